This is an optimization exercise on Yosys and OpenROAD, whose aim is small area, not a production implementation. At most, simulation tests tie the RTL to the original design; equivalence was not proved. The runs stand in the order in which they began. Some may have run side by side, so a run need not build on the results above it, and the first need not be the original design. The series may have gaps, and a smaller design here may also do less where the tests do not look. Only the layout flow was run in run 1; the RTL was not checked for function there. Power and IR drop assume default switching activity.

==> flow/design.v <==
module acio_core (
    input             clk,
    input             rst,             
    input             cmd_valid,
    output            cmd_ready,
    input      [31:0] cmd_word,
    input      [31:0] cmd_data,
    output reg        resp_valid,
    output reg [7:0]  resp_code,
    output reg [31:0] resp_rdata,
    input             ch_present,
    input      [15:0] ch_avail,
    input      [7:0]  ch_rdata,
    output            ch_rd,
    output            ch_open,
    output     [31:0] ch_baud,
    output            ch_close,
    output            ch_discard,
    output            ch_wr,
    output     [7:0]  ch_wdata,
    output            ch_flush,
    input             ch_flush_done,
    output            ring_wr,
    input      [31:0] now
);
    localparam PAYLOAD_CAP = 32;
    localparam MIN_FRAME   = 6;
    localparam MAX_LEN     = MIN_FRAME + PAYLOAD_CAP;
    localparam SYNC_N      = 10;
    localparam NBAUD_MAX   = 8;
    localparam [7:0] C_OK          = 8'h00;
    localparam [7:0] C_FRAME_READY = 8'h01;
    localparam [7:0] C_PENDING     = 8'h02;
    localparam [7:0] C_CSUM_FAIL   = 8'h03;
    localparam [7:0] C_BUS_DOWN    = 8'h04;
    localparam [7:0] C_BUS_RESET   = 8'h05;
    localparam [7:0] C_NO_ACTIVITY = 8'h06;
    localparam [7:0] C_CH_UNAVAIL  = 8'h07;
    localparam [7:0] C_CONFIG_ERR  = 8'h08;
    localparam [7:0] C_AD_EXHAUST  = 8'h09;
    localparam [7:0] C_LENGTH_ERR  = 8'h0A;
    localparam [7:0] C_ILLEGAL     = 8'h0B;
    localparam [7:0] C_BAD_CSR     = 8'h0C;
    localparam [4:0] S_IDLE      = 5'd0,
                     S_RESP      = 5'd1,
                     S_RESET     = 5'd2,
                     S_B_CHECK   = 5'd3,
                     S_BB_CLOSE  = 5'd4,
                     S_BB_OPEN   = 5'd5,
                     S_BB_DISC   = 5'd6,
                     S_B_FINISH  = 5'd7,
                     S_AD_CHECK  = 5'd8,
                     S_AD_CLOSE  = 5'd9,
                     S_AD_OPEN   = 5'd10,
                     S_AD_DISC   = 5'd11,
                     S_AD_WAIT   = 5'd12,
                     S_AD_READ   = 5'd13,
                     S_AD_EVAL   = 5'd14,
                     S_AD_EXH    = 5'd15,
                     S_POLL      = 5'd16,
                     S_ASM       = 5'd17,
                     S_COMPLETE  = 5'd18,
                     S_REC_CLOSE = 5'd19,
                     S_SEND      = 5'd20,
                     S_TX        = 5'd21,
                     S_TX_ESC    = 5'd22,
                     S_FLUSH     = 5'd23,
                     S_FLUSH_W   = 5'd24,
                     S_CSR       = 5'd25;
    reg [4:0]  state;
    reg [31:0] cmd_r;
    reg [31:0] data_r;
    reg        begin_auto;    
    reg        nested;        
    reg        st_ready, st_fatal, st_chopen;
    reg        codec_esc;
    reg [7:0]  codec_sync;
    reg [7:0]  fa_pos;
    reg [7:0]  w_pre, w_node, w_cmd, w_fid, w_len, w_csum;
    reg [7:0]  w_pay [0:PAYLOAD_CAP-1];
    reg [31:0] ad_attempts;
    reg [2:0]  ad_idx;
    reg [3:0]  ad_cnt;
    reg        ad_allsync;
    reg        cfg_mode, cfg_no_restart, cfg_ring_en;
    reg [31:0] quiet_timeout;
    reg [31:0] cur_baud;
    reg [31:0] last_act;
    reg [3:0]  baud_count;
    reg [2:0]  baud_index;
    reg [31:0] ad_max;
    reg [31:0] baud_list [0:NBAUD_MAX-1];
    reg [7:0]  rx_pre, rx_node, rx_cmd, rx_fid, rx_len, rx_csum;
    reg [7:0]  rx_pay [0:PAYLOAD_CAP-1];
    reg [7:0]  tx_node, tx_cmd, tx_fid, tx_len;
    reg [7:0]  tx_pay [0:PAYLOAD_CAP-1];
    reg [7:0]  tx_k;         
    reg [7:0]  tx_sum;       
    integer i;
    wire [7:0]  op   = cmd_word[7:0];
    wire        fmtN = (cmd_word[31:8] == 24'd0);
    wire        fmtF = (cmd_word[31:9] == 23'd0);
    wire        fmtA = (cmd_word[15:8] == 8'd0);
    wire [15:0] addr = cmd_r[31:16];
    wire [4:0]  pay_sel  = addr[4:0];     
    wire [2:0]  baud_sel = addr[2:0];     
    assign cmd_ready = (state == S_IDLE);
    reg        csr_mapped;
    reg        csr_ro;
    reg [31:0] csr_value;
    always @(*) begin
        csr_mapped = 1'b1;
        csr_ro     = 1'b0;
        csr_value  = 32'd0;
        if (addr >= 16'h0100 && addr < 16'h0100 + PAYLOAD_CAP) begin
            csr_ro    = 1'b1;
            csr_value = {24'd0, rx_pay[pay_sel]};
        end else if (addr >= 16'h0200 && addr < 16'h0200 + PAYLOAD_CAP) begin
            csr_value = {24'd0, tx_pay[pay_sel]};
        end else if (addr >= 16'h0010 && addr < 16'h0010 + NBAUD_MAX) begin
            csr_value = baud_list[baud_sel];
        end else begin
            case (addr)
                16'h0000: begin
                    csr_ro    = 1'b1;
                    csr_value = {8'd0, codec_sync, fa_pos, 4'd0,
                                 codec_esc, st_chopen, st_fatal, st_ready};
                end
                16'h0001: csr_value = {29'd0, cfg_ring_en, cfg_no_restart, cfg_mode};
                16'h0002: csr_value = quiet_timeout;
                16'h0003: begin csr_ro = 1'b1; csr_value = cur_baud; end
                16'h0004: begin csr_ro = 1'b1; csr_value = last_act; end
                16'h0005: csr_value = {28'd0, baud_count};
                16'h0006: begin csr_ro = 1'b1; csr_value = {29'd0, baud_index}; end
                16'h0007: csr_value = ad_max;
                16'h0020: begin csr_ro = 1'b1; csr_value = {rx_fid, rx_cmd, rx_node, rx_pre}; end
                16'h0021: begin csr_ro = 1'b1; csr_value = {16'd0, rx_csum, rx_len}; end
                16'h0030: csr_value = {tx_fid, tx_cmd, tx_node, 8'hAA};
                16'h0031: csr_value = {24'd0, tx_len};
                default:  csr_mapped = 1'b0;
            endcase
        end
    end
    reg [7:0] rx_sum;
    always @(*) begin
        rx_sum = w_pre + w_node + w_cmd + w_fid + w_len;
        for (i = 0; i < PAYLOAD_CAP; i = i + 1)
            rx_sum = rx_sum + w_pay[i];
    end
    reg [7:0] tx_frame_sum;
    always @(*) begin
        tx_frame_sum = 8'hAA + tx_node + tx_cmd + tx_fid + tx_len;
        for (i = 0; i < PAYLOAD_CAP; i = i + 1)
            if (i + MIN_FRAME < tx_len)
                tx_frame_sum = tx_frame_sum + tx_pay[i];
    end
    wire       rd_now    = (state == S_ASM) && (ch_avail != 16'd0);
    wire       raw_esc   = !codec_esc && (ch_rdata == 8'hFF);
    wire       raw_aa    = !codec_esc && (ch_rdata == 8'hAA);
    wire [7:0] logical   = codec_esc ? ~ch_rdata : ch_rdata;
    wire [7:0] w_pidx    = fa_pos - 8'd5;
    wire [7:0] sync_inc  = (codec_sync == 8'hFF) ? 8'hFF : codec_sync + 8'd1;
    assign ring_wr = rd_now && raw_aa && (codec_sync == 8'd0) && cfg_ring_en;
    reg [7:0] tx_byte;
    wire [7:0] tx_pidx = tx_k - 8'd5;
    always @(*) begin
        case (tx_k)
            8'd0: tx_byte = 8'hAA;
            8'd1: tx_byte = tx_node;
            8'd2: tx_byte = tx_cmd;
            8'd3: tx_byte = tx_fid;
            8'd4: tx_byte = tx_len;
            default: begin
                if (tx_k == tx_len - 8'd1)
                    tx_byte = tx_sum;
                else
                    tx_byte = tx_pay[tx_pidx[4:0]];
            end
        endcase
    end
    wire tx_needs_esc = (tx_k != 8'd0) && (tx_byte == 8'hAA || tx_byte == 8'hFF);
    assign ch_rd      = rd_now || (state == S_AD_READ);
    assign ch_open    = (state == S_BB_OPEN) || (state == S_AD_OPEN);
    assign ch_baud    = (state == S_AD_OPEN) ? baud_list[ad_idx] : data_r;
    assign ch_close   = (state == S_RESET) || (state == S_BB_CLOSE) ||
                        (state == S_AD_CLOSE) || (state == S_AD_EXH) ||
                        (state == S_REC_CLOSE);
    assign ch_discard = (state == S_BB_DISC) || (state == S_AD_DISC);
    assign ch_wr      = (state == S_TX) || (state == S_TX_ESC);
    assign ch_wdata   = (state == S_TX_ESC) ? ~tx_byte :
                        tx_needs_esc ? 8'hFF : tx_byte;
    assign ch_flush   = (state == S_FLUSH);
    task respond(input [7:0] code, input [31:0] rdata);
        begin
            resp_code  <= code;
            resp_rdata <= rdata;
            state      <= S_RESP;
        end
    endtask
    task fa_clear;
        begin
            fa_pos <= 8'd0;
            w_pre  <= 8'd0;
            w_node <= 8'd0;
            w_cmd  <= 8'd0;
            w_fid  <= 8'd0;
            w_len  <= 8'd0;
            w_csum <= 8'd0;
            for (i = 0; i < PAYLOAD_CAP; i = i + 1)
                w_pay[i] <= 8'd0;
        end
    endtask
    always @(posedge clk) begin
        resp_valid <= 1'b0;
        if (rst) begin
            state          <= S_IDLE;
            cmd_r          <= 32'd0;
            data_r         <= 32'd0;
            begin_auto     <= 1'b0;
            nested         <= 1'b0;
            resp_code      <= 8'd0;
            resp_rdata     <= 32'd0;
            st_ready       <= 1'b0;
            st_fatal       <= 1'b0;
            st_chopen      <= 1'b0;
            codec_esc      <= 1'b0;
            codec_sync     <= 8'd0;
            ad_attempts    <= 32'd0;
            ad_idx         <= 3'd0;
            ad_cnt         <= 4'd0;
            ad_allsync     <= 1'b0;
            cfg_mode       <= 1'b0;
            cfg_no_restart <= 1'b0;
            cfg_ring_en    <= 1'b1;
            quiet_timeout  <= 32'd50000;
            cur_baud       <= 32'd0;
            last_act       <= 32'd0;
            baud_count     <= 4'd0;
            baud_index     <= 3'd0;
            ad_max         <= 32'd0;
            for (i = 0; i < NBAUD_MAX; i = i + 1)
                baud_list[i] <= 32'd0;
            rx_pre  <= 8'd0;
            rx_node <= 8'd0;
            rx_cmd  <= 8'd0;
            rx_fid  <= 8'd0;
            rx_len  <= 8'd0;
            rx_csum <= 8'd0;
            for (i = 0; i < PAYLOAD_CAP; i = i + 1) begin
                rx_pay[i] <= 8'd0;
                tx_pay[i] <= 8'd0;
            end
            tx_node <= 8'd0;
            tx_cmd  <= 8'd0;
            tx_fid  <= 8'd0;
            tx_len  <= 8'd0;
            tx_k    <= 8'd0;
            tx_sum  <= 8'd0;
            fa_clear;
        end else begin
            case (state)
            S_IDLE: begin
                if (cmd_valid) begin
                    cmd_r  <= cmd_word;
                    data_r <= cmd_data;
                    nested <= 1'b0;
                    case (op)
                        8'h01: if (fmtN) begin begin_auto <= 1'b1; state <= S_B_CHECK; end
                               else respond(C_ILLEGAL, 32'd0);
                        8'h02: if (fmtN) begin begin_auto <= 1'b0; state <= S_B_CHECK; end
                               else respond(C_ILLEGAL, 32'd0);
                        8'h03: if (fmtN) state <= S_POLL;
                               else respond(C_ILLEGAL, 32'd0);
                        8'h04: if (fmtN) state <= S_RESET;
                               else respond(C_ILLEGAL, 32'd0);
                        8'h05: if (fmtF) begin
                                   cfg_no_restart <= cmd_word[8];
                                   respond(C_OK, 32'd0);
                               end else respond(C_ILLEGAL, 32'd0);
                        8'h06: if (fmtN) state <= S_SEND;
                               else respond(C_ILLEGAL, 32'd0);
                        8'h07, 8'h08: if (fmtA) state <= S_CSR;
                               else respond(C_ILLEGAL, 32'd0);
                        default: respond(C_ILLEGAL, 32'd0);
                    endcase
                end
            end
            S_RESP: begin
                resp_valid <= 1'b1;
                state      <= S_IDLE;
            end
            S_CSR: begin
                if (!csr_mapped) begin
                    respond(C_BAD_CSR, 32'd0);
                end else if (cmd_r[7:0] == 8'h07) begin
                    respond(C_OK, csr_value);
                end else if (csr_ro) begin
                    respond(C_BAD_CSR, 32'd0);
                end else if (addr == 16'h0005 && data_r[3:0] > NBAUD_MAX) begin
                    respond(C_BAD_CSR, 32'd0);
                end else begin
                    if (addr >= 16'h0200 && addr < 16'h0200 + PAYLOAD_CAP)
                        tx_pay[pay_sel] <= data_r[7:0];
                    else if (addr >= 16'h0010 && addr < 16'h0010 + NBAUD_MAX)
                        baud_list[baud_sel] <= data_r;
                    else begin
                        case (addr)
                            16'h0001: begin
                                cfg_mode       <= data_r[0];
                                cfg_no_restart <= data_r[1];
                                cfg_ring_en    <= data_r[2];
                            end
                            16'h0002: quiet_timeout <= data_r;
                            16'h0005: baud_count    <= data_r[3:0];
                            16'h0007: ad_max        <= data_r;
                            16'h0030: begin
                                tx_node <= data_r[15:8];
                                tx_cmd  <= data_r[23:16];
                                tx_fid  <= data_r[31:24];
                            end
                            16'h0031: tx_len <= data_r[7:0];
                            default: ;
                        endcase
                    end
                    respond(C_OK, 32'd0);
                end
            end
            S_RESET: begin
                st_chopen <= 1'b0;
                st_ready  <= 1'b0;
                respond(C_OK, 32'd0);
            end
            S_B_CHECK: begin
                if (st_fatal) begin
                    respond(nested ? C_BUS_DOWN : C_CH_UNAVAIL, 32'd0);
                end else if (!ch_present) begin
                    st_fatal <= 1'b1;
                    st_ready <= 1'b0;
                    respond(nested ? C_BUS_DOWN : C_CH_UNAVAIL, 32'd0);
                end else if (begin_auto && baud_count == 4'd0) begin
                    respond(nested ? C_BUS_DOWN : C_CONFIG_ERR, 32'd0);
                end else begin
                    st_ready <= 1'b0;
                    if (begin_auto) begin
                        ad_idx      <= 3'd0;
                        ad_attempts <= 32'd0;
                        state       <= S_AD_CHECK;
                    end else begin
                        state <= S_BB_CLOSE;
                    end
                end
            end
            S_BB_CLOSE: begin
                st_chopen <= 1'b0;
                state     <= S_BB_OPEN;
            end
            S_BB_OPEN: begin
                st_chopen <= 1'b1;
                state     <= S_BB_DISC;
            end
            S_BB_DISC: begin
                cur_baud <= data_r;
                state    <= S_B_FINISH;
            end
            S_B_FINISH: begin
                codec_esc  <= 1'b0;
                codec_sync <= 8'd0;
                fa_clear;
                last_act   <= now;
                st_ready   <= 1'b1;
                respond(nested ? C_BUS_RESET : C_OK, 32'd0);
            end
            S_AD_CHECK: begin
                if (ad_max != 32'd0 && ad_attempts == ad_max) begin
                    state <= S_AD_EXH;
                end else begin
                    ad_attempts <= ad_attempts + 32'd1;
                    baud_index  <= ad_idx;
                    state       <= S_AD_CLOSE;
                end
            end
            S_AD_CLOSE: begin
                st_chopen <= 1'b0;
                state     <= S_AD_OPEN;
            end
            S_AD_OPEN: begin
                st_chopen <= 1'b1;
                state     <= S_AD_DISC;
            end
            S_AD_DISC: begin
                ad_cnt     <= 4'd0;
                ad_allsync <= 1'b1;
                state      <= S_AD_WAIT;
            end
            S_AD_WAIT: begin
                if (ch_avail >= SYNC_N)
                    state <= S_AD_READ;
            end
            S_AD_READ: begin
                if (ch_rdata != 8'hAA)
                    ad_allsync <= 1'b0;
                ad_cnt <= ad_cnt + 4'd1;
                if (ad_cnt == SYNC_N - 1)
                    state <= S_AD_EVAL;
            end
            S_AD_EVAL: begin
                if (ad_allsync) begin
                    cur_baud <= baud_list[ad_idx];
                    state    <= S_B_FINISH;
                end else begin
                    if ({1'b0, ad_idx} + 4'd1 == baud_count)
                        ad_idx <= 3'd0;
                    else
                        ad_idx <= ad_idx + 3'd1;
                    state <= S_AD_CHECK;
                end
            end
            S_AD_EXH: begin
                st_chopen <= 1'b0;
                respond(nested ? C_BUS_DOWN : C_AD_EXHAUST, 32'd0);
            end
            S_POLL: begin
                if (!st_ready) begin
                    respond(C_BUS_DOWN, 32'd0);
                end else if (ch_avail >= MIN_FRAME) begin
                    last_act <= now;
                    state    <= S_ASM;
                end else if ((now - last_act) > quiet_timeout) begin
                    state <= S_REC_CLOSE;
                end else begin
                    respond(C_NO_ACTIVITY, 32'd0);
                end
            end
            S_ASM: begin
                if (ch_avail == 16'd0) begin
                    if (!codec_esc)
                        respond(C_PENDING, 32'd0);
                end else if (raw_esc) begin
                    codec_esc  <= 1'b1;
                    codec_sync <= sync_inc;
                end else begin
                    codec_esc  <= 1'b0;
                    codec_sync <= raw_aa ? 8'd0 : sync_inc;
                    if (fa_pos == 8'd0) begin
                        if (logical != 8'hAA) begin
                            respond(C_PENDING, 32'd0);
                        end else begin
                            w_pre  <= logical;
                            fa_pos <= 8'd1;
                        end
                    end else if (fa_pos == 8'd1) begin
                        w_node <= logical;
                        fa_pos <= 8'd2;
                    end else if (fa_pos == 8'd2) begin
                        w_cmd  <= logical;
                        fa_pos <= 8'd3;
                    end else if (fa_pos == 8'd3) begin
                        w_fid  <= logical;
                        fa_pos <= 8'd4;
                    end else if (fa_pos == 8'd4) begin
                        if (logical < MIN_FRAME || logical > MAX_LEN) begin
                            fa_clear;
                            respond(C_PENDING, 32'd0);
                        end else begin
                            w_len  <= logical;
                            fa_pos <= 8'd5;
                        end
                    end else if (fa_pos < w_len - 8'd1) begin
                        w_pay[w_pidx[4:0]] <= logical;
                        fa_pos <= fa_pos + 8'd1;
                    end else begin
                        w_csum <= logical;
                        fa_pos <= w_len;
                        state  <= S_COMPLETE;
                    end
                end
            end
            S_COMPLETE: begin
                if (rx_sum == w_csum) begin
                    rx_pre  <= w_pre;
                    rx_node <= w_node;
                    rx_cmd  <= w_cmd;
                    rx_fid  <= w_fid;
                    rx_len  <= w_len;
                    rx_csum <= w_csum;
                    for (i = 0; i < PAYLOAD_CAP; i = i + 1)
                        rx_pay[i] <= w_pay[i];
                    respond(C_FRAME_READY, 32'd0);
                end else begin
                    respond(C_CSUM_FAIL, 32'd0);
                end
                fa_clear;
            end
            S_REC_CLOSE: begin
                st_chopen <= 1'b0;
                st_ready  <= 1'b0;
                if (cfg_no_restart) begin
                    respond(C_BUS_DOWN, 32'd0);
                end else begin
                    nested     <= 1'b1;
                    begin_auto <= 1'b1;
                    state      <= S_B_CHECK;
                end
            end
            S_SEND: begin
                if (!st_ready) begin
                    respond(C_BUS_DOWN, 32'd0);
                end else if (tx_len < MIN_FRAME || tx_len > MAX_LEN) begin
                    respond(C_LENGTH_ERR, 32'd0);
                end else begin
                    tx_sum <= tx_frame_sum;
                    tx_k   <= 8'd0;
                    state  <= S_TX;
                end
            end
            S_TX: begin
                if (tx_needs_esc) begin
                    state <= S_TX_ESC;
                end else if (tx_k == tx_len - 8'd1) begin
                    state <= S_FLUSH;
                end else begin
                    tx_k <= tx_k + 8'd1;
                end
            end
            S_TX_ESC: begin
                if (tx_k == tx_len - 8'd1) begin
                    state <= S_FLUSH;
                end else begin
                    tx_k  <= tx_k + 8'd1;
                    state <= S_TX;
                end
            end
            S_FLUSH: begin
                state <= S_FLUSH_W;
            end
            S_FLUSH_W: begin
                if (ch_flush_done)
                    respond(C_OK, 32'd0);
            end
            default: state <= S_IDLE;
            endcase
        end
    end
endmodule
==> flow/run.sh <==
#!/bin/bash
# synth_recipe.tcl (not shown) runs the flow's synth.tcl, then flattens the netlist and writes it again
# the make line also repeats each setting of config.mk as NAME=value (left out here)
make -C /OpenROAD-flow-scripts/flow DESIGN_CONFIG=/design/flow/config.mk WORK_HOME=/design/flow/orfs CLKGATE_MAP_FILE= SYNTH_SCRIPT=/design/flow/synth_recipe.tcl finish
==> flow/config.mk <==
export PLATFORM = sky130hd
export DESIGN_NAME = acio_core
export DESIGN_NICKNAME = acio_core
export VERILOG_FILES = /design/flow/design.v
export SDC_FILE = /design/flow/constraint.sdc
export NUM_CORES = 4
export LEC_CHECK = 0
export CAP_MARGIN = 20
export CORE_MARGIN = 2
export CORE_UTILIZATION = 40
export SLEW_MARGIN = 20
==> flow/constraint.sdc <==
create_clock -name core_clock -period 40.0 [get_ports {clk}]
set_input_delay 8.0000 -clock core_clock [delete_from_list [all_inputs] [get_ports {clk}]]
set_output_delay 8.0000 -clock core_clock [all_outputs]
set_load 0.01 [all_outputs]
==> results_dict.tcl, run 1 <==
set metrics [dict create \
    drt_iter0_markers 9604 \
    status "complete, no violations" \
    pwr-share-clk_pct 31.3 \
    cts_buffers 161 \
    hp-start "cmd_r[2]$_SDFFE_PP0P_" \
    slew_headroom_pct 17.2 \
    cp_max_fo 5 \
    drt_wl_total_um 369000 \
    place_area_um2 96100 \
    cts_setup_buffers 0 \
    async_reset_ff_share_pct 0 \
    r2r-end "tx_sum[7]$_SDFFE_PP0P_" \
    hold_viol_final 0 \
    drive_above_1_share_pct 9.83 \
    comb_power_share_pct 34.6 \
    wl_per_cell_um 30.2 \
    top_layer_used "met5" \
    port_buffers 209 \
    layout.cells.non_filler 12200 \
    cts.path.max_buffers 3 \
    p_sw_uw 1770 \
    vias_per_cell 6.11 \
    wl_met3_um 34700 \
    synthesis.area_um2 90900 \
    swShare_pct 35.3 \
    drtPass1Iterations 10 \
    clock-sinks 1474 \
    place_congestion 1.00 \
    min_path_type "reg -> reg" \
    rsz0062_at_grt "no" \
    syn_avg_cell_area_um2 9.97 \
    r2r_start "tx_cmd[2]$_SDFFE_PP0P_" \
    grt_max_degree 289 \
    critical-path-max-stage-delay_ns 0.60 \
    syn2layout_area_growth_pct 11.9 \
    power_density_nw_per_um2 49.3 \
    yosysSeqAreaShare_pct 40.9 \
    fin_crit_sh_pct 85.7 \
    grt_pass1_vias 71300 \
    p_seq_share_pct 34.1 \
    fin_skew_ns 0.0483 \
    drt-met1-wl_um 147000 \
    core_um2 225000 \
    reg2regPathDepth 157 \
    layout_min_cycle_time_ns 34.26 \
    final_nets 9815 \
    antenna_found_initial 16 \
    start_kind "flop" \
    total_power_uw 5020 \
    start_util_pct 40.3 \
    synthTopCellsByCount "nor2_1 (1,162), nand2_1 (793), edfxtp_1 (768)" \
    wl_met2_um 164000 \
    grt_use_total_pct 31.2 \
    critPathRequiredTime_ns 40.67 \
    drv_cap 0 \
    final_cell_area_um2 102000 \
    min_path_cells 2 \
    tightest_slew_ns 1.23 \
    cts_resized 0 \
    cts_tree "done" \
    final-setup-viol-count 0 \
    yosys.area.top_type_share_pct 25.4 \
    ys_seq_elements 1474 \
    post-dp-hpwl_um 271000 \
    overflow 0 \
    insertion_delay_ns 0.87 \
    internal_power_uw 3250 \
    route.detailed.drc 0 \
    hold_end "cmd_r[2]$_SDFFE_PP0P_" \
    die_area_um2 231000 \
    cts-root-buf "clkbuf_16" \
    netlist_instances 9122 \
    yosysMostFrequentCell "nor2_1" \
    leakagePower_uw 0.0383 \
    crit_path_top_delay_cell "o21ai_0" \
    path_clk_slew_ns 0.06 \
    fin_tns_setup_ns 0 \
    synth_cell_type_count 96 \
    critical_path.most_common_cell "ha_1" \
    synth_ff_type "edfxtp_1" \
    cp.arrival_ns 34.93 \
    critPathKind "reg -> reg" \
    cts-htree-levels 4 \
    max_freq_mhz 29.2 \
    ys_top_cells_by_area "edfxtp_1 (25%), dfxtp_1 (16%), mux4_2 (7.1%), fa_1 (5.7%), ha_1 (4.9%)" \
    end_kind "flop" \
    nFillCells 21200 \
    rows 174 \
    pin_count 214 \
    cts_hold_buf 0 \
    synth_edf_count 768 \
    die_height_um 481 \
    drtAntennaViolNets 0 \
    reg2reg_slack_ns 5.74 \
    grt_pass1_wl_um 523000 \
    die_w_um 481 \
    placed_cells 11900 \
    finalMaxSlewViolations 0 \
    via_count 74600 \
    peakVddDrop_mv 0.199 \
    synth.largest_area_cell "edfxtp_1" \
    yosys_warnings 2 \
]
## cell families after synthesis
| kind of cell | Yosys count | share of synthesized area (%) |
|---|---|---|
| simple gates | 3178 | 16.4 |
| compound gates | 1637 | 11.6 |
| flops | 1474 | 40.9 |
| buf+inv | 1089 | 4.59 |
| mux | 726 | 12.0 |
| fa+ha+maj | 613 | 10.6 |
| xor+xnor | 404 | 3.95 |
| other cells | 1 | 0.00413 |
## worst max-delay path: cells and delay by family (launching register included)
family / cells / cell delay, ns
xor gates and xnor gates: 25 / 4.72
and+or+nand+nor: 42 / 5.32
buffers and inverters: 9 / 0.84
DFF: 1 / 0.50
adders and majority gates: 37 / 12.55
AOI/OAI and AO/OA: 40 / 8.98
muxes: 4 / 1.08
## stage by stage
stage	util, %	worst slack (ns)	hold slack [ns]
finish	45.1	5.74	0.451
global route	45.1	3.49	0.481
CTS	45.1	6.06	0.454
detailed placement	42.7	6.26	0.445
global placement	42.7	6.64	0.439
floorplan	-	9.67	0.428
## cells in the final DEF (no fill, tap or decap), drive strengths merged, types with 44 or more instances in the layout
cell type | synthesis | final
nand3 | 110 | 110
edfxtp | 768 | 768
and2 | 280 | 280
ha | 353 | 353
a221oi | 65 | 65
a31oi | 78 | 78
fa | 260 | 260
a22oi | 117 | 117
a21oi | 559 | 559
o21ai | 276 | 276
clkdlybuf4s50 | 0 | 208
nand4 | 52 | 52
dfxtp | 706 | 706
xor2 | 140 | 140
mux4 | 288 | 288
a21o | 123 | 123
nand2b | 44 | 44
buf | 108 | 190
clkinv | 0 | 65
inv | 480 | 485
mux2i | 406 | 406
nor2 | 1163 | 1163
o21a | 47 | 47
nor4 | 67 | 67
nand2 | 794 | 794
a211oi | 64 | 64
clkbuf | 501 | 204
nor2b | 84 | 84
xnor2 | 260 | 260
and3 | 293 | 293
nor3 | 140 | 140
## layer usage
layer	track usage [%]	vias to the layer above
li1	-	32400
met1	41.6	37300
met2	48.3	4086
met3	5.82	766
met4	16.5	14
met5	0	-
## worst max-delay path by stage
stage                                  end  cells after the start  slack [ns]                    start
floorplan           tx_sum[7]$_SDFFE_PP0P_                    143        9.67  tx_node[0]$_SDFFE_PP0P_
global placement    tx_sum[7]$_SDFFE_PP0P_                    144        6.64  tx_node[0]$_SDFFE_PP0P_
detailed placement  tx_sum[7]$_SDFFE_PP0P_                    154        6.26  tx_node[1]$_SDFFE_PP0P_
CTS                 tx_sum[7]$_SDFFE_PP0P_                    154        6.06  tx_node[1]$_SDFFE_PP0P_
global route        tx_sum[7]$_SDFFE_PP0P_                    154        3.49  tx_node[1]$_SDFFE_PP0P_
finish              tx_sum[7]$_SDFFE_PP0P_                    157        5.74   tx_cmd[2]$_SDFFE_PP0P_
## sequential cells by signal, summed over array words and instances (netlist names), 24 cells and up, named ones only
| name | flops |
|---|---|
| baud_list | 256 |
| rx_pay | 256 |
| tx_pay | 256 |
| w_pay | 256 |
| ad_attempts | 32 |
| ad_max | 32 |
| cur_baud | 32 |
| data_r | 32 |
| last_act | 32 |
| quiet_timeout | 32 |
| resp_rdata | 32 |
| cmd_r | 24 |
## final cells by class
type	instances	area, um^2	area share [%]
clock inverter	99	1090	1.07
inverter	480	1800	1.77
tap	2992	3740	3.68
antenna	8	20.0	0.0197
clock buffer	204	4420	4.34
sequential	1474	37200	36.6
multi-input combinational	6562	49800	49.0
timing repair buffer	398	3580	3.52
## power by group through the flow
stage	clock (uW)	sequential, uW	combinational [uW]
floorplan	0	1690	1190
global route	1630	1720	1880
global placement	0	1740	1680
CTS	1580	1710	1720
detailed placement	0	1740	1700
finish	1570	1710	1740
==> inputs of run 2 (changes only) <==
==> flow/design.v (replaced) <==
module acio_core (
    input             clk,
    input             rst,             
    input             cmd_valid,
    output            cmd_ready,
    input      [31:0] cmd_word,
    input      [31:0] cmd_data,
    output            resp_valid,
    output     [7:0]  resp_code,
    output     [31:0] resp_rdata,
    input             ch_present,
    input      [15:0] ch_avail,
    input      [7:0]  ch_rdata,
    output            ch_rd,
    output            ch_open,
    output     [31:0] ch_baud,
    output            ch_close,
    output            ch_discard,
    output            ch_wr,
    output     [7:0]  ch_wdata,
    output            ch_flush,
    input             ch_flush_done,
    output            ring_wr,
    input      [31:0] now
);
    localparam [3:0] C_OK          = 4'h0;
    localparam [3:0] C_FRAME_READY = 4'h1;
    localparam [3:0] C_PENDING     = 4'h2;
    localparam [3:0] C_CSUM_FAIL   = 4'h3;
    localparam [3:0] C_BUS_DOWN    = 4'h4;
    localparam [3:0] C_BUS_RESET   = 4'h5;
    localparam [3:0] C_NO_ACTIVITY = 4'h6;
    localparam [3:0] C_CH_UNAVAIL  = 4'h7;
    localparam [3:0] C_CONFIG_ERR  = 4'h8;
    localparam [3:0] C_AD_EXHAUST  = 4'h9;
    localparam [3:0] C_LENGTH_ERR  = 4'hA;
    localparam [3:0] C_ILLEGAL     = 4'hB;
    localparam [3:0] C_BAD_CSR     = 4'hC;
    localparam [4:0] S_IDLE  = 5'd0,
                     S_RESP  = 5'd1,
                     S_WWAIT = 5'd2,    
                     S_WIN   = 5'd3,    
                     S_RSTC  = 5'd4,
                     S_BCHK  = 5'd5,
                     S_BBCL  = 5'd6,
                     S_BBOP  = 5'd7,
                     S_BBDI  = 5'd8,
                     S_ADDEC = 5'd9,
                     S_ADCL  = 5'd10,
                     S_ADOP  = 5'd11,
                     S_ADDI  = 5'd12,
                     S_ADWT  = 5'd13,
                     S_ADRD  = 5'd14,
                     S_ADEV  = 5'd15,
                     S_ADEX  = 5'd16,
                     S_PDEC  = 5'd17,
                     S_ASM   = 5'd18,
                     S_RECL  = 5'd19,
                     S_SCHK  = 5'd20,
                     S_TX    = 5'd21,
                     S_FL    = 5'd22,
                     S_FLW   = 5'd23;
    localparam [2:0] K_RD    = 3'd1,    
                     K_WR32  = 3'd2,    
                     K_BWR   = 3'd3,    
                     K_PCMP  = 3'd4,    
                     K_ADCHK = 3'd5,    
                     K_ADLD  = 3'd6,    
                     K_FIN   = 3'd7;    
    localparam [3:0] R_ST = 4'd0, R_CFG = 4'd1, R_QT = 4'd2, R_CB = 4'd3,
                     R_LA = 4'd4, R_BC = 4'd5, R_BI = 4'd6, R_AM = 4'd7,
                     R_BAUD = 4'd8, R_RXH = 4'd9, R_RXT = 4'd10, R_TXH = 4'd11,
                     R_TXT = 4'd12, R_RXP = 4'd13, R_TXP = 4'd14;
    reg [4:0]  state;
    reg [2:0]  kind;
    reg [3:0]  rsel;
    reg [4:0]  ridx;          
    reg [3:0]  code;
    reg        auto_b;        
    reg        nested;        
    reg        ad_first;
    reg        f1, f2, f3;    
    reg        allsync;
    reg        ffdone;        
    reg [7:0]  tc;
    reg        clearing;
    reg [31:0] obuf;
    reg        st_ready, st_fatal, st_chopen;
    reg        codec_esc;
    reg [7:0]  codec_sync;
    reg [5:0]  fa_pos;
    reg        cfg_mode, cfg_nr, cfg_re;
    reg [3:0]  baud_count;
    reg [2:0]  baud_index;
    reg [7:0]  tx_node, tx_cmd, tx_fid, tx_len;
    reg [5:0]  tx_k;
    reg [7:0]  tx_sum;
    reg [7:0]  w_node, w_cmd, w_fid;
    reg [5:0]  w_len;
    reg [7:0]  rx_sum;
    reg [7:0]  rx_node, rx_cmd, rx_fid, rx_csum;
    reg [5:0]  rx_len;
    reg        rbank;         
    reg [255:0] baud_r;
    reg [31:0]  qt_r, am_r, cb_r, la_r, cn_r;
    reg [255:0] txp_r, rxa_r, rxb_r;
    wire [4:0] k5 = tc[4:0];
    wire       k0 = (k5 == 5'd0);
    wire       now_bit = now[k5];
    wire [7:0]  op   = cmd_word[7:0];
    wire        fmtN = (cmd_word[31:8] == 24'd0);
    wire        fmtF = (cmd_word[31:9] == 23'd0);
    wire        fmtA = (cmd_word[15:8] == 8'd0);
    wire [15:0] caddr = cmd_word[31:16];
    reg        d_mapped, d_ro;
    reg [3:0]  d_sel;
    always @(*) begin
        d_mapped = 1'b1;
        d_ro     = 1'b0;
        d_sel    = R_ST;
        if (caddr[15:5] == 11'h008) begin               
            d_sel = R_RXP; d_ro = 1'b1;
        end else if (caddr[15:5] == 11'h010) begin      
            d_sel = R_TXP;
        end else if (caddr[15:3] == 13'h0002) begin     
            d_sel = R_BAUD;
        end else begin
            case (caddr)
                16'h0000: begin d_sel = R_ST;  d_ro = 1'b1; end
                16'h0001: d_sel = R_CFG;
                16'h0002: d_sel = R_QT;
                16'h0003: begin d_sel = R_CB;  d_ro = 1'b1; end
                16'h0004: begin d_sel = R_LA;  d_ro = 1'b1; end
                16'h0005: d_sel = R_BC;
                16'h0006: begin d_sel = R_BI;  d_ro = 1'b1; end
                16'h0007: d_sel = R_AM;
                16'h0020: begin d_sel = R_RXH; d_ro = 1'b1; end
                16'h0021: begin d_sel = R_RXT; d_ro = 1'b1; end
                16'h0030: d_sel = R_TXH;
                16'h0031: d_sel = R_TXT;
                default:  d_mapped = 1'b0;
            endcase
        end
    end
    wire byte_rd = (kind == K_RD) && (rsel == R_RXP || rsel == R_TXP);
    wire [4:0] sm1 = byte_rd ? (ridx - 5'd8) :
                     (kind == K_BWR) ? ridx : 5'd31;
    wire balign = (((kind == K_RD) || (kind == K_WR32)) && rsel == R_BAUD) ||
                  (kind == K_ADLD) || ((kind == K_FIN) && auto_b);
    wire at_sm1 = (k5 == sm1);
    wire w_start = (state == S_WWAIT) && at_sm1 && !clearing &&
                   (!balign || tc[7:5] == ridx[2:0] - 3'd1);
    wire in_win = (state == S_WIN);
    wire w_end  = in_win && at_sm1;
    wire        rx_v = (rx_len != 6'd0);
    reg  [31:0] rword;
    always @(*) begin
        case (rsel)
            R_ST:  rword = {8'd0, codec_sync, 2'd0, fa_pos, 4'd0,
                            codec_esc, st_chopen, st_fatal, st_ready};
            R_CFG: rword = {29'd0, cfg_re, cfg_nr, cfg_mode};
            R_BC:  rword = {28'd0, baud_count};
            R_BI:  rword = {29'd0, baud_index};
            R_RXH: rword = rx_v ? {rx_fid, rx_cmd, rx_node, 8'hAA} : 32'd0;
            R_RXT: rword = {16'd0, rx_v ? rx_csum : 8'd0, 2'd0, rx_len};
            R_TXH: rword = {tx_fid, tx_cmd, tx_node, 8'hAA};
            R_TXT: rword = {24'd0, tx_len};
            default: rword = 32'd0;
        endcase
    end
    reg rd_bit;
    always @(*) begin
        case (rsel)
            R_QT:   rd_bit = qt_r[0];
            R_CB:   rd_bit = cb_r[0];
            R_LA:   rd_bit = la_r[0];
            R_AM:   rd_bit = am_r[0];
            R_BAUD: rd_bit = baud_r[0];
            default: rd_bit = rword[k5];
        endcase
    end
    wire [7:0] rx_head = rbank ? rxb_r[7:0] : rxa_r[7:0];
    wire       rxp_ok  = ({2'b00, ridx} + 7'd6) < {1'b0, rx_len};
    wire [7:0] pbyte   = (rsel == R_TXP) ? txp_r[7:0] : (rxp_ok ? rx_head : 8'd0);
    wire       ldtop   = in_win && byte_rd && (k5 == ridx);
    wire p_bor  = k0 ? 1'b0 : f1;
    wire p_gt   = k0 ? 1'b0 : f2;
    wire p_d    = now_bit ^ la_r[0] ^ p_bor;
    wire p_bor_n = (~now_bit & la_r[0]) | (~(now_bit ^ la_r[0]) & p_bor);
    wire p_gt_n  = (p_d & ~qt_r[0]) | (~(p_d ^ qt_r[0]) & p_gt);
    wire a_c    = ad_first ? 1'b0 : cn_r[0];
    wire a_eq   = k0 ? 1'b1 : f1;
    wire a_nz   = k0 ? 1'b0 : f2;
    wire a_cy   = k0 ? 1'b1 : f3;
    wire       avail0   = (ch_avail == 16'd0);
    wire       avail6   = (ch_avail >= 16'd6);
    wire       raw_esc  = !codec_esc && (ch_rdata == 8'hFF);
    wire       raw_aa   = !codec_esc && (ch_rdata == 8'hAA);
    wire [7:0] logical  = codec_esc ? ~ch_rdata : ch_rdata;
    wire [7:0] sync_inc = (codec_sync == 8'hFF) ? 8'hFF : codec_sync + 8'd1;
    wire [5:0] pidx     = fa_pos - 6'd5;
    wire       in_pay   = (fa_pos >= 6'd5) && (fa_pos < w_len - 6'd1);
    wire       asm_act  = (state == S_ASM) && !avail0;
    wire       asm_take = asm_act && (raw_esc || !in_pay || (k5 == pidx[4:0]));
    wire       asm_pwr  = asm_take && !raw_esc && in_pay;
    wire [7:0] rx_sum_n = rx_sum + logical;
    assign ring_wr = asm_take && raw_aa && (codec_sync == 8'd0) && cfg_re;
    wire       tx_last = ({2'b00, tx_k} == tx_len - 8'd1);
    reg  [7:0] tx_b;
    always @(*) begin
        case (tx_k)
            6'd0: tx_b = 8'hAA;
            6'd1: tx_b = tx_node;
            6'd2: tx_b = tx_cmd;
            6'd3: tx_b = tx_fid;
            6'd4: tx_b = tx_len;
            default: tx_b = tx_last ? tx_sum : txp_r[7:0];
        endcase
    end
    wire [5:0] tx_pidx = tx_k - 6'd5;
    wire tx_pay  = (tx_k >= 6'd5) && !tx_last;
    wire tx_rdy  = (state == S_TX) && (!tx_pay || (k5 == tx_pidx[4:0] && !clearing));
    wire tx_esc  = (tx_k != 6'd0) && (tx_b == 8'hAA || tx_b == 8'hFF);
    wire wr_ff   = tx_rdy && tx_esc && !ffdone;
    wire wr_val  = tx_rdy && (!tx_esc || ffdone);
    assign cmd_ready  = (state == S_IDLE);
    assign resp_valid = (state == S_RESP);
    assign resp_code  = {4'd0, code};
    assign resp_rdata = obuf;
    assign ch_baud    = obuf;
    assign ch_rd      = asm_take || (state == S_ADRD);
    assign ch_open    = (state == S_BBOP) || (state == S_ADOP);
    assign ch_close   = (state == S_RSTC) || (state == S_BBCL) ||
                        (state == S_ADCL) || (state == S_ADEX) ||
                        (state == S_RECL);
    assign ch_discard = (state == S_BBDI) || (state == S_ADDI);
    assign ch_wr      = wr_ff || wr_val;
    assign ch_wdata   = wr_ff ? 8'hFF : (ffdone ? ~tx_b : tx_b);
    assign ch_flush   = (state == S_FL);
    localparam [31:0] QT_RST = 32'd50000;
    wire wr32  = in_win && (kind == K_WR32);
    wire fin_w = in_win && (kind == K_FIN);
    wire baud_in = clearing ? 1'b0 :
                   (wr32 && rsel == R_BAUD) ? obuf[0] : baud_r[0];
    wire qt_in   = clearing ? QT_RST[k5] :
                   (wr32 && rsel == R_QT) ? obuf[0] : qt_r[0];
    wire am_in   = clearing ? 1'b0 :
                   (wr32 && rsel == R_AM) ? obuf[0] : am_r[0];
    wire cb_in   = clearing ? 1'b0 :
                   fin_w ? (auto_b ? baud_r[0] : obuf[0]) : cb_r[0];
    wire la_in   = clearing ? 1'b0 :
                   (fin_w || (in_win && kind == K_PCMP && st_ready && avail6)) ?
                   now_bit : la_r[0];
    wire cn_in   = (in_win && kind == K_ADCHK) ? (a_c ^ a_cy) : cn_r[0];
    wire [7:0] txp_in = clearing ? 8'd0 :
                        (w_start && kind == K_BWR) ? obuf[7:0] : txp_r[7:0];
    wire [7:0] rxa_in = (asm_pwr && rbank)  ? logical : rxa_r[7:0];
    wire [7:0] rxb_in = (asm_pwr && !rbank) ? logical : rxb_r[7:0];
    always @(posedge clk) begin
        baud_r <= {baud_in, baud_r[255:1]};
        qt_r   <= {qt_in, qt_r[31:1]};
        am_r   <= {am_in, am_r[31:1]};
        cb_r   <= {cb_in, cb_r[31:1]};
        la_r   <= {la_in, la_r[31:1]};
        cn_r   <= {cn_in, cn_r[31:1]};
        txp_r  <= {txp_in, txp_r[255:8]};
        rxa_r  <= {rxa_in, rxa_r[255:8]};
        rxb_r  <= {rxb_in, rxb_r[255:8]};
    end
    wire obuf_sin = (kind == K_RD) ? rd_bit :
                    (kind == K_ADLD) ? baud_r[0] : 1'b0;
    task respond(input [3:0] c);
        begin
            code     <= c;
            state    <= S_RESP;
            obuf     <= 32'd0;
        end
    endtask
    task window(input [2:0] k);
        begin
            kind  <= k;
            state <= S_WWAIT;
        end
    endtask
    always @(posedge clk) begin
        if (state == S_IDLE && cmd_valid)
            obuf <= cmd_data;
        else if (in_win) begin
            obuf[23:0]  <= obuf[24:1];
            obuf[31:24] <= ldtop ? pbyte : {obuf_sin, obuf[31:25]};
        end
        if (rst) begin
            state      <= S_IDLE;
            tc         <= 8'd0;
            clearing   <= 1'b1;
            st_ready   <= 1'b0;
            st_fatal   <= 1'b0;
            st_chopen  <= 1'b0;
            codec_esc  <= 1'b0;
            codec_sync <= 8'd0;
            fa_pos     <= 6'd0;
            cfg_mode   <= 1'b0;
            cfg_nr     <= 1'b0;
            cfg_re     <= 1'b1;
            baud_count <= 4'd0;
            baud_index <= 3'd0;
            tx_node    <= 8'd0;
            tx_cmd     <= 8'd0;
            tx_fid     <= 8'd0;
            tx_len     <= 8'd0;
            rx_len     <= 6'd0;
        end else begin
            tc <= tc + 8'd1;
            if (tc == 8'hFF)
                clearing <= 1'b0;
            case (state)
            S_IDLE: begin
                if (cmd_valid) begin
                    nested <= 1'b0;
                    case (op)
                        8'h01, 8'h02: begin
                            if (fmtN) begin
                                auto_b <= (op == 8'h01);
                                state  <= S_BCHK;
                            end else respond(C_ILLEGAL);
                        end
                        8'h03: if (fmtN) window(K_PCMP);
                               else respond(C_ILLEGAL);
                        8'h04: if (fmtN) state <= S_RSTC;
                               else respond(C_ILLEGAL);
                        8'h05: if (fmtF) begin
                                   cfg_nr <= cmd_word[8];
                                   respond(C_OK);
                               end else respond(C_ILLEGAL);
                        8'h06: if (fmtN) state <= S_SCHK;
                               else respond(C_ILLEGAL);
                        8'h07, 8'h08: begin
                            if (!fmtA) respond(C_ILLEGAL);
                            else begin
                                rsel <= d_sel;
                                ridx <= caddr[4:0];
                                if (!d_mapped) respond(C_BAD_CSR);
                                else if (op == 8'h07) begin
                                    code <= C_OK;
                                    window(K_RD);
                                end else if (d_ro) respond(C_BAD_CSR);
                                else begin
                                    case (d_sel)
                                        R_CFG: begin
                                            cfg_mode <= cmd_data[0];
                                            cfg_nr   <= cmd_data[1];
                                            cfg_re   <= cmd_data[2];
                                            respond(C_OK);
                                        end
                                        R_BC: begin
                                            if (cmd_data[3:0] > 4'd8)
                                                respond(C_BAD_CSR);
                                            else begin
                                                baud_count <= cmd_data[3:0];
                                                respond(C_OK);
                                            end
                                        end
                                        R_TXH: begin
                                            tx_node <= cmd_data[15:8];
                                            tx_cmd  <= cmd_data[23:16];
                                            tx_fid  <= cmd_data[31:24];
                                            respond(C_OK);
                                        end
                                        R_TXT: begin
                                            tx_len <= cmd_data[7:0];
                                            respond(C_OK);
                                        end
                                        R_TXP: window(K_BWR);
                                        default: window(K_WR32);    
                                    endcase
                                end
                            end
                        end
                        default: respond(C_ILLEGAL);
                    endcase
                end
            end
            S_RESP: state <= S_IDLE;
            S_WWAIT: if (w_start) state <= S_WIN;
            S_WIN: begin
                case (kind)
                    K_PCMP: begin
                        f1 <= p_bor_n;
                        f2 <= p_gt_n;
                    end
                    K_ADCHK: begin
                        f1 <= a_eq & (a_c == am_r[0]);
                        f2 <= a_nz | am_r[0];
                        f3 <= a_cy & a_c;
                    end
                    default: ;
                endcase
                if (at_sm1) begin
                    case (kind)
                        K_RD:    state <= S_RESP;
                        K_PCMP:  state <= S_PDEC;
                        K_ADCHK: begin
                            ad_first <= 1'b0;
                            state    <= S_ADDEC;
                        end
                        K_ADLD:  state <= S_ADOP;
                        K_FIN: begin
                            codec_esc  <= 1'b0;
                            codec_sync <= 8'd0;
                            fa_pos     <= 6'd0;
                            st_ready   <= 1'b1;
                            respond(nested ? C_BUS_RESET : C_OK);
                        end
                        default: respond(C_OK);         
                    endcase
                end
            end
            S_RSTC: begin
                st_chopen <= 1'b0;
                st_ready  <= 1'b0;
                respond(C_OK);
            end
            S_BCHK: begin
                if (st_fatal) begin
                    respond(nested ? C_BUS_DOWN : C_CH_UNAVAIL);
                end else if (!ch_present) begin
                    st_fatal <= 1'b1;
                    st_ready <= 1'b0;
                    respond(nested ? C_BUS_DOWN : C_CH_UNAVAIL);
                end else if (auto_b && baud_count == 4'd0) begin
                    respond(nested ? C_BUS_DOWN : C_CONFIG_ERR);
                end else begin
                    st_ready <= 1'b0;
                    if (auto_b) begin
                        ridx     <= 5'd0;
                        ad_first <= 1'b1;
                        window(K_ADCHK);
                    end else begin
                        state <= S_BBCL;
                    end
                end
            end
            S_BBCL: begin
                st_chopen <= 1'b0;
                state     <= S_BBOP;
            end
            S_BBOP: begin
                st_chopen <= 1'b1;
                state     <= S_BBDI;
            end
            S_BBDI: window(K_FIN);
            S_ADDEC: begin
                if (f1 && f2) begin
                    state <= S_ADEX;
                end else begin
                    baud_index <= ridx[2:0];
                    state      <= S_ADCL;
                end
            end
            S_ADCL: begin
                st_chopen <= 1'b0;
                window(K_ADLD);
            end
            S_ADOP: begin
                st_chopen <= 1'b1;
                state     <= S_ADDI;
            end
            S_ADDI: begin
                allsync <= 1'b1;
                state   <= S_ADWT;
            end
            S_ADWT: begin
                if (ch_avail >= 16'd10 && tc[3:0] == 4'hF)
                    state <= S_ADRD;
            end
            S_ADRD: begin
                if (ch_rdata != 8'hAA)
                    allsync <= 1'b0;
                if (tc[3:0] == 4'd9)
                    state <= S_ADEV;
            end
            S_ADEV: begin
                if (allsync) begin
                    window(K_FIN);
                end else begin
                    if ({1'b0, ridx[2:0]} + 4'd1 == baud_count)
                        ridx[2:0] <= 3'd0;
                    else
                        ridx[2:0] <= ridx[2:0] + 3'd1;
                    window(K_ADCHK);
                end
            end
            S_ADEX: begin
                st_chopen <= 1'b0;
                respond(nested ? C_BUS_DOWN : C_AD_EXHAUST);
            end
            S_PDEC: begin
                if (!st_ready)
                    respond(C_BUS_DOWN);
                else if (avail6)
                    state <= S_ASM;
                else if (f2)
                    state <= S_RECL;
                else
                    respond(C_NO_ACTIVITY);
            end
            S_ASM: begin
                if (avail0) begin
                    if (!codec_esc)
                        respond(C_PENDING);
                end else if (asm_take) begin
                    if (raw_esc) begin
                        codec_esc  <= 1'b1;
                        codec_sync <= sync_inc;
                    end else begin
                        codec_esc  <= 1'b0;
                        codec_sync <= raw_aa ? 8'd0 : sync_inc;
                        if (fa_pos == 6'd0) begin
                            if (logical != 8'hAA) begin
                                respond(C_PENDING);
                            end else begin
                                rx_sum <= 8'hAA;
                                fa_pos <= 6'd1;
                            end
                        end else if (fa_pos == 6'd1) begin
                            w_node <= logical;
                            rx_sum <= rx_sum_n;
                            fa_pos <= 6'd2;
                        end else if (fa_pos == 6'd2) begin
                            w_cmd  <= logical;
                            rx_sum <= rx_sum_n;
                            fa_pos <= 6'd3;
                        end else if (fa_pos == 6'd3) begin
                            w_fid  <= logical;
                            rx_sum <= rx_sum_n;
                            fa_pos <= 6'd4;
                        end else if (fa_pos == 6'd4) begin
                            if (logical < 8'd6 || logical > 8'd38) begin
                                fa_pos <= 6'd0;
                                respond(C_PENDING);
                            end else begin
                                w_len  <= logical[5:0];
                                rx_sum <= rx_sum_n;
                                fa_pos <= 6'd5;
                            end
                        end else if (in_pay) begin
                            rx_sum <= rx_sum_n;
                            fa_pos <= fa_pos + 6'd1;
                        end else begin
                            fa_pos <= 6'd0;
                            if (rx_sum == logical) begin
                                rbank   <= ~rbank;
                                rx_node <= w_node;
                                rx_cmd  <= w_cmd;
                                rx_fid  <= w_fid;
                                rx_csum <= logical;
                                rx_len  <= w_len;
                                respond(C_FRAME_READY);
                            end else begin
                                respond(C_CSUM_FAIL);
                            end
                        end
                    end
                end
            end
            S_RECL: begin
                st_chopen <= 1'b0;
                st_ready  <= 1'b0;
                if (cfg_nr) begin
                    respond(C_BUS_DOWN);
                end else begin
                    nested <= 1'b1;
                    auto_b <= 1'b1;
                    state  <= S_BCHK;
                end
            end
            S_SCHK: begin
                if (!st_ready) begin
                    respond(C_BUS_DOWN);
                end else if (tx_len < 8'd6 || tx_len > 8'd38) begin
                    respond(C_LENGTH_ERR);
                end else begin
                    tx_k   <= 6'd0;
                    tx_sum <= 8'd0;
                    ffdone <= 1'b0;
                    state  <= S_TX;
                end
            end
            S_TX: begin
                if (wr_ff)
                    ffdone <= 1'b1;
                if (wr_val) begin
                    ffdone <= 1'b0;
                    tx_sum <= tx_sum + tx_b;
                    if (tx_last)
                        state <= S_FL;
                    else
                        tx_k <= tx_k + 6'd1;
                end
            end
            S_FL: state <= S_FLW;
            S_FLW: begin
                if (ch_flush_done)
                    respond(C_OK);
            end
            default: state <= S_IDLE;
            endcase
        end
    end
endmodule
==> run 2 against run 1 <==
  * Die area down 57%
  * Critical path depth down 151
  * Combinational power down 94%
  * Sequential share of layout area up 26 points
  * Sequential cell count down 69
  * Routed wire length down 77%
  * Sequential power down 15%
  * Synthesized cell count down 67%
  * Global-route usage down 14 points
==> results_dict.tcl, run 2 <==
set metrics [dict create \
    final-setup-viol-count 0 \
    crit_path_top_delay_cell "nor3b_1" \
    yosys.area.top_type_share_pct 66.3 \
    yosysMostFrequentCell "dfxtp_1" \
    drt_wl_total_um 85400 \
    layout_min_cycle_time_ns 19.50 \
    fin_skew_ns 0.0501 \
    drtAntennaViolNets 0 \
    insertion_delay_ns 0.70 \
    min_path_type "reg -> reg" \
    cts_buffers 120 \
    antenna_cells 0 \
    fin_tns_setup_ns 0 \
    path_clk_slew_ns 0.07 \
    core_um2 96900 \
    route.detailed.drc 0 \
    netlist_instances 3005 \
    cts_resized 0 \
    clock-sinks 1405 \
    finalMaxSlewViolations 0 \
    cts_hold_buf 0 \
    syn2layout_area_growth_pct 19.0 \
    wl_per_cell_um 18.6 \
    fin_crit_sh_pct 48.8 \
    overflow 0 \
    status "complete, no violations" \
    hold_ws_ns 0.281 \
    power_density_nw_per_um2 59.3 \
    place_congestion 0.925 \
    leakagePower_uw 0.0176 \
    slew_headroom_pct 27.1 \
    rsz0062_at_grt "no" \
    port_buffers 209 \
    layout_common_cells "dfxtp_1 (1,295), nand2_1 (215), clkdlybuf4s50_1 (208)" \
    place_area_um2 42300 \
    critPathRequiredTime_ns 32.00 \
    max_freq_mhz 51.3 \
    cp.arrival_ns 11.50 \
    cts_tree "done" \
    critical-path-max-stage-delay_ns 0.75 \
    yosys_warnings 1 \
    drt_iter0_markers 2011 \
    hold_viol_final 0 \
    antenna_found_initial 1 \
    via_count 22400 \
    grt_pass1_wl_um 129000 \
    ys_top_cells_by_area "dfxtp_1 (66%), edfxtp_1 (8.4%), nand2_1 (2.1%), nor2_1 (1.7%), ha_1 (1.6%)" \
    pin_count 214 \
    die_area_um2 100000 \
    critical_path.most_common_cell "clkdlybuf4s50_1" \
    drtPass1Iterations 6 \
    end_kind "primary output" \
    grt_use_total_pct 16.8 \
    grt_max_degree 58 \
    synth_ff_type "dfxtp_1" \
    async_reset_ff_share_pct 0 \
    post-dp-hpwl_um 58300 \
    synth_edf_count 109 \
    layout.cells.non_filler 4594 \
    synth.largest_area_cell "dfxtp_1" \
    cp_max_fo 8 \
    placed_cells 4367 \
    synthTopCellsByCount "dfxtp_1 (1,296), nand2_1 (216), nor2_1 (177)" \
    syn_avg_cell_area_um2 13.0 \
    start_kind "input pin" \
    final_cell_area_um2 46600 \
    die_w_um 317 \
    start_util_pct 40.4 \
    total_power_uw 2760 \
    path_cells "clkdlybuf4s50_1, or4b_2, nor3b_1, nand3_1, nor2_1, clkdlybuf4s50_1" \
    synthesis.area_um2 39100 \
    grt_pass1_vias 21100 \
    vias_per_cell 4.88 \
    rows 114 \
    final_nets 3391 \
    cts.path.max_buffers 3 \
    tightest_slew_ns 1.09 \
    cts-htree-levels 3 \
    critPathKind "in -> out" \
    yosysSeqAreaShare_pct 74.6 \
    cts-root-buf "clkbuf_16" \
    peakVddDrop_mv 0.0367 \
    drv_cap 0 \
    ys_seq_elements 1405 \
    die_height_um 317 \
    cts_setup_buffers 0 \
    drive_above_1_share_pct 9.16 \
    synth_cell_type_count 99 \
    final_common_cell "dfxtp_1" \
]
==> run 2: metrics by stage <==
stage	setup slack, ns	util, %
final	20.50	48.1
after global routing	20.45	48.1
after CTS	20.53	48.1
after detailed placement	20.55	43.7
after global placement	20.58	43.7
after floorplan	22.61	-
==> run 2: logic make-up after synthesis <==
group                      count (synthesis)  synth area share, %
other                                      1              0.00958
DFF                                     1405                 74.6
xor gates and xnor gates                  87                 1.98
buffers and inverters                    225                 2.62
and+or+nand+nor                          712                 8.96
muxes                                     59                 1.84
adders and majority gates                 53                 1.75
AOI/OAI and AO/OA                        463                 8.19
==> run 2: area by class of cell <==
class | count | area (um^2)
Clock inverter | 58 | 702
Inverter | 70 | 263
Multi-Input combinational cell | 1378 | 8940
Timing Repair Buffer | 238 | 2300
Tap cell | 1276 | 1600
Sequential cell | 1405 | 29200
Fill cell | 8495 | 50300
Clock buffer | 169 | 3550
==> run 2: final timing paths <==
path | depth (start not counted) | startpoint | slack, ns | end
max | 6 | ch_rdata[5] | 20.50 | ring_wr
min | 0 | cn_r[28]$_DFF_P_ | 0.28 | cn_r[27]$_DFF_P_
max reg2reg | 18 | tx_len[0]$_SDFFE_PP0P_ | 35.20 | tx_sum[7]$_SDFFCE_PN0P_
min reg2reg | 0 | cn_r[28]$_DFF_P_ | 0.28 | cn_r[27]$_DFF_P_
==> run 2: power breakdown <==
part	switching, uW	total (uW)	internal (uW)
registers	19.4	1450	1430
logic	53.4	112	58.9
clock network	507	1200	696
total	579	2760	2180
==> run 2: per-layer routing <==
layer  part of all wire, %  up-vias  GRT usage [%]
li1                      -    10800              -
met2                    44      761           25.8
met3                   6.6      187           3.58
met4                   4.0        2           7.26
met1                    45    10700           23.0
met5                 0.015        -              0
==> run 2: critical path, delay by kind of cell <==
kind / cells / cell delay (ns)
AND/OR/NAND/NOR: 4 / 2.19
buffers and inverters: 2 / 1.30
==> inputs of run 3 (changes only) <==
--- a/flow/config.mk
+++ b/flow/config.mk
@@ -9,3 +9,4 @@
 export CORE_MARGIN = 2
-export CORE_UTILIZATION = 40
+export CORE_UTILIZATION = 60
+export CTS_BUF_LIST = sky130_fd_sc_hd__clkbuf_4
 export SLEW_MARGIN = 20
==> run 3 against run 2 <==
  * Worst setup slack improved by 0.48 ns
  * Cell area down 1.9%
  * Synthesized cell count stayed put
  * Register-to-register slack got worse by 0.07 ns
  * Largest power group unchanged
==> results_dict.tcl, run 3 <==
set metrics [dict create \
    status "complete, no violations" \
    yosysSeqAreaShare_pct 74.6 \
    grt_use_total_pct 25.8 \
    min_path_cells 0 \
    final_nets 3599 \
    end_kind "primary output" \
    cts_buffers 335 \
    reg2regPathDepth 18 \
    grt_util_met2_pct 40.5 \
    synth_compound_area_share_pct 8.19 \
    fin_skew_ns 0.137 \
    ys_top_cells_by_area "dfxtp_1 (66%), edfxtp_1 (8.4%), nand2_1 (2.1%), nor2_1 (1.7%), ha_1 (1.6%)" \
    r2r_start "tx_len[0]$_SDFFE_PP0P_" \
    yosysMostFrequentCell "dfxtp_1" \
    min_path_type "reg -> reg" \
    drtPass1Iterations 7 \
    synth_ff_type "dfxtp_1" \
    pin_count 214 \
    drtAntennaViolNets 0 \
    drv_cap 0 \
    drt_iter0_markers 1673 \
    grt_pass1_wl_um 134000 \
    synth_edf_count 109 \
    yosys.area.top_type_share_pct 66.3 \
    max_freq_mhz 52.6 \
    hold_viol_final 0 \
    vias_per_cell 5.28 \
    place_congestion 0.924 \
    antenna_found_initial 7 \
    reg2reg_slack_ns 35.13 \
    muxShareOfSynthArea_pct 1.84 \
    grt_busiest_layer "met2" \
    die_area_um2 67300 \
    drt_wl_total_um 86300 \
    cp_max_fo 9 \
    final-setup-viol-count 0 \
    final_common_cell "dfxtp_1" \
    rsz0062_at_grt "no" \
    hold_end "txp_r[4]$_DFF_P_" \
    synth_comb_area_leader "simple AND/OR/NAND/NOR gates" \
    cts.path.max_buffers 4 \
    place_area_um2 41800 \
    via_count 23800 \
    synth_fa_ha_area_share_pct 1.75 \
    slew_headroom_pct 30.2 \
    die_w_um 259 \
    synthTopCellsByCount "dfxtp_1 (1,296), nand2_1 (216), nor2_1 (177)" \
    route.detailed.drc 0 \
    cts-root-buf "clkbuf_4" \
    port_buffers 209 \
    synth_cell_type_count 99 \
    cts_tree "done" \
    syn2layout_area_growth_pct 16.8 \
    die_height_um 259 \
    rows 93 \
    ys_seq_elements 1405 \
    synth-simple-area-share_pct 8.96 \
    multiInputGateArea_um2 8960 \
    fin_tns_setup_ns 0 \
    crit_start "ch_rdata[4]" \
    grt_util_met3_pct 6.40 \
    wl_per_cell_um 19.1 \
    post-route-util_pct 70.9 \
    cts_hold_buf 0 \
    hp-start "txp_r[12]$_DFF_P_" \
    peakVddDrop_mv 0.0480 \
    finalMaxSlewViolations 0 \
    async_reset_ff_share_pct 0 \
    overflow 0 \
    nFillCells 4392 \
    insertion_delay_ns 1.13 \
    start_kind "input pin" \
    clock-sinks 1405 \
    synthesis.area_um2 39100 \
    r2r-end "tx_sum[7]$_SDFFCE_PN0P_" \
    grt_pass1_vias 24300 \
    cts_resized 0 \
    netlist_instances 3005 \
    yosys_warnings 1 \
    fin_crit_sh_pct 47.6 \
    power_density_nw_per_um2 57.2 \
    critPathRequiredTime_ns 32.00 \
    drive_above_1_share_pct 15.8 \
    critPathKind "in -> out" \
    seqCellArea_um2 29200 \
    hold_ws_ns 0.258 \
    cp.arrival_ns 11.03 \
    start_util_pct 60.7 \
    tightest_slew_ns 1.04 \
    cts_setup_buffers 0 \
    layout_min_cycle_time_ns 19.03 \
    synth.largest_area_cell "dfxtp_1" \
    cts-htree-levels 5 \
    grt_max_degree 59 \
    core_um2 64500 \
    syn_avg_cell_area_um2 13.0 \
    path_clk_slew_ns 0.06 \
    leakagePower_uw 0.0178 \
    final_cell_area_um2 45700 \
    synth_xor_area_share_pct 1.98 \
    post-dp-hpwl_um 57100 \
    grtUsageMet1_pct 33.9 \
    layout_common_cells "dfxtp_1 (1,295), clkbuf_4 (463), nand2_1 (215)" \
]
run 3: cell types whose count changed in the layout (fill, tap and decap cells not counted), moves of 6 or more:
cell / change
buf_4: -6
clkinv_2: -19
bufinv_16: -9
clkbuf_8: -24
clkbuf_1: -19
clkinv_1: +74
clkbuf_4: +463
inv_2: +6
clkbuf_16: -126
diode_2: +12
run 3: cell type report:
| type | count | area share (%) |
|---|---|---|
| antenna | 12 | 0.0657 |
| clock inverter | 96 | 0.964 |
| inverter | 70 | 0.575 |
| clock buffer | 463 | 7.60 |
| tap | 855 | 2.34 |
| multi-input combinational | 1378 | 19.6 |
| timing repair buffer | 231 | 4.93 |
| sequential | 1405 | 63.9 |
run 3: cell families (layout without fill, tap and decap cells):
logic type	Yosys count	count (layout)
AOI/OAI and AO/OA	463	463
xor gates and xnor gates	87	87
adders and majority gates	53	53
buffers and inverters	225	860
DFF	1405	1405
muxes	59	59
other	1	16
and+or+nand+nor	712	712
run 3: critical path, cell delays in order:
cell,delay [ns]
clkdlybuf4s50_1,0.58
or4b_2,0.76
nor3b_1,0.66
nand3_1,0.19
nor2_1,0.26
clkdlybuf4s50_1,0.59
run 3: worst max path at each step:
stage / end / slack (ns) / depth (start not counted)
after floorplan: ch_rd / 22.61 / 6
after global placement: ch_rd / 21.02 / 9
after detailed placement: ch_rd / 20.96 / 9
after CTS: ch_rd / 20.95 / 9
after global routing: ring_wr / 20.93 / 6
final: ring_wr / 20.97 / 6
run 3: where the power goes:
group          switching, uW  internal [uW]
clock network            515            547
logic                   53.6           59.1
registers               15.4           1430
total                    584           2030
run 3: metal layers:
layer  share of wire, %  up-vias
li1                   -    11400
met1                 43    11400
met2                 47      876
met3                6.9      182
met4                2.9        2
met5              0.015        -
run 3: per-stage QoR:
step	total power [uW]	instances	worst slack [ns]
floorplan	1530	3008	22.61
global placement	1580	3939	21.02
detailed placement	1590	3939	20.96
CTS	2650	4498	20.95
global route	2730	4508	20.93
finish	2620	4510	20.97
==> inputs of run 4 (changes only) <==
--- a/flow/design.v
+++ b/flow/design.v
@@ -104,3 +104,3 @@
     reg [255:0] baud_r;
-    reg [31:0]  qt_r, am_r, cb_r, la_r, cn_r;
+    reg [31:0]  qt_r, am_r, cb_r, la_r;
     reg [255:0] txp_r, rxa_r, rxb_r;
@@ -190,3 +190,4 @@
     wire p_gt_n  = (p_d & ~qt_r[0]) | (~(p_d ^ qt_r[0]) & p_gt);
-    wire a_c    = ad_first ? 1'b0 : cn_r[0];
+    wire cn_head = rbank ? rxa_r[0] : rxb_r[0];
+    wire a_c    = ad_first ? 1'b0 : cn_head;
     wire a_eq   = k0 ? 1'b1 : f1;
@@ -253,7 +254,10 @@
                    now_bit : la_r[0];
-    wire cn_in   = (in_win && kind == K_ADCHK) ? (a_c ^ a_cy) : cn_r[0];
+    wire cn_wr   = in_win && (kind == K_ADCHK);
+    wire cn_in   = a_c ^ a_cy;
     wire [7:0] txp_in = clearing ? 8'd0 :
                         (w_start && kind == K_BWR) ? obuf[7:0] : txp_r[7:0];
-    wire [7:0] rxa_in = (asm_pwr && rbank)  ? logical : rxa_r[7:0];
-    wire [7:0] rxb_in = (asm_pwr && !rbank) ? logical : rxb_r[7:0];
+    wire [7:0] rxa_in = (asm_pwr && rbank)  ? logical :
+                        (cn_wr && rbank)   ? {rxa_r[7:1], cn_in} : rxa_r[7:0];
+    wire [7:0] rxb_in = (asm_pwr && !rbank) ? logical :
+                        (cn_wr && !rbank)  ? {rxb_r[7:1], cn_in} : rxb_r[7:0];
     always @(posedge clk) begin
@@ -264,3 +268,2 @@
         la_r   <= {la_in, la_r[31:1]};
-        cn_r   <= {cn_in, cn_r[31:1]};
         txp_r  <= {txp_in, txp_r[255:8]};
--- a/flow/config.mk
+++ b/flow/config.mk
@@ -10,3 +10,4 @@
 export CORE_UTILIZATION = 60
-export CTS_BUF_LIST = sky130_fd_sc_hd__clkbuf_4
+export CTS_CLUSTER_DIAMETER = 60
+export CTS_CLUSTER_SIZE = 30
 export SLEW_MARGIN = 20
==> run 4 against run 3 <==
  * Still clean
  * Fmax increased by 3.2%
  * Final cell count decreased by 12%
  * Die area decreased by 1.9%
  * Hold slack improved by 0.059 ns
  * Register-to-register slack got worse by 0.25 ns
  * Combinational power increased by 9.7%
  * Power decreased by 12%
  * Synthesized cell count decreased by 2.6%
  * Sequential cell count decreased by 32
  * Cell area decreased by 5.7%
==> results_dict.tcl, run 4 <==
set metrics [dict create \
    status "complete, no violations" \
    hold_viol_final 0 \
    route.detailed.drc 0 \
    cp_top_family "buffers and inverters" \
    rows 92 \
    synth_cell_type_count 93 \
    end_kind "primary output" \
    drtPass1Iterations 8 \
    cts_hold_buf 0 \
    r2r_start "tx_len[0]$_SDFFE_PP0P_" \
    peakVddDrop_mv 0.0528 \
    ys_top_cells_by_area "dfxtp_1 (66%), edfxtp_1 (8.5%), nor2_1 (2.1%), mux2i_1 (2.1%), nand2_1 (1.9%)" \
    overflow 0 \
    critical_path.most_common_cell "clkdlybuf4s50_1" \
    critPathKind "in -> out" \
    min_path_cells 0 \
    cts_tree "done" \
    drt_iter0_markers 1901 \
    reg2regPathDepth 18 \
    drv_cap 0 \
    layout_min_cycle_time_ns 18.43 \
    start_util_pct 60.7 \
    hold_end "am_r[21]$_DFF_P_" \
    r2r-end "tx_sum[7]$_SDFFCE_PN0P_" \
    yosysMostFrequentCell "dfxtp_1" \
    top_layer_used "met4" \
    place_congestion 0.902 \
    nFillCells 4381 \
    yosys.area.top_type_share_pct 65.9 \
    finalMaxSlewViolations 0 \
    cts-root-buf "clkbuf_16" \
    die_height_um 257 \
    power_density_nw_per_um2 53.4 \
    fin_crit_sh_pct 46.1 \
    path_cells "clkdlybuf4s50_1, and4_1, nand4_1, a31o_2, nor2_1, clkdlybuf4s50_1" \
    syn2layout_area_growth_pct 12.4 \
    drt_wl_total_um 80700 \
    fin_skew_ns 0.0588 \
    insertion_delay_ns 0.68 \
    synthTopCellsByCount "dfxtp_1 (1,264), nor2_1 (218), nand2_1 (192)" \
    cts-htree-levels 2 \
    netlist_instances 2926 \
    tightest_slew_ns 1.11 \
    yosysSeqAreaShare_pct 74.5 \
    drt-met1-wl_um 36400 \
    hp-start "am_r[22]$_DFF_P_" \
    pin_count 214 \
    yosys_warnings 1 \
    fin_tns_setup_ns 0 \
    cts_buffers 61 \
    max_freq_mhz 54.3 \
    drive_above_1_share_pct 5.50 \
    cp_max_fo 8 \
    critical-path-max-stage-delay_ns 0.68 \
    crit_path_top_delay_cell "clkdlybuf4s50_1" \
    core_um2 63200 \
    syn_avg_cell_area_um2 13.1 \
    path_clk_slew_ns 0.10 \
    synth_ff_type "dfxtp_1" \
    cts.path.max_buffers 3 \
    vias_per_cell 5.43 \
    final_common_cell "dfxtp_1" \
    wl_met2_um 36800 \
    critPathRequiredTime_ns 32.00 \
    min_path_type "reg -> reg" \
    antenna_found_initial 1 \
    wl_per_cell_um 20.4 \
    cts_resized 0 \
    slew_headroom_pct 25.2 \
    grt_pass1_vias 21400 \
    via_count 21500 \
    port_buffers 209 \
    grt_max_degree 66 \
    layout.cells.non_filler 3959 \
    leakagePower_uw 0.0164 \
    cts_setup_buffers 0 \
    layout_common_cells "dfxtp_1 (1,263), nor2_1 (218), clkdlybuf4s50_1 (208)" \
    synth_edf_count 109 \
    post-dp-hpwl_um 53900 \
    synthesis.area_um2 38400 \
    crit_buf_inv 2 \
    ys_seq_elements 1373 \
    die_area_um2 66000 \
    rsz0062_at_grt "no" \
    final-setup-viol-count 0 \
    start_kind "input pin" \
    placed_cells 3861 \
    grt_use_total_pct 24.3 \
    grt_pass1_wl_um 125000 \
    async_reset_ff_share_pct 0 \
    clock-sinks 1373 \
    die_w_um 257 \
    wl_met3_um 4880 \
    synth.largest_area_cell "dfxtp_1" \
    reg2reg_slack_ns 34.88 \
    drtAntennaViolNets 0 \
    cp.arrival_ns 10.43 \
    final_nets 3257 \
]
==> run 4: cell count changes after synthesis, moves of 17 or more <==
cell / change
nor2_1: +41
dfxtp_1: -32
nand2_1: -24
a21oi_1: -25
nor3_1: -20
mux2i_1: +36
o21ai_0: -17
==> run 4: metrics by stage <==
stage | hold slack [ns] | total power (uW) | instance area [um^2] | setup WS [ns] | utilization, %
after floorplan | 0.310 | 1500 | 38400 | 22.92 | -
after global placement | 0.310 | 1560 | 41000 | 21.62 | 64.9
after detailed placement | 0.312 | 1570 | 41000 | 21.60 | 64.9
after CTS | 0.305 | 2320 | 43100 | 21.54 | 68.2
after global routing | 0.316 | 2370 | 43100 | 21.36 | 68.2
final | 0.317 | 2300 | 43100 | 21.57 | 68.2
==> run 4: layout make-up <==
class                   instances  area (um^2)  share of cell area [%]
flip-flops and latches       1373        28600                    66.3
multi-input cells            1349         8880                    20.6
repair buffers                234         2270                    5.27
clock buffers                  69         1610                    3.73
well taps                     846         1060                    2.45
clock inverters                26          495                    1.15
inverters                      60          225                   0.522
diodes                          2         5.00                  0.0116
==> run 4: worst max path at each step <==
| stage | start | endpoint | slack [ns] | cells after the start |
|---|---|---|---|---|
| finish | ch_rdata[1] | ring_wr | 21.57 | 6 |
| detailed placement | ch_rdata[5] | ring_wr | 21.60 | 6 |
| global route | ch_rdata[1] | ring_wr | 21.36 | 6 |
| CTS | ch_rdata[1] | ring_wr | 21.54 | 6 |
| global placement | ch_rdata[1] | ring_wr | 21.62 | 6 |
| floorplan | ch_rdata[1] | ring_wr | 22.92 | 5 |
==> run 4: power by group <==
part | internal, uW | total (uW) | switching (uW)
combinational | 64.6 | 124 | 59.7
sequential | 1400 | 1410 | 17.1
clock | 325 | 765 | 440
total | 1790 | 2300 | 517
==> run 4: cell families (layout without fill, tap and decap cells) <==
family                   count (synthesis)  in the layout  synth area share, %
flip-flops                            1373           1373                 74.5
AND/OR/NAND/NOR                        696            696                 8.76
AO/OA/AOI/OAI                          414            414                 7.57
buffers and inverters                  207            389                 2.50
multiplexers                            98             98                 2.98
XOR/XNOR                                84             84                 1.92
adder cells (fa/ha/maj)                 53             53                 1.79
other                                    1              6              0.00977
==> run 4: per-layer routing <==
layer / global-route usage [%] / up-vias
met5: 0 / -
met4: 8.38 / 0
met3: 3.94 / 160
met2: 38.7 / 751
met1: 34.0 / 10300
li1: - / 10300
==> run 4: worst register-to-register path: cells and delay by family (launching register included) <==
kind	cells	cell delay (ns)
compound gates	9	2.20
xor+xnor	2	0.33
fa+ha+maj	2	0.56
buf+inv	1	0.12
flops	1	0.41
mux	1	0.29
simple gates	3	0.92
==> inputs of run 5 (changes only) <==
--- a/flow/design.v
+++ b/flow/design.v
@@ -97,6 +97,5 @@
     reg [7:0]  tx_sum;
-    reg [7:0]  w_node, w_cmd, w_fid;
     reg [5:0]  w_len;
     reg [7:0]  rx_sum;
-    reg [7:0]  rx_node, rx_cmd, rx_fid, rx_csum;
+    reg        hdr_armed;     
     reg [5:0]  rx_len;
@@ -106,2 +105,3 @@
     reg [255:0] txp_r, rxa_r, rxb_r;
+    reg [31:0]  ha_r, hb_r;    
     wire [4:0] k5 = tc[4:0];
@@ -146,3 +146,4 @@
     wire [4:0] sm1 = byte_rd ? (ridx - 5'd8) :
-                     (kind == K_BWR) ? ridx : 5'd31;
+                     (kind == K_BWR) ? ridx :
+                     (kind == K_RD && rsel == R_RXT) ? 5'd23 : 5'd31;
     wire balign = (((kind == K_RD) || (kind == K_WR32)) && rsel == R_BAUD) ||
@@ -155,2 +156,3 @@
     wire        rx_v = (rx_len != 6'd0);
+    wire        rh_head = rbank ? hb_r[0] : ha_r[0];
     reg  [31:0] rword;
@@ -163,4 +165,4 @@
             R_BI:  rword = {29'd0, baud_index};
-            R_RXH: rword = rx_v ? {rx_fid, rx_cmd, rx_node, 8'hAA} : 32'd0;
-            R_RXT: rword = {16'd0, rx_v ? rx_csum : 8'd0, 2'd0, rx_len};
+            R_RXH: rword = {24'd0, rx_v ? 8'hAA : 8'd0};
+            R_RXT: rword = {24'd0, 2'd0, rx_len} << 24;    
             R_TXH: rword = {tx_fid, tx_cmd, tx_node, 8'hAA};
@@ -178,2 +180,4 @@
             R_BAUD: rd_bit = baud_r[0];
+            R_RXH:  rd_bit = (k5[4:3] == 2'd0) ? rword[k5] : (rh_head & rx_v);
+            R_RXT:  rd_bit = (k5[4:3] == 2'd0) ? (rh_head & rx_v) : rword[k5];
             default: rd_bit = rword[k5];
@@ -204,3 +208,10 @@
     wire       asm_act  = (state == S_ASM) && !avail0;
-    wire       asm_take = asm_act && (raw_esc || !in_pay || (k5 == pidx[4:0]));
+    wire       hdr_pos  = (fa_pos != 6'd0 && fa_pos < 6'd4) || (fa_pos >= 6'd5 && !in_pay);
+    wire [1:0] hslot    = (fa_pos < 6'd4) ? fa_pos[1:0] : 2'd0;
+    wire       hdr_wr   = asm_act && !raw_esc && hdr_pos && (k5[4:3] == hslot);
+    wire       hdr_bit  = logical[k5[2:0]];
+    wire       asm_take = asm_act && (raw_esc ||
+                          (!in_pay && !hdr_pos) ||
+                          (in_pay && k5 == pidx[4:0]) ||
+                          (hdr_wr && hdr_armed && k5[2:0] == 3'd7));
     wire       asm_pwr  = asm_take && !raw_esc && in_pay;
@@ -262,3 +273,7 @@
                         (cn_wr && !rbank)  ? {rxb_r[7:1], cn_in} : rxb_r[7:0];
+    wire ha_in = (hdr_wr && rbank)  ? hdr_bit : ha_r[0];
+    wire hb_in = (hdr_wr && !rbank) ? hdr_bit : hb_r[0];
     always @(posedge clk) begin
+        ha_r   <= {ha_in, ha_r[31:1]};
+        hb_r   <= {hb_in, hb_r[31:1]};
         baud_r <= {baud_in, baud_r[255:1]};
@@ -314,2 +329,3 @@
             rx_len     <= 6'd0;
+            hdr_armed  <= 1'b0;
         end else begin
@@ -510,2 +526,6 @@
             S_ASM: begin
+                if (hdr_wr && k5[2:0] == 3'd0)
+                    hdr_armed <= 1'b1;
+                if (asm_take)
+                    hdr_armed <= 1'b0;
                 if (avail0) begin
@@ -527,14 +547,5 @@
                             end
-                        end else if (fa_pos == 6'd1) begin
-                            w_node <= logical;
+                        end else if (fa_pos < 6'd4) begin
                             rx_sum <= rx_sum_n;
-                            fa_pos <= 6'd2;
-                        end else if (fa_pos == 6'd2) begin
-                            w_cmd  <= logical;
-                            rx_sum <= rx_sum_n;
-                            fa_pos <= 6'd3;
-                        end else if (fa_pos == 6'd3) begin
-                            w_fid  <= logical;
-                            rx_sum <= rx_sum_n;
-                            fa_pos <= 6'd4;
+                            fa_pos <= fa_pos + 6'd1;
                         end else if (fa_pos == 6'd4) begin
@@ -555,6 +566,2 @@
                                 rbank   <= ~rbank;
-                                rx_node <= w_node;
-                                rx_cmd  <= w_cmd;
-                                rx_fid  <= w_fid;
-                                rx_csum <= logical;
                                 rx_len  <= w_len;
==> flow/flow/run.sh (new file) <==
#!/bin/bash
# Own layout flow: the standard ORFS flow (standard.sh) unchanged, with
# two settings passed to it:
#  - every port still gets its own buffer, but of the smallest buffer cell
#    (buffer_ports -buffer_cell sky130_fd_sc_hd__buf_1);
#  - clock tree synthesis clusters up to 30 sinks within 60 um and inserts
#    no dummy loads.
# The whole make output goes to standard_flow.log in the work folder; each
# ORFS tool writes its own log under orfs/logs/.
set -euo pipefail
export BUFFER_PORTS_ARGS="-buffer_cell sky130_fd_sc_hd__buf_1"
export CTS_ARGS="-sink_clustering_enable -repair_clock_nets -sink_clustering_size 30 -sink_clustering_max_diameter 60 -dont_use_dummy_load"
bash standard.sh > standard_flow.log 2>&1
==> flow/standard.sh (new file) <==
#!/bin/bash
# synth_recipe.tcl (not shown) runs the flow's synth.tcl, then flattens the netlist and writes it again
# the make line also repeats each setting of config.mk as NAME=value (left out here)
make -C /OpenROAD-flow-scripts/flow DESIGN_CONFIG=/design/flow/config.mk WORK_HOME=/design/flow/orfs CLKGATE_MAP_FILE= SYNTH_SCRIPT=/design/flow/synth_recipe.tcl "${@:-finish}"
removed: flow/run.sh
==> run 5 against run 4 <==
  * Largest cell class unchanged
  * Final cell count rose by 0.30%
  * Still clean on timing, DRC and antenna
  * Utilization fell by 2.8 points
  * Global-route usage rose by 1.1 points
  * Synthesized area barely moved
  * Count of clock-buffer cells in the layout fell by 3
  * Clock skew rose by 0.054 ns
  * Die area barely moved
  * Worst setup slack got worse by 0.022 ns
  * Clock power fell by 9.4%
  * Sequential power barely moved
==> results_dict.tcl, run 5 <==
set metrics [dict create \
    die_area_um2 66000 \
    via_count 21600 \
    layout_min_cycle_time_ns 18.45 \
    leakagePower_uw 0.0159 \
    final_nets 3302 \
    final_common_cell "dfxtp_1" \
    cts_hold_buf 0 \
    critPathKind "in -> out" \
    synth_ff_type "dfxtp_1" \
    fin_tns_setup_ns 0 \
    max_freq_mhz 54.2 \
    overflow 0 \
    synth_xor_area_share_pct 2.10 \
    cts_buffers 66 \
    synth-simple-area-share_pct 9.38 \
    port_buffers 209 \
    wl_per_cell_um 21.2 \
    syn2layout_area_growth_pct 7.61 \
    p_sw_uw 468 \
    yosys.area.top_type_share_pct 69.4 \
    cts_setup_buffers 0 \
    tightest_slew_ns 1.03 \
    cp_max_fo 8 \
    hold_viol_final 0 \
    grt_max_degree 65 \
    insertion_delay_ns 0.65 \
    drtPass1Iterations 6 \
    internal_power_uw 1720 \
    muxShareOfSynthArea_pct 3.54 \
    yosysMostFrequentCell "dfxtp_1" \
    syn_avg_cell_area_um2 12.9 \
    async_reset_ff_share_pct 0 \
    route.detailed.drc 0 \
    ys_seq_elements 1382 \
    cts-root-buf "clkbuf_16" \
    start_util_pct 60.8 \
    path_clk_slew_ns 0.10 \
    path_cells "buf_1, nand4_1, nor4_1, a21oi_1, o31ai_1, a31oi_1, nand2b_1, nor4_1, buf_1" \
    synth_cell_type_count 103 \
    netlist_instances 2972 \
    pin_count 214 \
    min_path_type "reg -> reg" \
    comb_power_share_pct 3.8 \
    drtAntennaViolNets 0 \
    place_congestion 0.873 \
    synth_comb_area_leader "simple AND/OR/NAND/NOR gates" \
    cp.arrival_ns 10.45 \
    layout_common_cells "dfxtp_1 (1,327), nor2_1 (224), buf_1 (208)" \
    clock-sinks 1382 \
    power_density_nw_per_um2 53.0 \
    status "complete, no violations" \
    peakVddDrop_mv 0.0467 \
    slew_headroom_pct 30.9 \
    drv_cap 0 \
    cp_top_family "simple AND/OR/NAND/NOR gates" \
    end_kind "primary output" \
    cts-htree-levels 3 \
    drt_iter0_markers 1601 \
    yosysSeqAreaShare_pct 73.5 \
    fin_skew_ns 0.113 \
    vias_per_cell 5.45 \
    synth_edf_count 53 \
    post-dp-hpwl_um 55100 \
    yosys_warnings 1 \
    cts_resized 0 \
    cts.path.max_buffers 3 \
    grt_pass1_wl_um 129000 \
    synth_fa_ha_area_share_pct 1.76 \
    start_kind "input pin" \
    synthTopCellsByCount "dfxtp_1 (1,329), nor2_1 (224), nand2_1 (203)" \
    ys_top_cells_by_area "dfxtp_1 (69%), edfxtp_1 (4.1%), mux2i_1 (2.2%), nor2_1 (2.2%), nand2_1 (2.0%)" \
    fin_crit_sh_pct 46.1 \
    finalMaxSlewViolations 0 \
    crit_buf_inv 2 \
    drive_above_1_share_pct 5.54 \
    p_seq_share_pct 64.5 \
    final-setup-viol-count 0 \
    critPathRequiredTime_ns 32.00 \
    final_cell_area_um2 41300 \
    drt_wl_total_um 84300 \
    place_area_um2 39600 \
    crit_path_top_delay_cell "nor4_1" \
    synthesis.area_um2 38400 \
    antenna_found_initial 4 \
    rows 92 \
    grt_pass1_vias 21600 \
    critical-path-max-stage-delay_ns 0.82 \
    grt_use_total_pct 25.5 \
    core_um2 63100 \
    pwr-share-clk_pct 31.7 \
    synth.largest_area_cell "dfxtp_1" \
    synth_compound_area_share_pct 7.16 \
    die_height_um 257 \
    cts_tree "done" \
    swShare_pct 21.4 \
    die_w_um 257 \
    rsz0062_at_grt "no" \
]
[run 5: power groups by stage]
stage,clock network (uW),logic (uW),registers [uW]
finish,693,83.2,1410
global route,750,89.9,1410
CTS,707,83.0,1410
detailed placement,0,81.0,1440
global placement,0,79.4,1440
floorplan,0,57.5,1440
[run 5: stage by stage]
step | hold slack [ns] | utilization [%] | cells | worst slack [ns] | total power [uW]
finish | 0.262 | 65.4 | 3971 | 21.55 | 2190
global placement | 0.309 | 62.8 | 3902 | 21.69 | 1520
global route | 0.241 | 65.4 | 3970 | 21.27 | 2250
floorplan | 0.310 | - | 2975 | 22.46 | 1500
detailed placement | 0.312 | 62.8 | 3902 | 21.51 | 1520
CTS | 0.251 | 65.4 | 3968 | 21.50 | 2200
[run 5: final timing paths]
path / startpoint / endpoint / slack [ns] / cells after the start
worst max-delay path: ch_rdata[3] / ring_wr / 21.55 / 9
worst min-delay path: cb_r[26]$_DFF_P_ / cb_r[25]$_DFF_P_ / 0.26 / 0
worst max register to register: w_len[0]$_DFFE_PP_ / rxb_r[252]$_DFF_P_ / 35.35 / 13
worst min register to register: cb_r[26]$_DFF_P_ / cb_r[25]$_DFF_P_ / 0.26 / 0
[run 5: per-layer routing]
metal | track usage (%) | vias up | share of wire, %
met5 | 0 | - | 0.028
met4 | 7.53 | 4 | 3.1
met3 | 3.61 | 151 | 5.5
met2 | 42.0 | 689 | 47
met1 | 35.1 | 10500 | 44
li1 | - | 10300 | -
[run 5: final cells by class]
class,count,area [um^2]
clock buffer,66,1650
sequential,1382,28200
multi-input combinational,1392,9210
timing repair buffer,233,963
antenna,2,5.00
fill,4613,21800
tap,846,1060
inverter,50,188
[run 5: kinds of logic after synthesis]
family / count (synthesis)
AOI/OAI and AO/OA: 400
xor gates and xnor gates: 92
adders and majority gates: 52
buffers and inverters: 201
DFF: 1382
muxes: 114
other: 1
and+or+nand+nor: 730
[run 5: worst register-to-register path: stages (launching register included)]
cell,delay (ns)
edfxtp_1,0.47
nor3_1,0.31
nor3b_1,0.27
xnor2_1,0.15
ha_1,0.27
a21oi_1,0.15
nand2_1,0.12
or3_1,0.32
o31ai_1,0.22
a31oi_1,0.10
nor2b_1,0.61
nand3_1,0.32
nor2_1,0.81
mux2_2,0.43
==> inputs of run 6 (changes only) <==
--- a/flow/design.v
+++ b/flow/design.v
@@ -145,8 +145,8 @@
     wire byte_rd = (kind == K_RD) && (rsel == R_RXP || rsel == R_TXP);
-    wire [4:0] sm1 = byte_rd ? (ridx - 5'd8) :
-                     (kind == K_BWR) ? ridx :
-                     (kind == K_RD && rsel == R_RXT) ? 5'd23 : 5'd31;
+    wire [4:0] km5 = k5 - 5'd5;
+    wire [4:0] sm1 = (kind == K_RD && rsel == R_RXT) ? 5'd23 : 5'd31;
     wire balign = (((kind == K_RD) || (kind == K_WR32)) && rsel == R_BAUD) ||
                   (kind == K_ADLD) || ((kind == K_FIN) && auto_b);
-    wire at_sm1 = (k5 == sm1);
+    wire at_sm1 = byte_rd ? (km5 == {ridx[4:3] - 2'd1, ridx[2:0]}) :
+                  (kind == K_BWR) ? (km5 == ridx) : (k5 == sm1);
     wire w_start = (state == S_WWAIT) && at_sm1 && !clearing &&
@@ -157,17 +157,29 @@
     wire        rh_head = rbank ? hb_r[0] : ha_r[0];
-    reg  [31:0] rword;
+    wire [1:0]  lane = k5[4:3];
+    reg  [7:0]  rlane;
     always @(*) begin
+        rlane = 8'd0;
         case (rsel)
-            R_ST:  rword = {8'd0, codec_sync, 2'd0, fa_pos, 4'd0,
-                            codec_esc, st_chopen, st_fatal, st_ready};
-            R_CFG: rword = {29'd0, cfg_re, cfg_nr, cfg_mode};
-            R_BC:  rword = {28'd0, baud_count};
-            R_BI:  rword = {29'd0, baud_index};
-            R_RXH: rword = {24'd0, rx_v ? 8'hAA : 8'd0};
-            R_RXT: rword = {24'd0, 2'd0, rx_len} << 24;    
-            R_TXH: rword = {tx_fid, tx_cmd, tx_node, 8'hAA};
-            R_TXT: rword = {24'd0, tx_len};
-            default: rword = 32'd0;
+            R_ST: case (lane)
+                      2'd0: rlane = {4'd0, codec_esc, st_chopen, st_fatal, st_ready};
+                      2'd1: rlane = {2'd0, fa_pos};
+                      2'd2: rlane = codec_sync;
+                      default: ;
+                  endcase
+            R_CFG: if (lane == 2'd0) rlane = {5'd0, cfg_re, cfg_nr, cfg_mode};
+            R_BC:  if (lane == 2'd0) rlane = {4'd0, baud_count};
+            R_BI:  if (lane == 2'd0) rlane = {5'd0, baud_index};
+            R_RXH: if (lane == 2'd0) rlane = rx_v ? 8'hAA : 8'd0;
+            R_RXT: if (lane == 2'd3) rlane = {2'd0, rx_len};    
+            R_TXH: case (lane)
+                      2'd0: rlane = 8'hAA;
+                      2'd1: rlane = tx_node;
+                      2'd2: rlane = tx_cmd;
+                      default: rlane = tx_fid;
+                  endcase
+            R_TXT: if (lane == 2'd0) rlane = tx_len;
+            default: ;
         endcase
     end
+    wire rlane_bit = rlane[k5[2:0]];
     reg rd_bit;
@@ -180,5 +192,5 @@
             R_BAUD: rd_bit = baud_r[0];
-            R_RXH:  rd_bit = (k5[4:3] == 2'd0) ? rword[k5] : (rh_head & rx_v);
-            R_RXT:  rd_bit = (k5[4:3] == 2'd0) ? (rh_head & rx_v) : rword[k5];
-            default: rd_bit = rword[k5];
+            R_RXH:  rd_bit = (lane == 2'd0) ? rlane_bit : (rh_head & rx_v);
+            R_RXT:  rd_bit = (lane == 2'd0) ? (rh_head & rx_v) : rlane_bit;
+            default: rd_bit = rlane_bit;
         endcase
@@ -188,3 +200,3 @@
     wire [7:0] pbyte   = (rsel == R_TXP) ? txp_r[7:0] : (rxp_ok ? rx_head : 8'd0);
-    wire       ldtop   = in_win && byte_rd && (k5 == ridx);
+    wire       ldtop   = in_win && byte_rd && (km5 == ridx);
     wire p_bor  = k0 ? 1'b0 : f1;
@@ -205,4 +217,4 @@
     wire [7:0] sync_inc = (codec_sync == 8'hFF) ? 8'hFF : codec_sync + 8'd1;
-    wire [5:0] pidx     = fa_pos - 6'd5;
-    wire       in_pay   = (fa_pos >= 6'd5) && (fa_pos < w_len - 6'd1);
+    wire [5:0] fa_pos1  = fa_pos + 6'd1;
+    wire       in_pay   = (fa_pos >= 6'd5) && (fa_pos1 < w_len);
     wire       asm_act  = (state == S_ASM) && !avail0;
@@ -214,3 +226,3 @@
                           (!in_pay && !hdr_pos) ||
-                          (in_pay && k5 == pidx[4:0]) ||
+                          (in_pay && k5 == fa_pos[4:0]) ||
                           (hdr_wr && hdr_armed && k5[2:0] == 3'd7));
@@ -219,3 +231,4 @@
     assign ring_wr = asm_take && raw_aa && (codec_sync == 8'd0) && cfg_re;
-    wire       tx_last = ({2'b00, tx_k} == tx_len - 8'd1);
+    wire [5:0] tx_k1   = tx_k + 6'd1;
+    wire       tx_last = (tx_k1 == tx_len[5:0]);      
     reg  [7:0] tx_b;
@@ -231,5 +244,4 @@
     end
-    wire [5:0] tx_pidx = tx_k - 6'd5;
     wire tx_pay  = (tx_k >= 6'd5) && !tx_last;
-    wire tx_rdy  = (state == S_TX) && (!tx_pay || (k5 == tx_pidx[4:0] && !clearing));
+    wire tx_rdy  = (state == S_TX) && (!tx_pay || (k5 == tx_k[4:0] && !clearing));
     wire tx_esc  = (tx_k != 6'd0) && (tx_b == 8'hAA || tx_b == 8'hFF);
@@ -549,3 +561,3 @@
                             rx_sum <= rx_sum_n;
-                            fa_pos <= fa_pos + 6'd1;
+                            fa_pos <= fa_pos1;
                         end else if (fa_pos == 6'd4) begin
@@ -561,3 +573,3 @@
                             rx_sum <= rx_sum_n;
-                            fa_pos <= fa_pos + 6'd1;
+                            fa_pos <= fa_pos1;
                         end else begin
@@ -607,3 +619,3 @@
                     else
-                        tx_k <= tx_k + 6'd1;
+                        tx_k <= tx_k1;
                 end
==> run 6 against run 5 <==
  * Utilization rose by 0.26 points
  * Hold slack worse by 0.0073 ns
  * Count of clock-buffer cells in the layout unchanged
  * Routed wire length decreased by 5.8%
  * Synthesized cell count decreased by 3.5%
  * Highest routed layer is now met4
  * Combinational power up 6.4%
  * Register-to-register slack worse by 0.27 ns
==> results_dict.tcl, run 6 <==
set metrics [dict create \
    fin_tns_setup_ns 0 \
    synth_cell_type_count 93 \
    grt_max_degree 57 \
    start_util_pct 60.9 \
    port_buffers 209 \
    synthesis.area_um2 37700 \
    reg2regPathDepth 13 \
    nFillCells 4518 \
    cts_resized 0 \
    critPathKind "in -> out" \
    wl_per_cell_um 20.6 \
    synth.largest_area_cell "dfxtp_1" \
    critical_path.most_common_cell "buf_1" \
    yosysMostFrequentCell "dfxtp_1" \
    final-setup-viol-count 0 \
    rsz0062_at_grt "no" \
    route.detailed.drc 0 \
    cts-root-buf "clkbuf_16" \
    async_reset_ff_share_pct 0 \
    r2r_start "fa_pos[0]$_SDFFE_PP0P_" \
    overflow 0 \
    ys_seq_elements 1382 \
    synth_edf_count 53 \
    grt_pass1_vias 20200 \
    grt_use_total_pct 24.5 \
    cp-endpoint "ring_wr" \
    hold_viol_final 0 \
    cts_hold_buf 0 \
    leakagePower_uw 0.0157 \
    insertion_delay_ns 0.65 \
    finalMaxSlewViolations 0 \
    final_nets 3200 \
    r2r-end "obuf[14]$_DFF_P_" \
    cp.arrival_ns 10.22 \
    placed_cells 3792 \
    die_w_um 255 \
    cts-htree-levels 3 \
    antenna_found_initial 4 \
    drv_cap 0 \
    tightest_slew_ns 1.11 \
    drt_iter0_markers 2002 \
    cts_setup_buffers 0 \
    power_density_nw_per_um2 53.8 \
    peakVddDrop_mv 0.0524 \
    fin_skew_ns 0.0970 \
    drtPass1Iterations 8 \
    via_count 20700 \
    path_clk_slew_ns 0.11 \
    ys_top_cells_by_area "dfxtp_1 (71%), edfxtp_1 (4.2%), mux2i_1 (2.4%), nand2_1 (1.8%), nor2_1 (1.8%)" \
    vias_per_cell 5.37 \
    slew_headroom_pct 25.5 \
    crit_start "ch_rdata[2]" \
    drtAntennaViolNets 0 \
    path_cells "buf_1, or4_1, nor3_1, and4_1, buf_1" \
    yosys_warnings 1 \
    max_freq_mhz 54.9 \
    yosys.area.top_type_share_pct 70.5 \
    reg2reg_slack_ns 35.08 \
    grt_pass1_wl_um 121000 \
    syn_avg_cell_area_um2 13.2 \
    drt_wl_total_um 79400 \
    synth_ff_type "dfxtp_1" \
    pin_count 214 \
    netlist_instances 2868 \
    status "complete, no violations" \
    synthTopCellsByCount "dfxtp_1 (1,329), nand2_1 (182), nor2_1 (178)" \
    critPathRequiredTime_ns 32.00 \
    die_area_um2 64900 \
    total_power_uw 2190 \
    layout.cells.non_filler 3861 \
    layout_min_cycle_time_ns 18.22 \
    syn2layout_area_growth_pct 7.83 \
    cp_max_fo 8 \
    start_kind "input pin" \
    cts_buffers 66 \
    place_congestion 0.906 \
    yosysSeqAreaShare_pct 74.7 \
    rows 91 \
    clock-sinks 1382 \
    layout_common_cells "dfxtp_1 (1,329), buf_1 (208), nand2_1 (180)" \
    post-dp-hpwl_um 52400 \
    final_common_cell "dfxtp_1" \
    end_kind "primary output" \
    crit_path_top_delay_cell "nor3_1" \
    post-route-util_pct 65.7 \
    fin_crit_sh_pct 45.6 \
    die_height_um 255 \
    cts_tree "done" \
    min_path_type "reg -> reg" \
    core_um2 61900 \
    cts.path.max_buffers 3 \
    critical-path-max-stage-delay_ns 0.79 \
    drive_above_1_share_pct 5.10 \
]
run 6: cell count changes after synthesis, sizes merged, moves of 12 or more:
cell / before / now
o21ai: 87 / 64
a311oi: 27 / 1
nand2: 204 / 182
nor2: 227 / 180
nor3: 56 / 35
a21oi: 94 / 117
nand2b: 15 / 28
and2: 17 / 5
a211oi: 12 / 40
run 6: power breakdown:
part	total [uW]	internal (uW)	switching [uW]
combinational	88.5	31.5	57.0
sequential	1410	1400	16.5
clock	689	296	393
run 6: logic make-up (layout without fill, tap and decap cells):
family          Yosys count  after routing  share of synthesized area (%)
flops                  1382           1382                           74.7
fa+ha+maj                52             52                           1.78
xor+xnor                 87             87                           2.09
buf+inv                 201            351                           2.53
other cells               1              7                        0.00994
simple gates            634            634                           8.19
compound gates          391            391                           6.97
mux                     120            120                           3.69
run 6: through the flow:
step,cell area (um^2),setup WS (ns),hold slack [ns]
final,40700,21.78,0.255
after global routing,40700,21.80,0.251
after CTS,40700,21.95,0.258
after detailed placement,39000,21.97,0.312
after global placement,39000,22.03,0.310
after floorplan,37700,22.66,0.310
run 6: final cells by class:
cell class / instances / area, um^2 / share of cell area (%)
multi-input combinational: 1288 / 8620 / 21.2
antenna: 3 / 7.51 / 0.0185
inverter: 52 / 195 / 0.480
sequential: 1382 / 28200 / 69.3
timing repair buffer: 233 / 966 / 2.37
clock buffer: 66 / 1650 / 4.06
tap: 837 / 1050 / 2.57
run 6: metal layers:
metal | vias to the layer above | track usage (%) | share of wire, %
met5 | - | 0 | 0
li1 | 9962 | - | -
met3 | 158 | 4.09 | 6.5
met4 | 0 | 8.49 | 3.2
met2 | 663 | 37.4 | 44
met1 | 9962 | 35.5 | 46
run 6: worst max-delay path: cells and delay by family:
kind,cells,cell delay [ns]
buffers and inverters,2,0.37
AND/OR/NAND/NOR,3,1.85
run 6: worst min-delay path by stage:
stage                              from                   to  slack [ns]  cells past startpoint
floorplan               am_r[1]$_DFF_P_      am_r[0]$_DFF_P_        0.31                      0
global placement     baud_r[60]$_DFF_P_   baud_r[59]$_DFF_P_        0.31                      0
detailed placement  baud_r[112]$_DFF_P_  baud_r[111]$_DFF_P_        0.31                      0
CTS                  txp_r[190]$_DFF_P_   txp_r[182]$_DFF_P_        0.26                      0
global route         txp_r[190]$_DFF_P_   txp_r[182]$_DFF_P_        0.25                      0
finish               txp_r[190]$_DFF_P_   txp_r[182]$_DFF_P_        0.25                      0
==> inputs of run 7 (changes only) <==
--- a/flow/design.v
+++ b/flow/design.v
@@ -61,4 +61,6 @@
                      S_FL    = 5'd22,
-                     S_FLW   = 5'd23;
-    localparam [2:0] K_RD    = 3'd1,    
+                     S_FLW   = 5'd23,
+                     S_SLEN  = 5'd24;
+    localparam [2:0] K_TXLD  = 3'd0,    
+                     K_RD    = 3'd1,    
                      K_WR32  = 3'd2,    
@@ -94,3 +96,2 @@
     reg [2:0]  baud_index;
-    reg [7:0]  tx_node, tx_cmd, tx_fid, tx_len;
     reg [5:0]  tx_k;
@@ -105,3 +106,4 @@
     reg [255:0] txp_r, rxa_r, rxb_r;
-    reg [31:0]  ha_r, hb_r;    
+    reg [31:0]  ha_r, hb_r;
+    reg [31:0]  txh_r;         
     wire [4:0] k5 = tc[4:0];
@@ -173,9 +175,3 @@
             R_RXT: if (lane == 2'd3) rlane = {2'd0, rx_len};    
-            R_TXH: case (lane)
-                      2'd0: rlane = 8'hAA;
-                      2'd1: rlane = tx_node;
-                      2'd2: rlane = tx_cmd;
-                      default: rlane = tx_fid;
-                  endcase
-            R_TXT: if (lane == 2'd0) rlane = tx_len;
+            R_TXH: if (lane == 2'd0) rlane = 8'hAA;
             default: ;
@@ -194,2 +190,4 @@
             R_RXT:  rd_bit = (lane == 2'd0) ? (rh_head & rx_v) : rlane_bit;
+            R_TXH:  rd_bit = (lane == 2'd0) ? rlane_bit : txh_r[0];
+            R_TXT:  rd_bit = (lane == 2'd0) & txh_r[0];
             default: rd_bit = rlane_bit;
@@ -216,3 +214,3 @@
     wire [7:0] logical  = codec_esc ? ~ch_rdata : ch_rdata;
-    wire [7:0] sync_inc = (codec_sync == 8'hFF) ? 8'hFF : codec_sync + 8'd1;
+    wire [7:0] sync_inc = codec_sync + {7'd0, ~&codec_sync};
     wire [5:0] fa_pos1  = fa_pos + 6'd1;
@@ -232,3 +230,3 @@
     wire [5:0] tx_k1   = tx_k + 6'd1;
-    wire       tx_last = (tx_k1 == tx_len[5:0]);      
+    wire       tx_last = (tx_k1 == obuf[5:0]);        
     reg  [7:0] tx_b;
@@ -237,6 +235,6 @@
             6'd0: tx_b = 8'hAA;
-            6'd1: tx_b = tx_node;
-            6'd2: tx_b = tx_cmd;
-            6'd3: tx_b = tx_fid;
-            6'd4: tx_b = tx_len;
+            6'd1: tx_b = obuf[15:8];
+            6'd2: tx_b = obuf[23:16];
+            6'd3: tx_b = obuf[31:24];
+            6'd4: tx_b = obuf[7:0];
             default: tx_b = tx_last ? tx_sum : txp_r[7:0];
@@ -268,2 +266,5 @@
                    (wr32 && rsel == R_BAUD) ? obuf[0] : baud_r[0];
+    wire txh_in  = clearing ? 1'b0 :
+                   (wr32 && ((rsel == R_TXH && lane != 2'd0) ||
+                             (rsel == R_TXT && lane == 2'd0))) ? obuf[0] : txh_r[0];
     wire qt_in   = clearing ? QT_RST[k5] :
@@ -292,2 +293,3 @@
         qt_r   <= {qt_in, qt_r[31:1]};
+        txh_r  <= {txh_in, txh_r[31:1]};
         am_r   <= {am_in, am_r[31:1]};
@@ -300,2 +302,3 @@
     wire obuf_sin = (kind == K_RD) ? rd_bit :
+                    (kind == K_TXLD) ? txh_r[0] :
                     (kind == K_ADLD) ? baud_r[0] : 1'b0;
@@ -336,6 +339,2 @@
             baud_index <= 3'd0;
-            tx_node    <= 8'd0;
-            tx_cmd     <= 8'd0;
-            tx_fid     <= 8'd0;
-            tx_len     <= 8'd0;
             rx_len     <= 6'd0;
@@ -393,12 +392,2 @@
                                         end
-                                        R_TXH: begin
-                                            tx_node <= cmd_data[15:8];
-                                            tx_cmd  <= cmd_data[23:16];
-                                            tx_fid  <= cmd_data[31:24];
-                                            respond(C_OK);
-                                        end
-                                        R_TXT: begin
-                                            tx_len <= cmd_data[7:0];
-                                            respond(C_OK);
-                                        end
                                         R_TXP: window(K_BWR);
@@ -437,2 +426,3 @@
                         K_ADLD:  state <= S_ADOP;
+                        K_TXLD:  state <= S_SLEN;
                         K_FIN: begin
@@ -599,5 +589,9 @@
             S_SCHK: begin
-                if (!st_ready) begin
+                if (!st_ready)
                     respond(C_BUS_DOWN);
-                end else if (tx_len < 8'd6 || tx_len > 8'd38) begin
+                else
+                    window(K_TXLD);
+            end
+            S_SLEN: begin
+                if (obuf[7:0] < 8'd6 || obuf[7:0] > 8'd38) begin
                     respond(C_LENGTH_ERR);
--- a/flow/config.mk
+++ b/flow/config.mk
@@ -9,3 +9,3 @@
 export CORE_MARGIN = 2
-export CORE_UTILIZATION = 60
+export CORE_UTILIZATION = 70
 export CTS_CLUSTER_DIAMETER = 60
==> run 7 against run 6 <==
  * Sequential cell count stayed put
  * Clock power is 6.2% lower
  * First-iteration DRC count is 0.80% higher
  * Synthesized area is 0.92% lower
  * Via count is 0.79% higher
  * Die area is 15% lower
  * Global-route usage is 5.6 points higher
  * Utilization is 10 points higher
  * Sequential share of layout area is 1.3 points higher
  * Critical endpoint is now ch_rd
==> results_dict.tcl, run 7 <==
set metrics [dict create \
    status "complete, no violations" \
    grt_max_degree 55 \
    drive_above_1_share_pct 5.80 \
    netlist_instances 2801 \
    port_buffers 209 \
    final_cell_area_um2 39900 \
    start_kind "input pin" \
    cts_resized 0 \
    tightest_slew_ns 1.15 \
    grt_pass1_wl_um 127000 \
    start_util_pct 71.0 \
    fin_skew_ns 0.139 \
    max_freq_mhz 55.1 \
    critPathRequiredTime_ns 32.00 \
    via_count 20900 \
    synth_edf_count 53 \
    power_density_nw_per_um2 54.0 \
    drtPass1Iterations 7 \
    vias_per_cell 5.75 \
    final_nets 3130 \
    ys_top_cells_by_area "dfxtp_1 (71%), edfxtp_1 (4.3%), nor2_1 (1.9%), nand2_1 (1.7%), ha_1 (1.7%)" \
    syn_avg_cell_area_um2 13.3 \
    cts-root-buf "clkbuf_16" \
    route.detailed.drc 0 \
    fin_crit_sh_pct 45.4 \
    clock-sinks 1382 \
    cts.path.max_buffers 3 \
    cts_buffers 58 \
    die_area_um2 55300 \
    min_path_type "reg -> reg" \
    place_congestion 0.916 \
    rows 84 \
    cp_max_fo 5 \
    synthTopCellsByCount "dfxtp_1 (1,329), nor2_1 (190), nand2_1 (167)" \
    yosys.area.top_type_share_pct 71.2 \
    core_um2 52700 \
    comb_power_share_pct 4.3 \
    place_area_um2 38500 \
    cts-htree-levels 2 \
    ys_seq_elements 1382 \
    yosysSeqAreaShare_pct 75.4 \
    drtAntennaViolNets 0 \
    yosys_warnings 1 \
    reg2regPathDepth 15 \
    fin_tns_setup_ns 0 \
    grt_use_total_pct 30.1 \
    layout_common_cells "dfxtp_1 (1,329), buf_1 (208), nor2_1 (189)" \
    pwr-share-clk_pct 30.0 \
    grt_pass1_vias 21000 \
    p_seq_share_pct 65.7 \
    wl_per_cell_um 22.9 \
    layout_min_cycle_time_ns 18.14 \
    pin_count 214 \
    final-setup-viol-count 0 \
    syn2layout_area_growth_pct 6.79 \
    peakVddDrop_mv 0.0537 \
    critPathKind "in -> out" \
    synth_ff_type "dfxtp_1" \
    synthesis.area_um2 37400 \
    hold_viol_final 0 \
    antenna_cells 0 \
    antenna_found_initial 1 \
    end_kind "primary output" \
    slew_headroom_pct 22.7 \
    drv_cap 0 \
    swShare_pct 21.8 \
    cts_setup_buffers 0 \
    total_power_uw 2160 \
    cts_hold_buf 0 \
    cts_tree "done" \
    yosysMostFrequentCell "dfxtp_1" \
    die_w_um 235 \
    final_common_cell "dfxtp_1" \
    overflow 0 \
    rsz0062_at_grt "no" \
    p_sw_uw 470 \
    cp.arrival_ns 10.14 \
    drt_wl_total_um 83500 \
    post-dp-hpwl_um 55400 \
    path_clk_slew_ns 0.09 \
    synth_cell_type_count 92 \
    die_height_um 235 \
    min_path_cells 0 \
    drt_iter0_markers 2018 \
    insertion_delay_ns 0.68 \
    async_reset_ff_share_pct 0 \
    internal_power_uw 1690 \
    synth.largest_area_cell "dfxtp_1" \
    leakagePower_uw 0.0154 \
    finalMaxSlewViolations 0 \
]
## run 7: cell types whose count changed after synthesis, moves of 15 or more
cell and change:
nand2_1 -15, a211oi_1 -23, mux2i_1 -57, mux2_2 +15, nand3_1 -20, a311oi_2 +23, a21oi_1 -35
## run 7: layout make-up
class	instances	area (um^2)
sequential	1382	28200
multi-input combinational	1237	8320
timing repair buffer	228	928
clock buffer	58	1450
inverter	45	169
tap	688	861
fill	3059	12700
## run 7: power by group through the flow
stage | logic (uW) | clock network (uW) | registers [uW]
2_1_floorplan | 65.9 | 0 | 1440
3_5_place_dp | 91.1 | 0 | 1450
4_1_cts | 92.2 | 652 | 1420
5_1_grt | 100 | 695 | 1420
6_report | 93.0 | 646 | 1420
3_3_place_gp | 87.9 | 0 | 1450
## run 7: cell families after synthesis
kind of cell	synth area share, %
adders and majority gates	1.83
and+or+nand+nor	8.50
buffers and inverters	2.37
DFF	75.4
xor gates and xnor gates	2.15
AOI/OAI and AO/OA	7.28
muxes	2.45
other	0.0100
## run 7: stage by stage
stage,setup WS (ns),hold WS (ns),instances,util [%]
2_1_floorplan,22.38,0.310,2804,-
3_3_place_gp,21.94,0.309,3580,73.1
3_5_place_dp,21.95,0.312,3580,73.1
4_1_cts,21.86,0.280,3638,75.8
5_1_grt,21.72,0.278,3638,75.8
6_report,21.86,0.263,3638,75.8
## run 7: worst max-delay path, cell delays in order
cell and delay [ns]:
buf_1 0.10, nor4_1 0.43, nand3_1 0.26, nor2_1 0.50, nor2_1 0.22, o21ai_0 0.26, nand2_1 0.19, buf_1 0.18
## run 7: final timing paths
| path | start | end | slack [ns] |
|---|---|---|---|
| worst min-delay path | baud_r[114]$_DFF_P_ | baud_r[113]$_DFF_P_ | 0.26 |
| worst min register to register | baud_r[114]$_DFF_P_ | baud_r[113]$_DFF_P_ | 0.26 |
| worst max register to register | tx_k[0]$_SDFFCE_PN0P_ | tx_sum[7]$_SDFFCE_PN0P_ | 35.09 |
| worst max-delay path | ch_avail[10] | ch_rd | 21.86 |
## run 7: routing by layer
layer	routed length (um)	global-route usage, %	vias to the layer above
li1	-	-	9718
met1	34900	40.8	10100
met2	39800	49.7	917
met3	5700	4.54	205
met4	3140	10.8	0
met5	0	0	-
==> inputs of run 8 (changes only) <==
--- a/flow/design.v
+++ b/flow/design.v
@@ -341,2 +341,3 @@
             hdr_armed  <= 1'b0;
+            rbank      <= 1'b0;
         end else begin
==> run 8 against run 7 <==
  * Sequential power barely moved
  * Routed wire length grew 2.6%
  * Critical path depth unchanged
  * Final cell count decreased by 0.19%
  * Count of clock-buffer cells in the layout stayed put
==> results_dict.tcl, run 8 <==
set metrics [dict create \
    comb_power_share_pct 4.3 \
    cts_buffers 58 \
    netlist_instances 2790 \
    rsz0062_at_grt "no" \
    rows 84 \
    die_w_um 235 \
    final_common_cell "dfxtp_1" \
    cts_setup_buffers 0 \
    drive_above_1_share_pct 4.96 \
    grt_use_total_pct 31.2 \
    status "complete, no violations" \
    core_um2 52600 \
    die_height_um 235 \
    yosys.area.top_type_share_pct 71.6 \
    cts-htree-levels 2 \
    place_congestion 0.915 \
    hold_viol_final 0 \
    tightest_slew_ns 1.12 \
    drtPass1Iterations 8 \
    final-setup-viol-count 0 \
    finalMaxSlewViolations 0 \
    async_reset_ff_share_pct 0 \
    fin_tns_setup_ns 0 \
    seqCellArea_um2 28200 \
    end_kind "primary output" \
    cts-root-buf "clkbuf_16" \
    cp.arrival_ns 10.03 \
    yosysMostFrequentCell "dfxtp_1" \
    min_path_type "reg -> reg" \
    overflow 0 \
    cts_tree "done" \
    synth.largest_area_cell "dfxtp_1" \
    via_count 21100 \
    clock-sinks 1382 \
    start_kind "input pin" \
    cts_resized 0 \
    cts.path.max_buffers 3 \
    route.detailed.drc 0 \
    pwr-share-clk_pct 30.0 \
    port_buffers 209 \
    layout_common_cells "dfxtp_1 (1,330), buf_1 (208), nor2_1 (201)" \
    peakVddDrop_mv 0.0528 \
    synth_edf_count 52 \
    drt_wl_total_um 85700 \
    multiInputGateArea_um2 8130 \
    syn2layout_area_growth_pct 6.90 \
    synthesis.area_um2 37200 \
    synth_ff_type "dfxtp_1" \
    wl_per_cell_um 23.6 \
    place_ws_ns 22.04 \
    max_freq_mhz 55.5 \
    layout_min_cycle_time_ns 18.03 \
    cp_max_fo 8 \
    start_util_pct 70.8 \
    slew_headroom_pct 25.2 \
    syn_avg_cell_area_um2 13.3 \
    synthTopCellsByCount "dfxtp_1 (1,330), nor2_1 (202), nand2_1 (164)" \
    final_nets 3123 \
    grt_max_degree 55 \
    synth_cell_type_count 95 \
    drv_cap 0 \
    die_area_um2 55000 \
    drtAntennaViolNets 0 \
    critPathKind "in -> out" \
    critPathRequiredTime_ns 32.00 \
    fin_crit_sh_pct 45.1 \
    grt_pass1_wl_um 128000 \
    insertion_delay_ns 0.68 \
    worst_slack_ns 21.97 \
    power_density_nw_per_um2 54.2 \
    post-dp-hpwl_um 55700 \
    antenna_found_initial 2 \
    vias_per_cell 5.80 \
    nFillCells 3072 \
    fin_skew_ns 0.114 \
    cts_hold_buf 0 \
    path_clk_slew_ns 0.10 \
    p_sw_uw 471 \
    drt_iter0_markers 1870 \
    internal_power_uw 1680 \
    p_seq_share_pct 65.7 \
    antenna_cells 0 \
    swShare_pct 21.9 \
    yosys_warnings 1 \
    ys_seq_elements 1382 \
    leakagePower_uw 0.0152 \
    ys_top_cells_by_area "dfxtp_1 (72%), edfxtp_1 (4.2%), nor2_1 (2.0%), ha_1 (1.7%), nand2_1 (1.7%)" \
    grt_pass1_vias 21300 \
    yosysSeqAreaShare_pct 75.8 \
    pin_count 214 \
]
run 8: changes by cell type in the layout (fill, tap and decap cells not counted), moves of 11 or more:
cell / delta
or3_1: -11
mux2_2: -11
nand2b_1: -11
mux2i_1: +17
a311oi_1: +31
a311oi_2: -23
nor2_1: +12
run 8: kinds of logic (layout without fill, tap and decap cells):
| group | count (synthesis) | in the layout | synth area share (%) |
|---|---|---|---|
| multiplexers | 79 | 79 | 2.58 |
| XOR/XNOR | 94 | 94 | 2.36 |
| adder cells (fa/ha/maj) | 53 | 53 | 1.84 |
| buffers and inverters | 191 | 341 | 2.50 |
| AO/OA/AOI/OAI | 365 | 365 | 6.79 |
| flip-flops | 1382 | 1382 | 75.8 |
| other | 1 | 4 | 0.0101 |
| AND/OR/NAND/NOR | 625 | 625 | 8.15 |
run 8: metrics by stage:
step                      hold WS (ns)  cell area [um^2]  utilization, %  total power [uW]  std cells
after detailed placement         0.312             38300            72.9              1530       3573
after CTS                        0.279             39800            75.7              2160       3631
after global placement           0.309             38300            72.9              1530       3573
after global routing             0.278             39800            75.7              2210       3631
after floorplan                  0.310             37200               -              1500       2793
final                            0.281             39800            75.7              2160       3631
run 8: metal layers:
metal	vias to the layer above	track usage [%]	share of wire [%]
li1	9681	-	-
met1	10100	40.4	40
met2	1033	52.5	48
met3	238	5.68	7.5
met4	2	12.1	4.1
met5	-	0	0.021
run 8: worst paths after layout:
| kind | start | end | slack (ns) | cells after the start |
|---|---|---|---|---|
| max | ch_rdata[4] | ring_wr | 21.97 | 8 |
| min | rxa_r[22]$_DFF_P_ | rxa_r[14]$_DFF_P_ | 0.28 | 0 |
| max reg2reg | tx_k[0]$_SDFFCE_PN0P_ | tx_sum[6]$_SDFFCE_PN0P_ | 35.00 | 15 |
| min reg2reg | rxa_r[22]$_DFF_P_ | rxa_r[14]$_DFF_P_ | 0.28 | 0 |
run 8: critical path: stages:
cell	delay (ns)
buf_1	0.28
and4_1	0.26
nand3_1	0.22
o21ai_0	0.20
a31oi_1	0.12
a21oi_2	0.52
and3_1	0.27
buf_1	0.16
run 8: area by class of cell:
cell class / count / share of cell area, %
clock buffers: 58 / 3.65
well taps: 688 / 2.16
repair buffers: 230 / 2.37
multi-input cells: 1220 / 20.4
flip-flops and latches: 1382 / 70.9
inverters: 53 / 0.500
run 8: power by group through the flow:
stage          registers, uW  logic [uW]  clock network, uW
6_report                1420        92.2                647
5_1_grt                 1420        97.8                692
4_1_cts                 1410        90.3                650
3_5_place_dp            1450        86.3                  0
3_3_place_gp            1440        81.4                  0
2_1_floorplan           1440        62.6                  0

[separate check: timing with driven ports]
The flow's constraints put no driver on any port. The routed layouts listed below were extracted and timed again, unchanged, in two steps.
Step 1: set_driving_cell puts a clkbuf_16 on clk and a buf_2 on each other input, an assumption about the parent block.
Step 2 also shifts input and output timing later by t, the mid clock arrival at the registers, as if the neighbouring blocks saw the same clock.
a / b / c = ideal / step 1 / step 2; a / b = the first two.
run | shift t [ns] | setup WS [ns] | clock arrival spread, ns
run 1 | 0.932 | 5.739 / 5.739 / 5.739 | 0.050 / 0.050
run 2 | 0.740 | 20.499 / 20.476 / 20.476 | 0.060 / 0.061
run 3 | 1.123 | 20.975 / 20.950 / 20.950 | 0.137 / 0.137
run 4 | 0.722 | 21.569 / 21.535 / 21.535 | 0.064 / 0.064
run 5 | 0.666 | 21.548 / 21.519 / 21.519 | 0.126 / 0.125
run 6 | 0.664 | 21.775 / 21.755 / 21.755 | 0.103 / 0.104
run 7 | 0.669 | 21.855 / 21.822 / 21.822 | 0.141 / 0.141
run 8 | 0.684 | 21.970 / 21.946 / 21.946 | 0.114 / 0.113
After both steps setup and hold are still met in every run listed. The setup slack of run 4, which loses most, moves by -0.034 ns with the drivers and by -0.034 ns with both steps.
